From an optimization exercise on the open Yosys and OpenROAD flow, aimed at small area; shortcuts taken in it are not production practice. At most, simulation tests tie the RTL to the original design; equivalence was not proved. Order is by start time. A run may have started before the one above it ended, and the first run may already hold edits. Not every run is shown, and edits may drop behaviour that the tests do not exercise. The RTL of run 1 was laid out without a check of its function. The clock port is modelled as an ideal driver; clocking choices that lean on that would not hold on a real chip.

<file path="run.sh">
#!/bin/bash
# synth_recipe.tcl (not shown) runs the flow's synth.tcl, then flattens the netlist and writes it again
# the make line also repeats each setting of config.mk as NAME=value (left out here)
make -C /OpenROAD-flow-scripts/flow DESIGN_CONFIG=/design/flow/config.mk WORK_HOME=/design/flow/orfs CLKGATE_MAP_FILE= SYNTH_SCRIPT=/design/flow/synth_recipe.tcl finish
</file>
<file path="config.mk">
export PLATFORM = sky130hd
export DESIGN_NAME = usart_fifo_core
export DESIGN_NICKNAME = usart_fifo_core
export VERILOG_FILES = /design/flow/design.v
export SDC_FILE = /design/flow/constraint.sdc
export NUM_CORES = 4
export LEC_CHECK = 0
export CAP_MARGIN = 20
export CORE_MARGIN = 2
export CORE_UTILIZATION = 40
export SLEW_MARGIN = 20
</file>
<file path="constraint.sdc">
create_clock -name core_clock -period 10.0 [get_ports {clk}]
set_input_delay 2.0000 -clock core_clock [delete_from_list [all_inputs] [get_ports {clk}]]
set_output_delay 2.0000 -clock core_clock [all_outputs]
set_load 0.01 [all_outputs]
</file>
<file path="design.v">
module sync_fifo #(
    parameter C     = 16,
    parameter IDX_W = 4,
    parameter OCC_W = 5
) (
    input  wire             clk,
    input  wire             rst,
    input  wire             push,       
    input  wire [7:0]       push_data,
    input  wire             pop,        
    output wire [7:0]       pop_data,   
    output wire [OCC_W-1:0] occ,
    output wire             full,
    output wire             empty
);
    reg [7:0]       mem [0:C-1];
    reg [IDX_W-1:0] head;
    reg [IDX_W-1:0] tail;
    reg [OCC_W-1:0] count;
    wire do_push = push && !full;
    wire do_pop  = pop  && !empty;
    assign occ      = count;
    assign full     = (count == C);
    assign empty    = (count == 0);
    assign pop_data = mem[tail];
    always @(posedge clk) begin
        if (do_push)
            mem[head] <= push_data;
    end
    always @(posedge clk) begin
        if (rst) begin
            head  <= 0;
            tail  <= 0;
            count <= 0;
        end else begin
            if (do_push)
                head <= (head == C - 1) ? 0 : head + 1'b1;
            if (do_pop)
                tail <= (tail == C - 1) ? 0 : tail + 1'b1;
            if (do_push && !do_pop)
                count <= count + 1'b1;
            else if (do_pop && !do_push)
                count <= count - 1'b1;
        end
    end
endmodule
module interrupt_arbiter #(
    parameter N_CH = 5
) (
    input  wire            ie,
    input  wire            in_handler,
    input  wire [N_CH-1:0] rx_pending,
    input  wire [N_CH-1:0] tx_pending,
    output reg             grant,
    output reg  [3:0]      grant_irq
);
    integer i;
    always @(*) begin
        grant     = 1'b0;
        grant_irq = 4'd0;
        if (ie && !in_handler) begin
            for (i = 2 * N_CH - 1; i >= 0; i = i - 1) begin
                if ((i % 2 == 0) ? rx_pending[i / 2] : tx_pending[i / 2]) begin
                    grant     = 1'b1;
                    grant_irq = i[3:0];
                end
            end
        end
    end
endmodule
module usart_fifo_core #(
    parameter N_CH  = 5,
    parameter C     = 16,
    parameter IDX_W = 4,
    parameter OCC_W = 5
) (
    input  wire              clk,
    input  wire              rst,
    input  wire              cmd_valid,
    output wire              cmd_ready,
    input  wire [15:0]       cmd_data,
    output reg               rsp_valid,
    output reg  [15:0]       rsp_data,
    output reg  [N_CH-1:0]   tx_start,
    output wire [8*N_CH-1:0] tx_data,
    input  wire [N_CH-1:0]   tx_done,
    input  wire [N_CH-1:0]   rx_valid,
    input  wire [8*N_CH-1:0] rx_byte,
    output reg  [N_CH-1:0]   rx_overrun,
    output reg               cmd_fault
);
    localparam [3:0] OP_PUSH   = 4'h1, OP_POP    = 4'h2, OP_ENQ_OUT = 4'h3,
                     OP_ENQ_IN = 4'h4, OP_DEQ_IN = 4'h5, OP_PUMP    = 4'h6,
                     OP_IE_SET = 4'h7, OP_IE_CLR = 4'h8;
    localparam [2:0] E_NONE = 3'd0, E_FULL = 3'd1, E_EMPTY = 3'd2,
                     E_HW_NOT_READY = 3'd3, E_UNEXP_FULL = 3'd4,
                     E_INVALID_CH = 3'd6;
    localparam [2:0] H_IDLE = 3'd0, H_EXEC = 3'd1, H_PAYLOAD = 3'd2, H_S3 = 3'd3,
                     H_P1 = 3'd4, H_P2 = 3'd5, H_P3 = 3'd6;
    localparam [2:0] I_IDLE = 3'd0, I_G1 = 3'd1, I_G2 = 3'd2, I_G3 = 3'd3,
                     I_P1 = 3'd4, I_P2 = 3'd5, I_P3 = 3'd6, I_T4 = 3'd7;
    localparam DIR_OUT = 1'b0, DIR_IN = 1'b1;
    reg [2:0]  hstate;
    reg [3:0]  h_op;
    reg        h_dir;
    reg [2:0]  h_ch;
    reg [7:0]  h_arg;
    reg [7:0]  h_cnt;      
    reg [2:0]  h_err;      
    reg [7:0]  h_b;        
    reg        ie;
    reg        in_handler;
    reg [3:0]  cur_irq;
    reg [2:0]  istate;
    reg [7:0]  i_b;        
    reg [N_CH-1:0] txe;
    reg [N_CH-1:0] tx_pending;
    reg [N_CH-1:0] rx_pending;
    reg [7:0]      tx_data_q [0:N_CH-1];
    reg [7:0]      rx_data_q [0:N_CH-1];
    reg        f_push, f_pop, f_dir;
    reg [2:0]  f_ch;
    reg [7:0]  f_wdata;
    wire [7:0]       out_rdata [0:7];
    wire [7:0]       in_rdata  [0:7];
    wire [OCC_W-1:0] out_occ   [0:7];
    wire [7:0]       out_full, out_empty, in_full, in_empty;
    genvar g;
    generate
        for (g = 0; g < 8; g = g + 1) begin : ch
            if (g < N_CH) begin : used
                wire [OCC_W-1:0] in_occ_unused;
                sync_fifo #(.C(C), .IDX_W(IDX_W), .OCC_W(OCC_W)) u_out (
                    .clk(clk), .rst(rst),
                    .push(f_push && f_ch == g && f_dir == DIR_OUT),
                    .push_data(f_wdata),
                    .pop(f_pop && f_ch == g && f_dir == DIR_OUT),
                    .pop_data(out_rdata[g]),
                    .occ(out_occ[g]), .full(out_full[g]), .empty(out_empty[g])
                );
                sync_fifo #(.C(C), .IDX_W(IDX_W), .OCC_W(OCC_W)) u_in (
                    .clk(clk), .rst(rst),
                    .push(f_push && f_ch == g && f_dir == DIR_IN),
                    .push_data(f_wdata),
                    .pop(f_pop && f_ch == g && f_dir == DIR_IN),
                    .pop_data(in_rdata[g]),
                    .occ(in_occ_unused), .full(in_full[g]), .empty(in_empty[g])
                );
                assign tx_data[8*g +: 8] = tx_data_q[g];
            end else begin : unused
                assign out_rdata[g] = 8'h00;
                assign in_rdata[g]  = 8'h00;
                assign out_occ[g]   = {OCC_W{1'b0}};
                assign out_full[g]  = 1'b0;
                assign out_empty[g] = 1'b1;
                assign in_full[g]   = 1'b0;
                assign in_empty[g]  = 1'b1;
            end
        end
    endgenerate
    wire [7:0] txe_v = {{(8-N_CH){1'b0}}, txe};
    wire       sel_full  = f_dir ? in_full[f_ch]  : out_full[f_ch];
    wire       sel_empty = f_dir ? in_empty[f_ch] : out_empty[f_ch];
    wire [7:0] sel_rdata = f_dir ? in_rdata[f_ch] : out_rdata[f_ch];
    wire [2:0] irq_ch    = cur_irq[3:1];
    wire       grant;
    wire [3:0] grant_irq;
    interrupt_arbiter #(.N_CH(N_CH)) u_arb (
        .ie(ie), .in_handler(in_handler),
        .rx_pending(rx_pending), .tx_pending(tx_pending),
        .grant(grant), .grant_irq(grant_irq)
    );
    wire host_go = !in_handler && !grant;
    assign cmd_ready = host_go && !cmd_fault && (hstate == H_IDLE || hstate == H_PAYLOAD);
    wire cmd_fire = cmd_valid && cmd_ready;
    function legal_header;
        input [15:0] w;
        begin
            case (w[15:12])
                OP_PUSH:    legal_header = 1'b1;
                OP_POP:     legal_header = (w[7:0] == 8'h00);
                OP_ENQ_OUT: legal_header = !w[11];
                OP_ENQ_IN:  legal_header = !w[11];
                OP_DEQ_IN:  legal_header = !w[11] && (w[7:0] == 8'h00);
                OP_PUMP:    legal_header = !w[11] && (w[7:0] == 8'h00);
                OP_IE_SET:  legal_header = (w[11:0] == 12'h000);
                OP_IE_CLR:  legal_header = (w[11:0] == 12'h000);
                default:    legal_header = 1'b0;
            endcase
        end
    endfunction
    wire h_ch_bad = (h_ch >= N_CH);
    wire [8:0] room = C - out_occ[h_ch];
    always @(*) begin
        f_push  = 1'b0;
        f_pop   = 1'b0;
        f_dir   = DIR_OUT;
        f_ch    = h_ch;
        f_wdata = h_arg;
        if (in_handler) begin
            f_ch    = irq_ch;
            f_dir   = (istate == I_G2) ? DIR_IN : DIR_OUT;
            f_wdata = i_b;
            f_push  = (istate == I_G2);
            f_pop   = (istate == I_P2);
        end else if (host_go) begin
            case (hstate)
                H_EXEC: begin
                    case (h_op)
                        OP_PUSH:   begin f_dir = h_dir;  f_push = !h_ch_bad; end
                        OP_POP:    begin f_dir = h_dir;  f_pop  = !h_ch_bad; end
                        OP_ENQ_IN: begin f_dir = DIR_IN; f_push = !h_ch_bad; end
                        OP_DEQ_IN: begin f_dir = DIR_IN; f_pop  = !h_ch_bad; end
                        default:   ;
                    endcase
                end
                H_PAYLOAD: begin
                    f_wdata = cmd_data[7:0];
                    f_push  = cmd_fire && (cmd_data[15:8] == 8'h00) && (h_err == E_NONE);
                end
                H_P2: f_pop = 1'b1;
                default: ;
            endcase
        end
    end
    integer c;
    always @(posedge clk) begin
        if (rst) begin
            hstate     <= H_IDLE;
            h_op       <= 4'h0;
            h_dir      <= 1'b0;
            h_ch       <= 3'd0;
            h_arg      <= 8'h00;
            h_cnt      <= 8'h00;
            h_err      <= E_NONE;
            h_b        <= 8'h00;
            ie         <= 1'b0;
            in_handler <= 1'b0;
            cur_irq    <= 4'h0;
            istate     <= I_IDLE;
            i_b        <= 8'h00;
            txe        <= {N_CH{1'b1}};
            tx_pending <= {N_CH{1'b0}};
            rx_pending <= {N_CH{1'b0}};
            rx_overrun <= {N_CH{1'b0}};
            cmd_fault  <= 1'b0;
            rsp_valid  <= 1'b0;
            rsp_data   <= 16'h0000;
            tx_start   <= {N_CH{1'b0}};
        end else begin
            rsp_valid <= 1'b0;
            tx_start  <= {N_CH{1'b0}};
            if (in_handler) begin
                case (istate)
                    I_G1: begin
                        i_b <= rx_data_q[irq_ch];
                        rx_pending[irq_ch] <= 1'b0;
                        istate <= I_G2;
                    end
                    I_G2: istate <= I_G3;             
                    I_P1: istate <= txe[irq_ch] ? I_P2 : I_T4;
                    I_P2: begin
                        if (sel_empty) begin
                            istate <= I_T4;
                        end else begin
                            i_b    <= sel_rdata;
                            istate <= I_P3;
                        end
                    end
                    I_P3: begin
                        tx_data_q[irq_ch] <= i_b;
                        txe[irq_ch]       <= 1'b0;
                        tx_start[irq_ch]  <= 1'b1;
                        istate <= I_T4;
                    end
                    default: begin                    
                        in_handler <= 1'b0;
                        istate     <= I_IDLE;
                    end
                endcase
            end else if (grant) begin
                in_handler <= 1'b1;
                cur_irq    <= grant_irq;
                if (grant_irq[0]) begin
                    tx_pending[grant_irq[3:1]] <= 1'b0;
                    istate <= I_P1;
                end else begin
                    istate <= I_G1;
                end
            end else begin
                case (hstate)
                    H_IDLE: begin
                        if (cmd_fire) begin
                            if (legal_header(cmd_data)) begin
                                h_op   <= cmd_data[15:12];
                                h_dir  <= cmd_data[11];
                                h_ch   <= cmd_data[10:8];
                                h_arg  <= cmd_data[7:0];
                                hstate <= H_EXEC;
                            end else begin
                                cmd_fault <= 1'b1;
                            end
                        end
                    end
                    H_EXEC: begin
                        hstate <= H_IDLE;
                        case (h_op)
                            OP_PUSH, OP_ENQ_IN: begin
                                rsp_valid <= 1'b1;
                                if (h_ch_bad)      rsp_data <= {5'b0, E_INVALID_CH, 8'h00};
                                else if (sel_full) rsp_data <= {5'b0, E_FULL, 8'h00};
                                else               rsp_data <= {5'b0, E_NONE, 8'h00};
                            end
                            OP_POP, OP_DEQ_IN: begin
                                rsp_valid <= 1'b1;
                                if (h_ch_bad)       rsp_data <= {5'b0, E_INVALID_CH, 8'h00};
                                else if (sel_empty) rsp_data <= {5'b0, E_EMPTY, 8'h00};
                                else                rsp_data <= {5'b0, E_NONE, sel_rdata};
                            end
                            OP_PUMP: begin
                                if (h_ch_bad) begin
                                    rsp_valid <= 1'b1;
                                    rsp_data  <= {5'b0, E_INVALID_CH, 8'h00};
                                end else if (!txe_v[h_ch]) begin
                                    rsp_valid <= 1'b1;
                                    rsp_data  <= {5'b0, E_HW_NOT_READY, 8'h00};
                                end else begin
                                    hstate <= H_P2;
                                end
                            end
                            OP_IE_SET: begin
                                ie        <= 1'b1;
                                rsp_valid <= 1'b1;
                                rsp_data  <= 16'h0000;
                            end
                            OP_IE_CLR: begin
                                ie        <= 1'b0;
                                rsp_valid <= 1'b1;
                                rsp_data  <= 16'h0000;
                            end
                            OP_ENQ_OUT: begin
                                if (h_ch_bad)
                                    h_err <= E_INVALID_CH;
                                else if (room < {1'b0, h_arg})
                                    h_err <= E_FULL;
                                else
                                    h_err <= E_NONE;
                                h_cnt <= h_arg;
                                if (h_arg != 8'h00) begin
                                    hstate <= H_PAYLOAD;
                                end else if (h_ch_bad) begin
                                    rsp_valid <= 1'b1;
                                    rsp_data  <= {5'b0, E_INVALID_CH, 8'h00};
                                end else begin
                                    hstate <= H_S3;    
                                end
                            end
                            default: ;
                        endcase
                    end
                    H_PAYLOAD: begin
                        if (cmd_fire) begin
                            if (cmd_data[15:8] != 8'h00) begin
                                cmd_fault <= 1'b1;     
                                hstate    <= H_IDLE;
                            end else begin
                                h_cnt <= h_cnt - 1'b1;
                                if (h_err == E_NONE && sel_full)
                                    h_err <= E_UNEXP_FULL;
                                if (h_cnt == 8'd1) begin
                                    if (h_err != E_NONE || sel_full) begin
                                        rsp_valid <= 1'b1;
                                        rsp_data  <= {5'b0, (h_err != E_NONE) ? h_err : E_UNEXP_FULL, 8'h00};
                                        hstate    <= H_IDLE;
                                    end else begin
                                        hstate <= H_S3;
                                    end
                                end
                            end
                        end
                    end
                    H_S3: begin
                        if (txe_v[h_ch]) begin
                            hstate <= H_P1;
                        end else begin
                            rsp_valid <= 1'b1;
                            rsp_data  <= 16'h0000;
                            hstate    <= H_IDLE;
                        end
                    end
                    H_P1: begin
                        if (txe_v[h_ch]) begin
                            hstate <= H_P2;
                        end else begin
                            rsp_valid <= 1'b1;
                            rsp_data  <= 16'h0000;
                            hstate    <= H_IDLE;
                        end
                    end
                    H_P2: begin
                        if (sel_empty) begin
                            rsp_valid <= 1'b1;
                            rsp_data  <= (h_op == OP_PUMP) ? {5'b0, E_EMPTY, 8'h00} : 16'h0000;
                            hstate    <= H_IDLE;
                        end else begin
                            h_b    <= sel_rdata;
                            hstate <= H_P3;
                        end
                    end
                    H_P3: begin
                        tx_data_q[h_ch] <= h_b;
                        txe[h_ch]       <= 1'b0;
                        tx_start[h_ch]  <= 1'b1;
                        rsp_valid <= 1'b1;
                        rsp_data  <= 16'h0000;
                        hstate    <= H_IDLE;
                    end
                    default: hstate <= H_IDLE;
                endcase
            end
            for (c = 0; c < N_CH; c = c + 1) begin
                if (tx_done[c] && !txe[c]) begin
                    txe[c]        <= 1'b1;
                    tx_pending[c] <= 1'b1;
                end
                if (rx_valid[c]) begin
                    if (rx_pending[c] && !(in_handler && istate == I_G1 && irq_ch == c))
                        rx_overrun[c] <= 1'b1;
                    rx_pending[c] <= 1'b1;
                end
            end
        end
    end
    always @(posedge clk) begin
        for (c = 0; c < N_CH; c = c + 1)
            if (rx_valid[c])
                rx_data_q[c] <= rx_byte[8*c +: 8];
    end
endmodule
</file>
==> flow_summary.json, run 1 <==
{
  "status": "no timing/DRC/antenna violations",
  "dp_hpwl_um": 112000,
  "critPathCaptureType": "flop",
  "postCtsSetupRepairBufs": 0,
  "async_flop_share": 0,
  "cts_htree_levels": 4,
  "synth_area_leaders": "edfxtp_1, mux4_2, dfxtp_1",
  "track_usage": 0.197,
  "clock_skew_ps": 30.3,
  "yosysTopAreaCellShare": 0.607,
  "synth_edf_count": 1360,
  "drc_errors": 0,
  "required_ps": 10720,
  "clkLatencyLatePin_ps": 820,
  "syn_avg_cell_area_sq_um": 16.1,
  "fmax_mhz": 157,
  "dr_total_vias": 37500,
  "pin_count": 138,
  "tritoncts": "built",
  "io_buffers": 132,
  "grt_max_degree": 89,
  "wl_met3_um": 8210,
  "nets": 4560,
  "rsz0062_at_grt": "false",
  "tns_ps": 0,
  "cpPeakStageDelay_ps": 740,
  "dr_wl_met2_um": 82500,
  "worstPathArrival_ps": 7070,
  "max_cap_viol_count": 0,
  "crit_family": "simple AND/OR/NAND/NOR gates",
  "drtPass1Iterations": 5,
  "cts_buffers": 167,
  "crit_fanout": 17,
  "antenna_found_initial": 3,
  "worstSetupStartpointType": "input port",
  "synth_most_common_cell": "edfxtp_1",
  "cts_hold_buffers": 0,
  "worstPathCellList": "clkdlybuf4s50_1 > nor3_1 > and4b_1 > or4b_1 > a2111oi_4 > buf_4 > o21a_1 > ha_1 > inv_1 > fa_1 > a21o_1 > a21oi_1 > xnor2_1 > or3_1 > a21oi_1",
  "period_minus_slack_ps": 6350,
  "die_h_um": 414,
  "setup-violations-final": 0,
  "clockRootBuffer": "clkbuf_16",
  "wl_per_cell_um": 25.2,
  "drt-met1-wl_um": 70500,
  "cpMostUsedCell": "a21oi_1",
  "synth_top_flop_cell": "edfxtp_1",
  "ys_types": 81,
  "tightest_slew_ps": 1190,
  "drtAntennaViolNets": 0,
  "die-area_sq_um": 171000,
  "drive_gt1_frac": 0.168,
  "cts_sinks": 1622,
  "fp-row-count": 150,
  "maxUsedRoutingLayer": "met4",
  "synth_area_sq_um": 67200,
  "fin_util": 0.460,
  "globalplace.congestion": 0.903,
  "hold_class": "flop to flop",
  "period_share": 0.635,
  "crit_type": "input port to flop",
  "vias_per_cell": 5.59,
  "max_slew_margin": 0.200,
  "syn-instance-count": 4188,
  "path_clk_slew_ps": 60,
  "core_area_sq_um": 167000,
  "synth_common_cells": "edfxtp_1, mux4_2, nor2_1, dfxtp_1, nand2_1",
  "yosysWarnings": 5,
  "cts_resized": 0,
  "slew_violations": 0,
  "die_w_um": 414,
  "slowest_stage": "or4b_1",
  "grt_pass1_vias": 37100,
  "area_growth_pct": 14.3,
  "n_fill_cell": 14400,
  "clockBufferDepth": 3,
  "critical_path_buf_inv_count": 3,
  "ys_ff_latch": 1622,
  "routed_wl_um": 169000,
  "overflow": 0,
  "ys_seq_area_frac": 0.686,
  "start_util": 0.402,
  "first_iter_violations": 3769,
  "hold_viol_final": 0,
  "grt_pass1_wl_um": 248000,
  "synth.largest_area_cell": "edfxtp_1"
}
flip-flops by register name, summed over array words and instances (netlist names), 20 cells and up, named ones only:
| register | flops |
|---|---|
| ch.used.u_out.count | 25 |
| ch.used.u_out.head | 20 |
| tx_data_q | 40 |
| ch.used.u_in.mem | 640 |
| ch.used.u_out.mem | 640 |
| rx_data_q | 40 |
| ch.used.u_out.tail | 20 |
| ch.used.u_in.count | 25 |
| ch.used.u_in.head | 20 |
| ch.used.u_in.tail | 20 |
worst paths after layout:
kind | from | to | slack, ps | cells past startpoint
min reg2reg | rx_overrun[3] | rx_overrun[3] | 470 | 2
min | rx_overrun[3] | rx_overrun[3] | 470 | 2
max reg2reg | hstate[1] | ch[3].used.u_in.count[4] | 4260 | 14
max | cmd_data[8] | ch[3].used.u_in.count[4] | 3650 | 15
layout by cell type (no fill, tap or decap), drive strengths merged, types with 48 or more instances in the layout:
cell type	n
a21oi	214
a22oi	50
and3	74
buf	98
clkbuf	236
clkdlybuf4s50	131
clkinv	50
dfxtp	262
edfxtp	1360
ha	121
inv	102
mux2i	128
mux4	331
nand2	239
nand3	48
nor2	303
nor2b	50
nor3	57
o21ai	109
cell type report:
cell class	instances	area [sq um]	area share
sequential	1622	46100	0.600
tap	2204	2760	0.0359
clock buffer	235	4630	0.0602
clock inverter	75	870	0.0113
inverter	95	357	0.00464
timing repair buffer	230	2070	0.0269
antenna	2	5.00	0.0000651
multi-input combinational	2244	20100	0.261
cells by family after synthesis:
logic type,after synthesis,share of synthesized area
DFF,1622,0.686
xor gates and xnor gates,65,0.00847
adders and majority gates,131,0.0255
and+or+nand+nor,930,0.0663
buffers and inverters,326,0.0193
AOI/OAI and AO/OA,637,0.0621
muxes,476,0.133
other,1,0.0000558
worst reg2reg max path: stages, from the launching register on:
cell and delay, ps:
dfxtp_1 740, or3b_1 650, and4b_1 430, or4b_1 740
a2111oi_4 530, buf_4 310, o21a_1 530, ha_1 300
inv_1 110, fa_1 420, a21o_1 180, a21oi_1 180
xnor2_1 90, or3_1 300, a21oi_1 150
through the flow:
stage / cells / worst slack [ps] / hold slack [ps] / instance area [sq um]
final: 6707 / 3650 / 470 / 76900
after global routing: 6706 / 3470 / 509 / 76900
after CTS: 6705 / 3740 / 472 / 76800
after detailed placement: 6395 / 2910 / 460 / 71300
after global placement: 6392 / 3030 / 453 / 71300
after floorplan: 4192 / 253 / 452 / 67200
metal layers:
layer  vias up  GRT usage
met4         0     0.0843
met1     19400      0.260
met5         -          0
met2      1018      0.324
met3       281     0.0301
li1      16800          -
Power of run 1 is not shown: the default activity estimate is doubtful for this run.
==> inputs of run 2 (changes only) <==
==> design.v (replaced) <==
module sync_fifo #(
    parameter NB  = 10,    
    parameter C   = 16
) (
    input  wire          clk,
    input  wire          rst,
    input  wire [NB-1:0] sel,        
    input  wire          push,
    input  wire [7:0]    push_data,
    input  wire          pop,
    output wire [7:0]    pop_data,   
    output wire [4:0]    occ,        
    output wire          full,
    output wire          empty
);
    reg [7:0] mem   [0:NB*C-1];
    reg [3:0] tail  [0:NB-1];
    reg [4:0] count [0:NB-1];
    reg [3:0] s_tail;
    reg [4:0] s_count;
    integer f, r;
    always @(*) begin
        s_tail  = 4'd0;
        s_count = 5'd0;
        for (f = 0; f < NB; f = f + 1) begin
            s_tail  = s_tail  | ({4{sel[f]}} & tail[f]);
            s_count = s_count | ({5{sel[f]}} & count[f]);
        end
    end
    assign occ   = s_count;
    assign full  = s_count[4];
    assign empty = (s_count == 5'd0);
    wire [3:0] s_head = s_tail + s_count[3:0];
    wire       do_push = push && !s_count[4];    
    reg [7:0] rd;
    always @(*) begin
        rd = 8'h00;
        for (f = 0; f < NB; f = f + 1)
            for (r = 0; r < C; r = r + 1)
                rd = rd | ({8{sel[f] && s_tail == r}} & mem[f*C + r]);
    end
    assign pop_data = rd;
    always @(posedge clk) begin
        for (f = 0; f < NB; f = f + 1)
            for (r = 0; r < C; r = r + 1)
                if (do_push && sel[f] && s_head == r)
                    mem[f*C + r] <= push_data;
    end
    wire [4:0] n_count = do_push ? s_count + 1'b1 : s_count - 1'b1;
    wire [3:0] n_tail  = s_tail + 1'b1;
    always @(posedge clk) begin
        for (f = 0; f < NB; f = f + 1) begin
            if (rst) begin
                tail[f]  <= 4'd0;
                count[f] <= 5'd0;
            end else if (sel[f]) begin
                if (do_push || pop) count[f] <= n_count;
                if (pop)         tail[f]  <= n_tail;
            end
        end
    end
endmodule
module interrupt_arbiter #(
    parameter N_CH = 5
) (
    input  wire [N_CH-1:0] rx_pending,
    input  wire [N_CH-1:0] tx_pending,
    output wire            any,
    output reg  [2:0]      ch,
    output reg             is_tx
);
    integer i;
    assign any = |{rx_pending, tx_pending};
    always @(*) begin
        ch    = 3'd0;
        is_tx = 1'b0;
        for (i = N_CH - 1; i >= 0; i = i - 1) begin
            if (rx_pending[i] || tx_pending[i]) begin
                ch    = i[2:0];
                is_tx = !rx_pending[i];
            end
        end
    end
endmodule
module usart_fifo_core #(
    parameter N_CH  = 5,
    parameter C     = 16
) (
    input  wire              clk,
    input  wire              rst,
    input  wire              cmd_valid,
    output wire              cmd_ready,
    input  wire [15:0]       cmd_data,
    output reg               rsp_valid,
    output wire [15:0]       rsp_data,
    output wire [N_CH-1:0]   tx_start,
    output wire [8*N_CH-1:0] tx_data,
    input  wire [N_CH-1:0]   tx_done,
    input  wire [N_CH-1:0]   rx_valid,
    input  wire [8*N_CH-1:0] rx_byte,
    output reg  [N_CH-1:0]   rx_overrun,
    output reg               cmd_fault
);
    localparam [2:0] E_NONE = 3'd0, E_FULL = 3'd1, E_EMPTY = 3'd2,
                     E_HW_NOT_READY = 3'd3, E_INVALID_CH = 3'd6;
    localparam [3:0] H_IDLE = 4'd0, H_PUSH = 4'd1, H_POP = 4'd2, H_ENQ = 4'd3,
                     H_PUMP = 4'd4, H_IE = 4'd5, H_PAYLOAD = 4'd6, H_S3 = 4'd7,
                     H_P1 = 4'd8, H_P2 = 4'd9, H_P3 = 4'd10;
    localparam [2:0] I_IDLE = 3'd0, I_G1 = 3'd1, I_G2 = 3'd2, I_G3 = 3'd3,
                     I_P1 = 3'd4, I_P2 = 3'd5, I_P3 = 3'd6, I_T4 = 3'd7;
    reg [3:0] hstate;
    reg       h_pump;     
    reg       h_dir;      
    reg [2:0] h_ch;
    reg [7:0] h_arg;      
    reg       h_full;     
    reg       ie;
    reg [2:0] istate;
    reg [2:0] i_ch;
    reg [N_CH-1:0] txe;
    reg [N_CH-1:0] tx_pending;
    reg [N_CH-1:0] rx_pending;
    reg [7:0]      rx_data_q [0:N_CH-1];
    reg        dpop;      
    reg        dtx;       
    reg [2:0]  rsp_err;
    reg        rsp_dat;   
    wire in_handler = (istate != I_IDLE);
    wire h_ch_bad   = (h_ch >= N_CH);
    wire       s_dir = in_handler ? (istate == I_G1) : h_dir;
    wire [2:0] s_ch  = in_handler ? i_ch : h_ch;
    wire [2*N_CH-1:0] s_sel;
    genvar g;
    generate
        for (g = 0; g < N_CH; g = g + 1) begin : sel
            assign s_sel[g]        = !s_dir && s_ch == g;
            assign s_sel[N_CH + g] =  s_dir && s_ch == g;
            assign tx_data[8*g +: 8] = s_rdata;
            assign tx_start[g] = dtx && s_ch == g;
        end
    endgenerate
    wire [7:0] s_rdata;
    wire [4:0] s_occ;
    wire       s_full, s_empty;
    reg        f_push;
    reg [7:0]  f_wdata;
    sync_fifo #(.NB(2 * N_CH), .C(C)) u_buf (
        .clk(clk), .rst(rst), .sel(s_sel),
        .push(f_push), .push_data(f_wdata), .pop(dpop),
        .pop_data(s_rdata), .occ(s_occ), .full(s_full), .empty(s_empty)
    );
    assign rsp_data = {5'b0, rsp_err, rsp_dat ? s_rdata : 8'h00};
    wire       any_req;
    wire [2:0] req_ch;
    wire       req_tx;
    interrupt_arbiter #(.N_CH(N_CH)) u_arb (
        .rx_pending(rx_pending), .tx_pending(tx_pending),
        .any(any_req), .ch(req_ch), .is_tx(req_tx)
    );
    wire grant   = ie && !in_handler && any_req;
    wire host_go = !in_handler && !grant;
    assign cmd_ready = host_go && !cmd_fault && (hstate == H_IDLE || hstate == H_PAYLOAD);
    wire cmd_fire = cmd_valid && cmd_ready;
    wire pay_ok   = (cmd_data[15:8] == 8'h00);
    wire [7:0] txe_v = {{(8-N_CH){1'b0}}, txe};
    wire       h_txe = txe_v[h_ch];
    wire no_room = ({1'b0, h_arg} + {4'b0, s_occ}) > C;
    always @(*) begin
        f_push  = 1'b0;
        f_wdata = h_arg;
        if (in_handler) begin
            f_wdata = rx_data_q[i_ch];
            f_push  = (istate == I_G1);
        end else if (host_go) begin
            if (hstate == H_PUSH)
                f_push = !h_ch_bad;
            if (hstate == H_PAYLOAD) begin
                f_wdata = cmd_data[7:0];
                f_push  = cmd_fire && pay_ok && !h_ch_bad && !h_full;
            end
        end
    end
    reg        hd_legal;
    reg [3:0]  hd_state;
    reg        hd_dir;
    always @(*) begin
        hd_legal = 1'b0;
        hd_state = H_IDLE;
        hd_dir   = cmd_data[11];
        case (cmd_data[15:12])
            4'h1: begin hd_legal = 1'b1;                                     hd_state = H_PUSH; end
            4'h2: begin hd_legal = (cmd_data[7:0] == 8'h00);                 hd_state = H_POP;  end
            4'h3: begin hd_legal = !cmd_data[11];                            hd_state = H_ENQ;  end
            4'h4: begin hd_legal = !cmd_data[11];                            hd_state = H_PUSH; hd_dir = 1'b1; end
            4'h5: begin hd_legal = !cmd_data[11] && (cmd_data[7:0] == 8'h00); hd_state = H_POP;  hd_dir = 1'b1; end
            4'h6: begin hd_legal = !cmd_data[11] && (cmd_data[7:0] == 8'h00); hd_state = H_PUMP; end
            4'h7: begin hd_legal = (cmd_data[11:0] == 12'h000);              hd_state = H_IE;   hd_dir = 1'b1; end
            4'h8: begin hd_legal = (cmd_data[11:0] == 12'h000);              hd_state = H_IE;   hd_dir = 1'b0; end
            default: ;
        endcase
    end
    integer c;
    always @(posedge clk) begin
        if (rst) begin
            hstate     <= H_IDLE;
            ie         <= 1'b0;
            istate     <= I_IDLE;
            txe        <= {N_CH{1'b1}};
            tx_pending <= {N_CH{1'b0}};
            rx_pending <= {N_CH{1'b0}};
            rx_overrun <= {N_CH{1'b0}};
            cmd_fault  <= 1'b0;
            rsp_valid  <= 1'b0;
            dpop       <= 1'b0;
            dtx        <= 1'b0;
        end else begin
            rsp_valid <= 1'b0;
            dpop      <= 1'b0;
            dtx       <= 1'b0;
            if (in_handler) begin
                case (istate)
                    I_G1: begin
                        rx_pending[i_ch] <= 1'b0;
                        istate <= I_G2;
                    end
                    I_G2: istate <= I_G3;
                    I_P1: istate <= txe_v[i_ch] ? I_P2 : I_T4;
                    I_P2: istate <= s_empty ? I_T4 : I_P3;
                    I_P3: begin
                        txe[i_ch] <= 1'b0;
                        dpop   <= 1'b1;
                        dtx    <= 1'b1;
                        istate <= I_T4;
                    end
                    default: istate <= I_IDLE;       
                endcase
            end else if (grant) begin
                i_ch <= req_ch;
                if (req_tx) begin
                    tx_pending[req_ch] <= 1'b0;
                    istate <= I_P1;
                end else begin
                    istate <= I_G1;
                end
            end else begin
                case (hstate)
                    H_IDLE: begin
                        if (cmd_fire) begin
                            if (hd_legal) begin
                                hstate <= hd_state;
                                h_pump <= (cmd_data[15:12] == 4'h6);
                                h_dir  <= hd_dir;
                                h_ch   <= cmd_data[10:8];
                                h_arg  <= cmd_data[7:0];
                            end else begin
                                cmd_fault <= 1'b1;
                            end
                        end
                    end
                    H_PUSH: begin
                        hstate    <= H_IDLE;
                        rsp_valid <= 1'b1;
                        rsp_dat   <= 1'b0;
                        rsp_err   <= h_ch_bad ? E_INVALID_CH : s_full ? E_FULL : E_NONE;
                    end
                    H_POP: begin
                        hstate    <= H_IDLE;
                        rsp_valid <= 1'b1;
                        rsp_dat   <= !h_ch_bad && !s_empty;
                        dpop      <= !h_ch_bad && !s_empty;
                        rsp_err   <= h_ch_bad ? E_INVALID_CH : s_empty ? E_EMPTY : E_NONE;
                    end
                    H_IE: begin
                        hstate    <= H_IDLE;
                        ie        <= h_dir;
                        rsp_valid <= 1'b1;
                        rsp_dat   <= 1'b0;
                        rsp_err   <= E_NONE;
                    end
                    H_PUMP: begin
                        rsp_dat <= 1'b0;
                        if (h_ch_bad) begin
                            hstate    <= H_IDLE;
                            rsp_valid <= 1'b1;
                            rsp_err   <= E_INVALID_CH;
                        end else if (!h_txe) begin
                            hstate    <= H_IDLE;
                            rsp_valid <= 1'b1;
                            rsp_err   <= E_HW_NOT_READY;
                        end else begin
                            hstate <= H_P2;
                        end
                    end
                    H_ENQ: begin
                        rsp_dat <= 1'b0;
                        h_full  <= no_room;
                        if (h_arg != 8'h00) begin
                            hstate <= H_PAYLOAD;
                        end else if (h_ch_bad) begin
                            hstate    <= H_IDLE;
                            rsp_valid <= 1'b1;
                            rsp_err   <= E_INVALID_CH;
                        end else begin
                            hstate <= H_S3;
                        end
                    end
                    H_PAYLOAD: begin
                        if (cmd_fire) begin
                            if (!pay_ok) begin
                                cmd_fault <= 1'b1;
                                hstate    <= H_IDLE;
                            end else begin
                                h_arg <= h_arg - 1'b1;
                                if (h_arg == 8'd1) begin
                                    if (h_ch_bad || h_full) begin
                                        hstate    <= H_IDLE;
                                        rsp_valid <= 1'b1;
                                        rsp_err   <= h_ch_bad ? E_INVALID_CH : E_FULL;
                                    end else begin
                                        hstate <= H_S3;
                                    end
                                end
                            end
                        end
                    end
                    H_S3: begin
                        if (h_txe) begin
                            hstate <= H_P1;
                        end else begin
                            hstate    <= H_IDLE;
                            rsp_valid <= 1'b1;
                            rsp_err   <= E_NONE;
                        end
                    end
                    H_P1: hstate <= H_P2;
                    H_P2: begin
                        if (s_empty) begin
                            hstate    <= H_IDLE;
                            rsp_valid <= 1'b1;
                            rsp_err   <= h_pump ? E_EMPTY : E_NONE;
                        end else begin
                            hstate <= H_P3;
                        end
                    end
                    H_P3: begin
                        txe[h_ch] <= 1'b0;
                        dpop      <= 1'b1;
                        dtx       <= 1'b1;
                        rsp_valid <= 1'b1;
                        rsp_err   <= E_NONE;
                        hstate    <= H_IDLE;
                    end
                    default: hstate <= H_IDLE;
                endcase
            end
            for (c = 0; c < N_CH; c = c + 1) begin
                if (tx_done[c] && !txe[c]) begin
                    txe[c]        <= 1'b1;
                    tx_pending[c] <= 1'b1;
                end
                if (rx_valid[c]) begin
                    if (rx_pending[c] && !(istate == I_G1 && i_ch == c))
                        rx_overrun[c] <= 1'b1;
                    rx_pending[c] <= 1'b1;
                end
            end
        end
    end
    always @(posedge clk) begin
        for (c = 0; c < N_CH; c = c + 1)
            if (rx_valid[c])
                rx_data_q[c] <= rx_byte[8*c +: 8];
    end
endmodule
==> run 2 against run 1 <==
  * Now fails the layout checks on setup timing
  * Setup slack got worse by 3700 ps
  * Critical path depth down 1
  * Cell area fell by 6.9%
  * Global-route usage is 21 points higher
  * Synthesized area shrank 9.3%
  * Synthesized cell count rose by 7.1%
  * Register-to-register slack got worse by 2400 ps
  * Maximum frequency fell by 37%
  * Critical path type is now flop to primary output
  * Largest cell class unchanged
==> flow_summary.json, run 2 <==
{
  "status": "failed layout checks",
  "violatedChecks": "setup timing",
  "instances_no_fill": 6894,
  "yosysWarnings": 7,
  "cts_hold_buffers": 0,
  "clock_skew_ps": 62.9,
  "track_usage": 0.403,
  "clockBufferDepth": 3,
  "finalWorstSetupSlack_ps": -12.9,
  "fp-row-count": 143,
  "grt_pass1_vias": 44700,
  "period_minus_slack_ps": 10010,
  "largest_register": "u_buf.mem",
  "first_iter_violations": 10600,
  "tritoncts": "built",
  "crit_fanout": 26,
  "cpPeakStageDelay_ps": 890,
  "syn_avg_cell_area_sq_um": 13.6,
  "drtPass1Iterations": 10,
  "crit_type": "flop to primary output",
  "clockRootBuffer": "clkbuf_16",
  "dr_total_vias": 50300,
  "hold_class": "flop to flop",
  "mostFrequentLayoutCells": "edfxtp_1, nand2_1, buf_4",
  "area_growth_pct": 17.4,
  "routed_wl_um": 325000,
  "antenna_found_initial": 26,
  "cts_sinks": 1463,
  "vias_per_cell": 7.29,
  "synth.largest_area_cell": "edfxtp_1",
  "synth_area_sq_um": 61000,
  "die_h_um": 394,
  "syn-instance-count": 4485,
  "synth_edf_count": 1341,
  "required_ps": 8000,
  "ys_types": 101,
  "core_area_sq_um": 152000,
  "cts_resized": 1,
  "overflow": 0,
  "die_w_um": 394,
  "io_buffers": 132,
  "start_util": 0.402,
  "globalplace.congestion": 1.10,
  "yosysTopAreaCellShare": 0.660,
  "synth_top_flop_cell": "edfxtp_1",
  "largestRegisters": "u_buf.mem (1280), u_buf.count (50)",
  "largest_reg_flops": 1280,
  "synth_most_common_cell": "edfxtp_1",
  "max_slew_margin": 0.0654,
  "clkLatencyLatePin_ps": 860,
  "timing.hold.ws_ps": 463,
  "drc_errors": 0,
  "max_cap_viol_count": 0,
  "worstPathArrival_ps": 8010,
  "drive_gt1_frac": 0.149,
  "synth_common_cells": "edfxtp_1, nor2_1, nand2_1, a22oi_1, clkbuf_1",
  "fmax_mhz": 99.9,
  "postCtsSetupRepairBufs": 0,
  "tightest_slew_ps": 1400,
  "tns_ps": -44.7,
  "cts_htree_levels": 4,
  "async_flop_share": 0,
  "grt_max_degree": 161,
  "grt_pass1_wl_um": 420000,
  "path_clk_slew_ps": 60,
  "ys_seq_area_frac": 0.700,
  "drtAntennaViolNets": 0,
  "ys_ff_latch": 1463,
  "rsz0062_at_grt": "false",
  "setup-violations-final": 5,
  "critPathCaptureType": "primary output",
  "slowest_stage": "edfxtp_1",
  "period_share": 1.00,
  "pin_count": 138,
  "worstPathCellList": "nor2b_1 > mux2_4 > buf_4 > nand3_1 > nand2_2 > buf_4 > a2111oi_2 > buf_4 > a221oi_1 > nand4_1 > nor4_1 > buf_4 > nand4_1 > clkdlybuf4s50_1",
  "slew_violations": 0,
  "critical_path_buf_inv_count": 5,
  "cpMostUsedCell": "buf_4",
  "cts_buffers": 158,
  "layout_commonest_cell": "edfxtp_1",
  "wl_per_cell_um": 47.1,
  "die-area_sq_um": 156000,
  "hold_viol_final": 0,
  "crit_family": "simple AND/OR/NAND/NOR gates",
  "fin_util": 0.472,
  "place_inst": 6574,
  "worstSetupStartpointType": "flop",
  "nets": 4813,
  "dp_hpwl_um": 219000,
  "synth_area_leaders": "edfxtp_1, dfxtp_1, a22oi_1"
}
[run 2: cell types whose count changed after synthesis, sizes merged, moves of 81 or more]
cell / delta
mux4: -329
a22oi: +187
dfxtp: -140
nand3: +127
mux2i: -97
ha: -92
nand4: +83
clkbuf: +81
[run 2: area by class of cell]
cell class | instances | area [sq um]
multi-input cells | 2613 | 17100
repair buffers | 440 | 3810
well taps | 2030 | 2540
fillers | 13400 | 80100
inverters | 36 | 138
clock inverters | 94 | 1030
clock buffers | 201 | 4190
diodes | 17 | 42.5
flip-flops and latches | 1463 | 42700
[run 2: cell families (layout without fill, tap and decap cells)]
group                    after synthesis  in the layout  synth area share
flip-flops                          1463           1463             0.700
multiplexers                          56             56            0.0101
AND/OR/NAND/NOR                     1300           1300             0.104
buffers and inverters                413            771            0.0297
adder cells (fa/ha/maj)               32             32           0.00693
other                                  1             22         0.0000615
AO/OA/AOI/OAI                       1204           1204             0.147
XOR/XNOR                              16             16           0.00230
[run 2: per-layer routing]
| layer | global-route usage | vias up | wire (um) |
|---|---|---|---|
| met5 | 0.0111 | - | 455 |
| met4 | 0.250 | 32 | 26100 |
| met3 | 0.193 | 1282 | 52400 |
| met2 | 0.554 | 5256 | 130000 |
| met1 | 0.506 | 25200 | 116000 |
| li1 | - | 18500 | - |
[run 2: worst paths after layout]
path,slack [ps],cells past startpoint,to,startpoint
setup / recovery,-10,14,tx_data[30],h_ch[1]
hold / removal,460,2,u_buf.tail[8][3],u_buf.tail[8][3]
setup reg to reg,1830,16,u_buf.mem[65][6],i_ch[2]
hold reg to reg,460,2,u_buf.tail[8][3],u_buf.tail[8][3]
[run 2: worst min-delay path, delay by kind of cell (launching register included)]
family / cells / cell delay [ps]
DFF: 1 / 310
and+or+nand+nor: 1 / 50
AOI/OAI and AO/OA: 1 / 50
[run 2: stage by stage]
stage | cell area [sq um] | setup WS, ps
3_3_place_gp | 66000 | 421
5_1_grt | 71500 | 17.2
4_1_cts | 71400 | 11.5
2_1_floorplan | 61000 | 3100
3_5_place_dp | 66100 | 792
6_report | 71600 | -12.9
Power of run 2 is not shown: the default activity estimate is doubtful for this run.
==> inputs of run 3 (changes only) <==
--- a/design.v
+++ b/design.v
@@ -5,20 +5,22 @@
     input  wire          clk,
     input  wire          rst,
     input  wire [NB-1:0] sel,        
-    input  wire          push,
+    input  wire          push,       
     input  wire [7:0]    push_data,
-    input  wire          pop,
+    input  wire          pop,        
     output wire [7:0]    pop_data,   
     output wire [4:0]    occ,        
     output wire          full,
     output wire          empty
 );
-    reg [7:0] mem   [0:NB*C-1];
+    localparam NR = NB * C;           
+    localparam NG = (NR + 2) / 3;     
+    reg [7:0] mem   [0:NR-1];
     reg [3:0] tail  [0:NB-1];
     reg [4:0] count [0:NB-1];
     reg [3:0] s_tail;
     reg [4:0] s_count;
-    integer f, r;
+    integer f;
     always @(*) begin
         s_tail  = 4'd0;
         s_count = 5'd0;
@@ -30,22 +32,54 @@
     assign occ   = s_count;
     assign full  = s_count[4];
     assign empty = (s_count == 5'd0);
-    wire [3:0] s_head = s_tail + s_count[3:0];
+    wire [3:0] s_head  = s_tail + s_count[3:0];
     wire       do_push = push && !s_count[4];    
-    reg [7:0] rd;
-    always @(*) begin
-        rd = 8'h00;
-        for (f = 0; f < NB; f = f + 1)
-            for (r = 0; r < C; r = r + 1)
-                rd = rd | ({8{sel[f] && s_tail == r}} & mem[f*C + r]);
-    end
-    assign pop_data = rd;
+    wire [NB-1:0] sel_n = ~sel;
+    wire [C-1:0]  tdec_n, hdec_n;
+    wire [NR-1:0] rsel, we;
+    genvar gf, gr, gg, gb;
+    generate
+        for (gr = 0; gr < C; gr = gr + 1) begin : dec
+            assign tdec_n[gr] = !(s_tail == gr);
+            assign hdec_n[gr] = !(do_push && s_head == gr);
+        end
+        for (gf = 0; gf < NB; gf = gf + 1) begin : rs_f
+            for (gr = 0; gr < C; gr = gr + 1) begin : rs_r
+                nor2g u_rsel (.a(sel_n[gf]), .b(tdec_n[gr]), .y(rsel[gf*C + gr]));
+                nor2g u_we   (.a(sel_n[gf]), .b(hdec_n[gr]), .y(we[gf*C + gr]));
+            end
+        end
+    endgenerate
+    integer i;
     always @(posedge clk) begin
-        for (f = 0; f < NB; f = f + 1)
-            for (r = 0; r < C; r = r + 1)
-                if (do_push && sel[f] && s_head == r)
-                    mem[f*C + r] <= push_data;
+        for (i = 0; i < NR; i = i + 1)
+            if (we[i])
+                mem[i] <= push_data;
     end
+    wire [3*NG-1:0]   rsel_p = {{(3*NG-NR){1'b0}}, rsel};
+    wire [8*3*NG-1:0] mem_f;
+    wire [8*NG-1:0]   grp_n;           
+    generate
+        for (gr = 0; gr < 3*NG; gr = gr + 1) begin : mf
+            if (gr < NR) begin : u
+                assign mem_f[8*gr +: 8] = mem[gr];
+            end else begin : z
+                assign mem_f[8*gr +: 8] = 8'h00;
+            end
+        end
+        for (gg = 0; gg < NG; gg = gg + 1) begin : grp
+            for (gb = 0; gb < 8; gb = gb + 1) begin : bt
+                aoi222 u_aoi (
+                    .a0(rsel_p[3*gg]),     .b0(mem_f[8*(3*gg) + gb]),
+                    .a1(rsel_p[3*gg + 1]), .b1(mem_f[8*(3*gg + 1) + gb]),
+                    .a2(rsel_p[3*gg + 2]), .b2(mem_f[8*(3*gg + 2) + gb]),
+                    .y(grp_n[gb*NG + gg]));
+            end
+        end
+        for (gb = 0; gb < 8; gb = gb + 1) begin : orr
+            assign pop_data[gb] = ~&grp_n[gb*NG +: NG];
+        end
+    endgenerate
     wire [4:0] n_count = do_push ? s_count + 1'b1 : s_count - 1'b1;
     wire [3:0] n_tail  = s_tail + 1'b1;
     always @(posedge clk) begin
@@ -55,11 +89,23 @@
                 count[f] <= 5'd0;
             end else if (sel[f]) begin
                 if (do_push || pop) count[f] <= n_count;
-                if (pop)         tail[f]  <= n_tail;
+                if (pop)            tail[f]  <= n_tail;
             end
         end
     end
 endmodule
+module aoi222 (
+    input  wire a0, b0, a1, b1, a2, b2,
+    output wire y
+);
+    assign y = ~((a0 & b0) | (a1 & b1) | (a2 & b2));
+endmodule
+module nor2g (
+    input  wire a, b,
+    output wire y
+);
+    assign y = ~(a | b);
+endmodule
 module interrupt_arbiter #(
     parameter N_CH = 5
 ) (
@@ -121,7 +167,8 @@
     reg [N_CH-1:0] tx_pending;
     reg [N_CH-1:0] rx_pending;
     reg [7:0]      rx_data_q [0:N_CH-1];
-    reg        dpop;      
+    reg        f_pop;
+    reg [7:0]  o_byte;
     reg        dtx;       
     reg [2:0]  rsp_err;
     reg        rsp_dat;   
@@ -135,7 +182,7 @@
         for (g = 0; g < N_CH; g = g + 1) begin : sel
             assign s_sel[g]        = !s_dir && s_ch == g;
             assign s_sel[N_CH + g] =  s_dir && s_ch == g;
-            assign tx_data[8*g +: 8] = s_rdata;
+            assign tx_data[8*g +: 8] = o_byte;
             assign tx_start[g] = dtx && s_ch == g;
         end
     endgenerate
@@ -146,10 +193,10 @@
     reg [7:0]  f_wdata;
     sync_fifo #(.NB(2 * N_CH), .C(C)) u_buf (
         .clk(clk), .rst(rst), .sel(s_sel),
-        .push(f_push), .push_data(f_wdata), .pop(dpop),
+        .push(f_push), .push_data(f_wdata), .pop(f_pop),
         .pop_data(s_rdata), .occ(s_occ), .full(s_full), .empty(s_empty)
     );
-    assign rsp_data = {5'b0, rsp_err, rsp_dat ? s_rdata : 8'h00};
+    assign rsp_data = {5'b0, rsp_err, rsp_dat ? o_byte : 8'h00};
     wire       any_req;
     wire [2:0] req_ch;
     wire       req_tx;
@@ -167,13 +214,19 @@
     wire no_room = ({1'b0, h_arg} + {4'b0, s_occ}) > C;
     always @(*) begin
         f_push  = 1'b0;
+        f_pop   = 1'b0;
         f_wdata = h_arg;
         if (in_handler) begin
             f_wdata = rx_data_q[i_ch];
             f_push  = (istate == I_G1);
+            f_pop   = (istate == I_P3);
         end else if (host_go) begin
             if (hstate == H_PUSH)
                 f_push = !h_ch_bad;
+            if (hstate == H_POP)
+                f_pop = !h_ch_bad && !s_empty;
+            if (hstate == H_P3)
+                f_pop = 1'b1;
             if (hstate == H_PAYLOAD) begin
                 f_wdata = cmd_data[7:0];
                 f_push  = cmd_fire && pay_ok && !h_ch_bad && !h_full;
@@ -211,11 +264,9 @@
             rx_overrun <= {N_CH{1'b0}};
             cmd_fault  <= 1'b0;
             rsp_valid  <= 1'b0;
-            dpop       <= 1'b0;
             dtx        <= 1'b0;
         end else begin
             rsp_valid <= 1'b0;
-            dpop      <= 1'b0;
             dtx       <= 1'b0;
             if (in_handler) begin
                 case (istate)
@@ -228,7 +279,6 @@
                     I_P2: istate <= s_empty ? I_T4 : I_P3;
                     I_P3: begin
                         txe[i_ch] <= 1'b0;
-                        dpop   <= 1'b1;
                         dtx    <= 1'b1;
                         istate <= I_T4;
                     end
@@ -267,7 +317,6 @@
                         hstate    <= H_IDLE;
                         rsp_valid <= 1'b1;
                         rsp_dat   <= !h_ch_bad && !s_empty;
-                        dpop      <= !h_ch_bad && !s_empty;
                         rsp_err   <= h_ch_bad ? E_INVALID_CH : s_empty ? E_EMPTY : E_NONE;
                     end
                     H_IE: begin
@@ -344,7 +393,6 @@
                     end
                     H_P3: begin
                         txe[h_ch] <= 1'b0;
-                        dpop      <= 1'b1;
                         dtx       <= 1'b1;
                         rsp_valid <= 1'b1;
                         rsp_err   <= E_NONE;
@@ -366,6 +414,8 @@
             end
         end
     end
+    always @(posedge clk)
+        o_byte <= s_rdata;
     always @(posedge clk) begin
         for (c = 0; c < N_CH; c = c + 1)
             if (rx_valid[c])
--- a/config.mk
+++ b/config.mk
@@ -9,3 +9,5 @@
 export CORE_MARGIN = 2
 export CORE_UTILIZATION = 40
 export SLEW_MARGIN = 20
+export SYNTH_HIERARCHICAL = 1
+export SYNTH_MINIMUM_KEEP_SIZE = 0
==> run 3 against run 2 <==
  * Synthesized cell count down 24%
  * Maximum frequency up 44%
  * The run now finishes clean
  * Core utilization down 0.48 points
  * Flip-flop and latch count is 7 higher
  * First-iteration DRC count is 29% lower
  * Sequential share of layout area rose by 7.1 points
==> flow_summary.json, run 3 <==
{
  "status": "no timing/DRC/antenna violations",
  "syn_avg_cell_area_sq_um": 16.3,
  "antenna_found_initial": 3,
  "path_clk_slew_ps": 60,
  "clockRootBuffer": "clkbuf_16",
  "cts_hold_buffers": 0,
  "tns_ps": 0,
  "rsz0062_at_grt": "false",
  "slew_violations": 0,
  "largest_register": "u_buf.mem",
  "worstSetupStartpointType": "flop",
  "track_usage": 0.220,
  "die_w_um": 376,
  "worstPathArrival_ps": 7330,
  "period_share": 0.694,
  "cts_buffers": 147,
  "first_iter_violations": 7449,
  "ys_ff_latch": 1470,
  "fp-row-count": 136,
  "yosysTopAreaCellShare": 0.727,
  "overflow": 0,
  "hold_viol_final": 0,
  "instances_no_fill": 5582,
  "critical_path_buf_inv_count": 2,
  "crit_type": "flop to flop",
  "io_buffers": 132,
  "design_area_sq_um": 64200,
  "clkLatencyLatePin_ps": 780,
  "synth_common_cells": "edfxtp_1, a222oi_1, nor2_1, nand2_1, nand4_1",
  "placed_area_sq_um": 59100,
  "hold-path-cell-count": 2,
  "period_minus_slack_ps": 6940,
  "drc_errors": 0,
  "grt_pass1_vias": 32900,
  "max_cap_viol_count": 0,
  "cpPeakStageDelay_ps": 1030,
  "max_slew_margin": 0.193,
  "syn-instance-count": 3395,
  "dp_hpwl_um": 95500,
  "core_area_sq_um": 137000,
  "routed_wl_um": 160000,
  "start_util": 0.403,
  "rr_worst_depth": 16,
  "synth_area_sq_um": 55400,
  "largestRegisters": "u_buf.mem (1280), u_buf.count (50)",
  "required_ps": 10400,
  "synth_edf_count": 1341,
  "clock_skew_ps": 34.0,
  "pin_count": 138,
  "largest_reg_flops": 1280,
  "cts_htree_levels": 4,
  "tightest_slew_ps": 1210,
  "cts_sinks": 1470,
  "cts_resized": 0,
  "globalplace.congestion": 0.935,
  "setup-violations-final": 0,
  "ys_types": 92,
  "async_flop_share": 0,
  "vias_per_cell": 6.29,
  "wl_per_cell_um": 28.7,
  "cp.depth": 16,
  "synth_area_leaders": "edfxtp_1, a222oi_1, dfxtp_1",
  "tritoncts": "built",
  "fmax_mhz": 144,
  "yosysWarnings": 13,
  "hold_class": "flop to flop",
  "crit_family": "simple AND/OR/NAND/NOR gates",
  "ys_seq_area_frac": 0.774,
  "drtAntennaViolNets": 0,
  "mostFrequentLayoutCells": "edfxtp_1, a222oi_1, nor2_1",
  "nets": 3764,
  "worstPathCellList": "or3_1 > or3_1 > o31ai_1 > nand2b_1 > nor2_1 > buf_4 > a22o_1 > a221oi_2 > and4_1 > inv_2 > ha_1 > ha_1 > a21oi_2 > xnor2_1 > nand3_1 > nor2_1",
  "drive_gt1_frac": 0.0901,
  "area_growth_pct": 15.9,
  "place_inst": 5308,
  "clockBufferDepth": 3,
  "crit_fanout": 13,
  "synth_top_flop_cell": "edfxtp_1",
  "grt_pass1_wl_um": 228000,
  "critPathCaptureType": "flop",
  "synth.largest_area_cell": "edfxtp_1",
  "dr_total_vias": 35100,
  "synth_most_common_cell": "edfxtp_1",
  "layout_commonest_cell": "edfxtp_1",
  "postCtsSetupRepairBufs": 0,
  "slowest_stage": "nand3_1",
  "die_h_um": 376,
  "grt_max_degree": 161,
  "drtPass1Iterations": 11,
  "die-area_sq_um": 141000
}
==> run 3: tightest hold or removal path, cell delays in order (launching register included) <==
cell	delay, ps
dfxtp_1	310
nand2_1	50
a21oi_1	50
==> run 3: path summary, 6_finish.rpt <==
check                     from                end  slack (ps)
max                  istate[0]  u_buf.mem[102][3]        3060
min          u_buf.count[4][0]  u_buf.count[4][0]         450
max reg2reg          istate[0]  u_buf.mem[102][3]        3060
min reg2reg  u_buf.count[4][0]  u_buf.count[4][0]         450
==> run 3: metal layers <==
layer,track usage,routed length (um),up-vias
li1,-,-,14900
met4,0.0816,5670,2
met5,0,13,-
met2,0.335,72600,2279
met3,0.0506,16900,344
met1,0.310,64900,17600
==> run 3: area by class of cell <==
type | instances | area (sq um)
fill | 11800 | 73300
sequential | 1470 | 42900
tap | 1794 | 2240
multi-input combinational | 1809 | 12000
clock inverter | 96 | 1080
inverter | 39 | 146
timing repair buffer | 196 | 1900
antenna | 3 | 7.51
clock buffer | 175 | 4000
==> run 3: stage by stage <==
stage / hold slack (ps) / setup WS (ps) / util
6_report: 453 / 3060 / 0.467
5_1_grt: 473 / 2910 / 0.467
4_1_cts: 457 / 3390 / 0.467
3_5_place_dp: 448 / 2610 / 0.430
3_3_place_gp: 442 / 2560 / 0.430
2_1_floorplan: 436 / 332 / -
==> run 3: cells by family (layout without fill, tap and decap cells) <==
| group | Yosys count | in the layout | share of synthesized area |
|---|---|---|---|
| other | 2 | 40 | 0.000136 |
| multiplexers | 6 | 6 | 0.00133 |
| adder cells (fa/ha/maj) | 33 | 33 | 0.00757 |
| XOR/XNOR | 19 | 19 | 0.00409 |
| AND/OR/NAND/NOR | 963 | 963 | 0.0824 |
| flip-flops | 1470 | 1470 | 0.774 |
| AO/OA/AOI/OAI | 751 | 751 | 0.117 |
| buffers and inverters | 151 | 506 | 0.0143 |
==> run 3: modules after synthesis, one instance, submodules excluded, excerpt <==
module	flops+latches	copies in the design	area, sq um	cells inside
aoi222	0	432	10.0	1
nor2g	0	320	3.75	1
usart_fifo_core	100	1	5730	606
Power of run 3 is not shown: the default activity estimate is doubtful for this run.
==> inputs of run 4 (changes only) <==
--- a/design.v
+++ b/design.v
@@ -14,7 +14,6 @@
     output wire          empty
 );
     localparam NR = NB * C;           
-    localparam NG = (NR + 2) / 3;     
     reg [7:0] mem   [0:NR-1];
     reg [3:0] tail  [0:NB-1];
     reg [4:0] count [0:NB-1];
@@ -56,26 +55,31 @@
             if (we[i])
                 mem[i] <= push_data;
     end
-    wire [3*NG-1:0]   rsel_p = {{(3*NG-NR){1'b0}}, rsel};
-    wire [8*3*NG-1:0] mem_f;
-    wire [8*NG-1:0]   grp_n;           
+    localparam NG3 = NR / 3;          
+    localparam REM = NR % 3;
+    localparam NG  = NG3 + (REM != 0);
+    wire [8*NG-1:0] grp_n;            
     generate
-        for (gr = 0; gr < 3*NG; gr = gr + 1) begin : mf
-            if (gr < NR) begin : u
-                assign mem_f[8*gr +: 8] = mem[gr];
-            end else begin : z
-                assign mem_f[8*gr +: 8] = 8'h00;
-            end
-        end
-        for (gg = 0; gg < NG; gg = gg + 1) begin : grp
+        for (gg = 0; gg < NG3; gg = gg + 1) begin : grp
             for (gb = 0; gb < 8; gb = gb + 1) begin : bt
                 aoi222 u_aoi (
-                    .a0(rsel_p[3*gg]),     .b0(mem_f[8*(3*gg) + gb]),
-                    .a1(rsel_p[3*gg + 1]), .b1(mem_f[8*(3*gg + 1) + gb]),
-                    .a2(rsel_p[3*gg + 2]), .b2(mem_f[8*(3*gg + 2) + gb]),
+                    .a0(rsel[3*gg]),     .b0(mem[3*gg][gb]),
+                    .a1(rsel[3*gg + 1]), .b1(mem[3*gg + 1][gb]),
+                    .a2(rsel[3*gg + 2]), .b2(mem[3*gg + 2][gb]),
                     .y(grp_n[gb*NG + gg]));
             end
         end
+        if (REM == 1) begin : last1
+            for (gb = 0; gb < 8; gb = gb + 1) begin : bt
+                nand2g u_nand (.a(rsel[NR-1]), .b(mem[NR-1][gb]), .y(grp_n[gb*NG + NG3]));
+            end
+        end
+        if (REM == 2) begin : last2
+            for (gb = 0; gb < 8; gb = gb + 1) begin : bt
+                aoi22g u_aoi (.a0(rsel[NR-2]), .b0(mem[NR-2][gb]),
+                              .a1(rsel[NR-1]), .b1(mem[NR-1][gb]), .y(grp_n[gb*NG + NG3]));
+            end
+        end
         for (gb = 0; gb < 8; gb = gb + 1) begin : orr
             assign pop_data[gb] = ~&grp_n[gb*NG +: NG];
         end
@@ -106,6 +110,18 @@
 );
     assign y = ~(a | b);
 endmodule
+module nand2g (
+    input  wire a, b,
+    output wire y
+);
+    assign y = ~(a & b);
+endmodule
+module aoi22g (
+    input  wire a0, b0, a1, b1,
+    output wire y
+);
+    assign y = ~((a0 & b0) | (a1 & b1));
+endmodule
 module interrupt_arbiter #(
     parameter N_CH = 5
 ) (
@@ -182,7 +198,7 @@
         for (g = 0; g < N_CH; g = g + 1) begin : sel
             assign s_sel[g]        = !s_dir && s_ch == g;
             assign s_sel[N_CH + g] =  s_dir && s_ch == g;
-            assign tx_data[8*g +: 8] = o_byte;
+            assign tx_data[8*g +: 8] = o_byte & {8{tx_start[g]}};    
             assign tx_start[g] = dtx && s_ch == g;
         end
     endgenerate
==> flow/run.sh (new file) <==
#!/bin/bash
# Own layout flow: the standard layout (standard.sh), with clock tree
# synthesis told not to add dummy loads. Everything else is the standard flow.
set -euo pipefail
export CTS_ARGS="-sink_clustering_enable -repair_clock_nets -dont_use_dummy_load -sink_clustering_size 18 -sink_clustering_max_diameter 60 -buf_list sky130_fd_sc_hd__clkbuf_8"
bash standard.sh > standard_make.log 2>&1
==> standard.sh (new file) <==
#!/bin/bash
# synth_recipe.tcl (not shown) runs the flow's synth.tcl, then flattens the netlist and writes it again
# the make line also repeats each setting of config.mk as NAME=value (left out here)
make -C /OpenROAD-flow-scripts/flow DESIGN_CONFIG=/design/flow/config.mk WORK_HOME=/design/flow/orfs CLKGATE_MAP_FILE= SYNTH_SCRIPT=/design/flow/synth_recipe.tcl "${@:-finish}"
--- a/config.mk
+++ b/config.mk
@@ -7,7 +7,10 @@
 export LEC_CHECK = 0
 export CAP_MARGIN = 20
 export CORE_MARGIN = 2
-export CORE_UTILIZATION = 40
+export CORE_UTILIZATION = 50
+export CTS_BUF_LIST = sky130_fd_sc_hd__clkbuf_8
+export CTS_CLUSTER_DIAMETER = 60
+export CTS_CLUSTER_SIZE = 18
 export SLEW_MARGIN = 20
 export SYNTH_HIERARCHICAL = 1
 export SYNTH_MINIMUM_KEEP_SIZE = 0
removed: run.sh
==> run 4 against run 3 <==
  * Setup slack better by 140 ps
  * Clock-buffer cell count down 63
  * Cell area decreased by 5.8%
  * Critical path type unchanged
  * Flip-flop and latch count did not move
  * Die area shrank 20%
  * Largest cell class unchanged
  * Non-clock buffer count unchanged
  * Synthesized area decreased by 0.15%
  * Routed wire length decreased by 0.65%
  * Synthesized cell count grew 0.27%
  * Critical path depth unchanged
==> flow_summary.json, run 4 <==
{
  "status": "no timing/DRC/antenna violations",
  "rr_worst_depth": 16,
  "wl_per_cell_um": 31.0,
  "synth_comb_area_leader": "compound AO/OA/AOI/OAI gates",
  "yosys.area_share.simple": 0.0882,
  "worstPathArrival_ps": 7430,
  "core_area_sq_um": 110000,
  "cts_htree_levels": 3,
  "period_share": 0.679,
  "tightest_slew_ps": 1330,
  "drtPass1Iterations": 13,
  "cts_sinks": 1470,
  "clockBufferDepth": 3,
  "max_slew_margin": 0.111,
  "clkLatencyLatePin_ps": 820,
  "track_usage": 0.275,
  "drc_errors": 0,
  "tns_ps": 0,
  "first_iter_violations": 7264,
  "pin_count": 138,
  "ys_seq_area_frac": 0.775,
  "grt_max_degree": 161,
  "clock_skew_ps": 93.1,
  "period_minus_slack_ps": 6790,
  "drtAntennaViolNets": 0,
  "vias_per_cell": 6.85,
  "rsz0062_at_grt": "false",
  "n_fill_cell": 8617,
  "dr_total_vias": 35100,
  "area_growth_pct": 9.33,
  "ys_ff_latch": 1470,
  "synth_mux_area_frac": 0.000950,
  "critPathCaptureType": "flop",
  "drive_gt1_frac": 0.0632,
  "hold_class": "flop to flop",
  "synthAdderAreaFrac": 0.00826,
  "die_h_um": 337,
  "io_buffers": 132,
  "largest_register": "u_buf.mem",
  "crit_fanout": 15,
  "hold-path-cell-count": 2,
  "synth_most_common_cell": "edfxtp_1",
  "dp_hpwl_um": 99400,
  "start_util": 0.502,
  "cts_resized": 0,
  "syn_avg_cell_area_sq_um": 16.2,
  "fp-row-count": 122,
  "routed_wl_um": 159000,
  "mostFrequentLayoutCells": "edfxtp_1, a222oi_1, nor2_1",
  "nets": 3745,
  "grt_pass1_vias": 33400,
  "fmax_mhz": 147,
  "synth_edf_count": 1341,
  "synth_compound_area_frac": 0.115,
  "syn-instance-count": 3404,
  "timing.hold.ws_ps": 463,
  "layout_commonest_cell": "edfxtp_1",
  "max_cap_viol_count": 0,
  "tritoncts": "built",
  "ys_types": 84,
  "yosysWarnings": 16,
  "synthXorXnorAreaFrac": 0.00371,
  "largest_reg_flops": 1280,
  "overflow": 0,
  "largestRegisters": "u_buf.mem (1280), u_buf.count (50)",
  "worstSetupStartpointType": "flop",
  "synth.largest_area_cell": "edfxtp_1",
  "yosysTopAreaCellShare": 0.728,
  "globalplace.congestion": 0.943,
  "cts_hold_buffers": 0,
  "synth_area_leaders": "edfxtp_1, a222oi_1, dfxtp_1",
  "slew_violations": 0,
  "path_clk_slew_ps": 110,
  "synth_area_sq_um": 55300,
  "hold_viol_final": 0,
  "die_w_um": 337,
  "async_flop_share": 0,
  "grt_pass1_wl_um": 228000,
  "clockRootBuffer": "clkbuf_8",
  "die-area_sq_um": 113000,
  "antenna_found_initial": 3,
  "synth_top_flop_cell": "edfxtp_1",
  "synth_common_cells": "edfxtp_1, a222oi_1, nor2_1, nand2_1, nand4_1",
  "setup-violations-final": 0,
  "required_ps": 10640,
  "crit_type": "flop to flop",
  "postCtsSetupRepairBufs": 0,
  "cts_buffers": 112
}
-- run 4: changes by cell type in the layout (fill, tap and decap cells not counted), moves of 13 or more --
cell,delta
and2_1,+40
bufinv_16,-19
clkbuf_1,-17
clkbuf_16,-156
clkbuf_8,+110
clkinv_1,-19
clkinv_2,-26
clkinvlp_4,-13
conb_1,-32
nand2_1,+13
-- run 4: final timing paths --
check / slack, ps / endpoint / start
min: 460 / u_buf.count[2][1] / u_buf.count[2][1]
max: 3210 / o_byte[1] / istate[0]
max reg2reg: 3210 / o_byte[1] / istate[0]
min reg2reg: 460 / u_buf.count[2][1] / u_buf.count[2][1]
-- run 4: logic make-up after synthesis --
| kind of cell | after synthesis |
|---|---|
| flops | 1470 |
| simple gates | 1016 |
| compound gates | 740 |
| buf+inv | 117 |
| fa+ha+maj | 36 |
| xor+xnor | 20 |
| mux | 4 |
| other cells | 1 |
-- run 4: metal layers --
layer / share of wire / wire length, um / GRT usage
met1: 0.39 / 61600 / 0.380
met2: 0.47 / 75000 / 0.439
met3: 0.10 / 16300 / 0.0511
met4: 0.039 / 6200 / 0.103
met5: 0 / 0 / 0
-- run 4: per-module statistics from Yosys (local to each module, per instance), excerpt --
module / times used / cell area (sq um)
usart_fifo_core: 1 / 5750
nor2g: 320 / 3.75
nand2g: 8 / 3.75
aoi222: 424 / 10.0
-- run 4: final cells by class --
cell class	count	area, sq um	share of cell area
diodes	4	10.0	0.000166
inverters	40	150	0.00248
multi-input cells	1821	12100	0.200
repair buffers	196	1940	0.0321
clock buffers	112	1540	0.0255
flip-flops and latches	1470	42900	0.709
well taps	1488	1860	0.0308
-- run 4: through the flow --
| step | worst slack, ps | area, sq um | utilization | instances |
|---|---|---|---|---|
| global route | 3010 | 60500 | 0.549 | 5131 |
| detailed placement | 2730 | 58800 | 0.534 | 5012 |
| CTS | 2760 | 60400 | 0.548 | 5124 |
| finish | 3210 | 60500 | 0.549 | 5131 |
| global placement | 2810 | 58800 | 0.534 | 5011 |
| floorplan | 273 | 55300 | - | 3408 |
-- run 4: critical path, cell delays in order, from the launching register on --
cell	delay, ps
dfxtp_1	470
nor3_4	650
a21oi_1	270
o21ai_1	250
nor2_1	100
buf_4	230
a22o_1	250
a221oi_1	220
and3_1	590
inv_1	200
ha_1	290
nand2_1	810
nor2_1	370
a222oi_1	560
nand4_1	210
nor4_1	980
nand4_1	190
Power of run 4 is not shown: the default activity estimate is doubtful for this run.
==> inputs of run 5 (changes only) <==
==> flow/run.sh (replaced) <==
#!/bin/bash
# Own layout flow: the standard layout (standard.sh), with clock tree
# synthesis told not to add dummy loads. Everything else is the standard flow.
set -euo pipefail
export CTS_ARGS="-sink_clustering_enable -repair_clock_nets -dont_use_dummy_load -sink_clustering_size 28 -sink_clustering_max_diameter 100 -buf_list sky130_fd_sc_hd__clkbuf_16"
bash standard.sh > standard_make.log 2>&1
--- a/config.mk
+++ b/config.mk
@@ -8,9 +8,9 @@
 export CAP_MARGIN = 20
 export CORE_MARGIN = 2
 export CORE_UTILIZATION = 50
-export CTS_BUF_LIST = sky130_fd_sc_hd__clkbuf_8
-export CTS_CLUSTER_DIAMETER = 60
-export CTS_CLUSTER_SIZE = 18
+export CTS_BUF_LIST = sky130_fd_sc_hd__clkbuf_16
+export CTS_CLUSTER_DIAMETER = 100
+export CTS_CLUSTER_SIZE = 28
 export SLEW_MARGIN = 20
 export SYNTH_HIERARCHICAL = 1
 export SYNTH_MINIMUM_KEEP_SIZE = 0
==> run 5 against run 4 <==
  * Still clean on timing, DRC and antenna
  * Maximum frequency is 0.82% higher
  * Cell area is 0.10% lower
  * Die area stayed put
  * Via count is 1.1% lower
  * Synthesized cell count stayed put
  * Clock skew is 15 ps higher
  * Sequential share of layout area is 0.073 points higher
  * Setup slack better by 55 ps
  * Non-clock buffer count is 1 lower
  * Critical path depth stayed put
  * Critical endpoint unchanged
==> flow_summary.json, run 5 <==
{
  "crit_fanout": 15,
  "worstPathArrival_ps": 7300,
  "drtAntennaViolNets": 0,
  "largest_register": "u_buf.mem",
  "required_ps": 10570,
  "clkLatencyLatePin_ps": 740,
  "drc_errors": 0,
  "track_usage": 0.274,
  "ys_types": 84,
  "preCtsSetupSlack_ps": 2730,
  "rsz0062_at_grt": "false",
  "hold-path-cell-count": 2,
  "cts_hold_buffers": 0,
  "tritoncts": "built",
  "ys_ff_latch": 1470,
  "core_area_sq_um": 110000,
  "cts_buffers": 60,
  "crit_family": "simple AND/OR/NAND/NOR gates",
  "fmax_mhz": 148,
  "n_fill_cell": 8593,
  "area_growth_pct": 9.22,
  "max_slew_margin": 0.173,
  "critPathCaptureType": "flop",
  "synth_top_flop_cell": "edfxtp_1",
  "fin_util": 0.548,
  "crit_type": "flop to flop",
  "globalplace.congestion": 0.943,
  "worst-r2r-setup-slack_ps": 3260,
  "wl_per_cell_um": 31.2,
  "pin_count": 138,
  "die_h_um": 337,
  "synth_common_cells": "edfxtp_1, a222oi_1, nor2_1, nand2_1, nand4_1",
  "grt_max_degree": 161,
  "largest_reg_flops": 1280,
  "hold_class": "flop to flop",
  "nets": 3692,
  "syn-instance-count": 3404,
  "clockBufferDepth": 3,
  "cpPeakStageDelay_ps": 940,
  "async_flop_share": 0,
  "period_share": 0.674,
  "placed_area_sq_um": 58800,
  "whs_endpoint": "u_buf.count[2][1]",
  "critical_path_buf_inv_count": 2,
  "first_iter_violations": 7385,
  "max_cap_viol_count": 0,
  "clock_skew_ps": 108,
  "clockRootBuffer": "clkbuf_16",
  "min_from": "u_buf.count[2][1]",
  "design_area_sq_um": 60400,
  "synth_edf_count": 1341,
  "layout_commonest_cell": "edfxtp_1",
  "synth_area_sq_um": 55300,
  "yosysTopAreaCellShare": 0.728,
  "antenna_found_initial": 4,
  "synth.largest_area_cell": "edfxtp_1",
  "hold_viol_final": 0,
  "grt_pass1_vias": 32900,
  "dr_total_vias": 34800,
  "critical_path.startpoint": "istate[0]",
  "cts_resized": 0,
  "ys_seq_area_frac": 0.775,
  "cts_htree_levels": 2,
  "setup-violations-final": 0,
  "rr_worst_depth": 16,
  "vias_per_cell": 6.85,
  "worstSetupStartpointType": "flop",
  "synth_area_leaders": "edfxtp_1, a222oi_1, dfxtp_1",
  "die_w_um": 337,
  "mostFrequentLayoutCells": "edfxtp_1, a222oi_1, nor2_1",
  "cts_sinks": 1470,
  "io_buffers": 132,
  "cp.depth": 16,
  "synth_most_common_cell": "edfxtp_1",
  "fp-row-count": 122,
  "regToRegStartpoint": "istate[0]",
  "slowest_stage": "nor4_1",
  "path_clk_slew_ps": 110,
  "drive_gt1_frac": 0.0491,
  "grt_pass1_wl_um": 227000,
  "die-area_sq_um": 113000,
  "drtPass1Iterations": 13,
  "postCtsSetupRepairBufs": 0,
  "tns_ps": 0,
  "start_util": 0.502,
  "routed_wl_um": 159000,
  "overflow": 0,
  "largestRegisters": "u_buf.mem (1280), u_buf.count (50)",
  "dp_hpwl_um": 99400,
  "period_minus_slack_ps": 6740,
  "syn_avg_cell_area_sq_um": 16.2,
  "r2r-end": "o_byte[1]",
  "yosysWarnings": 16,
  "worstPathCellList": "nor3_4 > a21oi_1 > o21ai_1 > nor2_1 > buf_4 > a22o_1 > a221oi_1 > and3_1 > inv_1 > ha_1 > nand2_1 > nor2_1 > a222oi_1 > nand4_1 > nor4_1 > nand4_1",
  "finalWorstSetupSlack_ps": 3260,
  "tightest_slew_ps": 1240,
  "status": "no timing/DRC/antenna violations",
  "slew_violations": 0
}
==> run 5: area by class of cell <==
| cell class | instances | area (sq um) | area share |
|---|---|---|---|
| antenna | 3 | 7.51 | 0.000124 |
| clock buffer | 60 | 1500 | 0.0249 |
| inverter | 40 | 150 | 0.00249 |
| multi-input combinational | 1821 | 12100 | 0.200 |
| sequential | 1470 | 42900 | 0.709 |
| tap | 1488 | 1860 | 0.0308 |
| timing repair buffer | 195 | 1930 | 0.0319 |
==> run 5: logic make-up (layout without fill, tap and decap cells) <==
group	after synthesis	count (layout)	share of synthesized area
buf+inv	117	295	0.00889
simple gates	1016	1016	0.0882
other cells	1	8	0.0000678
flops	1470	1470	0.775
fa+ha+maj	36	36	0.00826
compound gates	740	740	0.115
mux	4	4	0.000950
xor+xnor	20	20	0.00371
==> run 5: per-module statistics from Yosys, one instance, submodules excluded, a selection <==
| module | times used | flops+latches |
|---|---|---|
| usart_fifo_core | 1 | 100 |
| aoi222 | 424 | 0 |
| nor2g | 320 | 0 |
| nand2g | 8 | 0 |
==> run 5: worst max path at each step <==
stage	to	slack, ps
3_3_place_gp	o_byte[7]	2810
3_5_place_dp	o_byte[7]	2730
2_1_floorplan	u_buf.mem[0][0]	270
5_1_grt	o_byte[1]	3020
6_report	o_byte[1]	3260
4_1_cts	o_byte[7]	2760
==> run 5: metrics by stage <==
stage,std cells,hold WS (ps)
3_3_place_gp,5011,446
5_1_grt,5074,481
4_1_cts,5072,461
2_1_floorplan,3408,436
6_report,5077,463
3_5_place_dp,5012,450
==> run 5: routing by layer <==
layer / up-vias / routed length [um] / GRT usage
li1: 14600 / - / -
met1: 17500 / 61800 / 0.380
met2: 2277 / 74900 / 0.438
met3: 333 / 16000 / 0.0463
met4: 4 / 5810 / 0.0991
met5: - / 42 / 0.00213
==> run 5: worst register-to-register path, stage by stage (launching register included) <==
cell and delay (ps):
dfxtp_1 470, nor3_4 660, a21oi_1 270, o21ai_1 240
nor2_1 100, buf_4 230, a22o_1 250, a221oi_1 230
and3_1 580, inv_1 200, ha_1 290, nand2_1 810
nor2_1 380, a222oi_1 560, nand4_1 210, nor4_1 940
nand4_1 200
Power of run 5 is not shown: the default activity estimate is doubtful for this run.
==> inputs of run 6 (changes only) <==
==> flow/run.sh (replaced) <==
#!/bin/bash
# Own layout flow: the standard layout (standard.sh), with clock tree
# synthesis told not to add dummy loads, and ports buffered with
# the smallest buffer. Everything else is the standard flow.
set -euo pipefail
export CTS_ARGS="-sink_clustering_enable -repair_clock_nets -dont_use_dummy_load -sink_clustering_size 28 -sink_clustering_max_diameter 100 -buf_list sky130_fd_sc_hd__clkbuf_16"
export BUFFER_PORTS_ARGS="-buffer_cell sky130_fd_sc_hd__buf_1"
bash standard.sh > standard_make.log 2>&1
--- a/config.mk
+++ b/config.mk
@@ -7,7 +7,7 @@
 export LEC_CHECK = 0
 export CAP_MARGIN = 20
 export CORE_MARGIN = 2
-export CORE_UTILIZATION = 50
+export CORE_UTILIZATION = 60
 export CTS_BUF_LIST = sky130_fd_sc_hd__clkbuf_16
 export CTS_CLUSTER_DIAMETER = 100
 export CTS_CLUSTER_SIZE = 28
==> run 6 against run 5 <==
  * Clock-buffer cell count is 2 lower
  * Cell count shrank 6.1%
  * First-iteration DRC count rose by 4.9%
  * Global-route usage rose by 4.9 points
  * Critical path type unchanged
  * Critical path depth did not move
==> flow_summary.json, run 6 <==
{
  "status": "no timing/DRC/antenna violations",
  "track_usage": 0.323,
  "postCtsSetupRepairBufs": 0,
  "tns_ps": 0,
  "slowest_stage": "nor4_1",
  "worstPathCellList": "nor3_4 > a21oi_1 > o21ai_1 > nor2_1 > buf_4 > a22o_1 > a221oi_1 > and3_1 > inv_1 > ha_1 > nand2_1 > nor2_1 > a222oi_1 > nand4_1 > nor4_1 > nand4_1",
  "core_area_sq_um": 91500,
  "grt_pass1_vias": 32800,
  "n_fill_cell": 6510,
  "critical_path.startpoint": "istate[0]",
  "pin_count": 138,
  "hold_viol_final": 0,
  "clockRootBuffer": "clkbuf_16",
  "overflow": 0,
  "drc_errors": 0,
  "largest_reg_flops": 1280,
  "clkLatencyLatePin_ps": 710,
  "fp-row-count": 111,
  "vias_per_cell": 7.34,
  "synth_edf_count": 1341,
  "antenna_found_initial": 5,
  "crit_fanout": 15,
  "cts_htree_levels": 2,
  "rsz0062_at_grt": "false",
  "cpPeakStageDelay_ps": 1010,
  "cp-endpoint": "o_byte[0]",
  "min_from": "u_buf.count[8][1]",
  "path_clk_slew_ps": 120,
  "cts_sinks": 1470,
  "crit_family": "simple AND/OR/NAND/NOR gates",
  "worstSetupStartpointType": "flop",
  "ys_types": 84,
  "synth.largest_area_cell": "edfxtp_1",
  "critical_path_buf_inv_count": 2,
  "dp_hpwl_um": 99700,
  "grt_max_degree": 161,
  "grt_pass1_wl_um": 224000,
  "first_iter_violations": 7749,
  "critPathCaptureType": "flop",
  "io_buffers": 132,
  "syn-instance-count": 3404,
  "cts_resized": 0,
  "hold_class": "flop to flop",
  "largestRegisters": "u_buf.mem (1280), u_buf.count (50)",
  "synth_common_cells": "edfxtp_1, a222oi_1, nor2_1, nand2_1, nand4_1",
  "ys_ff_latch": 1470,
  "max_cap_viol_count": 0,
  "ys_seq_area_frac": 0.775,
  "setup-violations-final": 0,
  "largest_register": "u_buf.mem",
  "die_w_um": 308,
  "cts_buffers": 58,
  "fmax_mhz": 138,
  "wl_per_cell_um": 32.4,
  "syn_avg_cell_area_sq_um": 16.2,
  "multi_input_area_sq_um": 12100,
  "drtAntennaViolNets": 0,
  "synth_area_sq_um": 55300,
  "max_slew_margin": 0.185,
  "nets": 3687,
  "period_share": 0.726,
  "crit_type": "flop to flop",
  "die_h_um": 308,
  "async_flop_share": 0,
  "period_minus_slack_ps": 7260,
  "worstPathArrival_ps": 7770,
  "drtPass1Iterations": 13,
  "drive_gt1_frac": 0.0486,
  "regToRegStartpoint": "istate[0]",
  "tightest_slew_ps": 1220,
  "fin_util": 0.645,
  "tritoncts": "built",
  "synth_top_flop_cell": "edfxtp_1",
  "area_growth_pct": 6.80,
  "clock_skew_ps": 84.0,
  "yosysTopAreaCellShare": 0.728,
  "required_ps": 10510,
  "rr_worst_depth": 16,
  "clockBufferDepth": 3,
  "ff_latch_area_sq_um": 42900,
  "synth_most_common_cell": "edfxtp_1",
  "r2r-end": "o_byte[0]",
  "design_area_sq_um": 59100,
  "n_antenna_cell": 0,
  "synth_area_leaders": "edfxtp_1, a222oi_1, dfxtp_1",
  "routed_wl_um": 155000,
  "cts_hold_buffers": 0,
  "start_util": 0.604,
  "globalplace.congestion": 0.947,
  "layout_commonest_cell": "edfxtp_1",
  "slew_violations": 0,
  "die-area_sq_um": 94600,
  "placed_area_sq_um": 57600,
  "mostFrequentLayoutCells": "edfxtp_1, a222oi_1, nor2_1",
  "cp.depth": 16,
  "hold-path-cell-count": 2,
  "dr_total_vias": 35000,
  "yosysWarnings": 16,
  "worst-r2r-setup-slack_ps": 2740
}
run 6: how the worst min path moves through the flow:
stage | slack (ps) | end
floorplan | 440 | u_buf.count[1][1]
global placement | 440 | u_buf.count[8][1]
detailed placement | 450 | u_buf.tail[5][1]
CTS | 460 | u_buf.tail[5][1]
global route | 480 | u_buf.tail[1][0]
finish | 460 | u_buf.count[8][1]
run 6: metal layers:
metal / global-route usage / vias to the layer above / wire length (um)
li1: - / 14600 / -
met1: 0.484 / 17700 / 61700
met2: 0.492 / 2398 / 70300
met3: 0.0499 / 246 / 17100
met4: 0.105 / 0 / 5490
met5: 0 / - / 0
run 6: logic make-up after synthesis:
logic type	synth area share
and+or+nand+nor	0.0882
muxes	0.000950
AOI/OAI and AO/OA	0.115
adders and majority gates	0.00826
buffers and inverters	0.00889
other	0.0000678
DFF	0.775
xor gates and xnor gates	0.00371
run 6: final cells by class:
type | instances | share of cell area
flip-flops and latches | 1470 | 0.726
multi-input cells | 1821 | 0.205
well taps | 1186 | 0.0251
clock buffers | 58 | 0.0246
repair buffers | 192 | 0.0171
inverters | 40 | 0.00254
run 6: per-module statistics from Yosys, one instance, submodules excluded, excerpt:
module / times used / cell area (sq um) / cells inside
nor2g: 320 / 3.75 / 1
nand2g: 8 / 3.75 / 1
aoi222: 424 / 10.0 / 1
usart_fifo_core: 1 / 5750 / 617
run 6: worst reg2reg max path, cell delays in order, from the launching register on:
cell,delay [ps]
dfxtp_1,490
nor3_4,660
a21oi_1,270
o21ai_1,230
nor2_1,90
buf_4,220
a22o_1,250
a221oi_1,220
and3_1,610
inv_1,190
ha_1,300
nand2_1,890
nor2_1,480
a222oi_1,590
nand4_1,400
nor4_1,1010
nand4_1,220
run 6: stage by stage:
| stage | setup WS [ps] | cells | hold slack (ps) |
|---|---|---|---|
| after floorplan | 273 | 3408 | 436 |
| after global placement | 2680 | 4708 | 441 |
| after detailed placement | 2500 | 4708 | 447 |
| after CTS | 2500 | 4766 | 463 |
| after global routing | 2570 | 4767 | 484 |
| final | 2740 | 4767 | 463 |
Power of run 6 is not shown: the default activity estimate is doubtful for this run.
==> inputs of run 7 (changes only) <==
--- a/config.mk
+++ b/config.mk
@@ -7,7 +7,7 @@
 export LEC_CHECK = 0
 export CAP_MARGIN = 20
 export CORE_MARGIN = 2
-export CORE_UTILIZATION = 60
+export CORE_UTILIZATION = 50
 export CTS_BUF_LIST = sky130_fd_sc_hd__clkbuf_16
 export CTS_CLUSTER_DIAMETER = 100
 export CTS_CLUSTER_SIZE = 28
==> run 7 against run 6 <==
  * Cell area grew 0.76%
  * Clock skew shrank 17 ps
  * First-iteration DRC count shrank 7.3%
  * Global-route usage shrank 4.7 points
  * Clock-buffer cell count grew 2
  * Core utilization shrank 11 points
  * Critical path depth is the same
  * Via count is essentially flat
  * Critical path type unchanged
==> flow_summary.json, run 7 <==
{
  "status": "no timing/DRC/antenna violations",
  "largestRegisters": "u_buf.mem (1280), u_buf.count (50)",
  "core_area_sq_um": 110000,
  "tns_ps": 0,
  "slowest_stage": "nor4_1",
  "cp-endpoint": "o_byte[1]",
  "fmax_mhz": 149,
  "postCtsSetupRepairBufs": 0,
  "area_growth_pct": 7.61,
  "tritoncts": "built",
  "cts_htree_levels": 2,
  "clkLatencyLatePin_ps": 740,
  "r2r-end": "o_byte[1]",
  "synth_edf_count": 1341,
  "largest_register": "u_buf.mem",
  "regToRegStartpoint": "istate[0]",
  "die_h_um": 337,
  "max_slew_margin": 0.179,
  "ys_types": 84,
  "hold_class": "flop to flop",
  "wl_per_cell_um": 31.5,
  "antenna_found_initial": 3,
  "ys_seq_area_frac": 0.775,
  "period_share": 0.672,
  "grt_pass1_wl_um": 228000,
  "drive_gt1_frac": 0.0507,
  "cts_sinks": 1470,
  "synth_most_common_cell": "edfxtp_1",
  "cts_hold_buffers": 0,
  "cts_buffers": 60,
  "rsz0062_at_grt": "false",
  "first_iter_violations": 7183,
  "tightest_slew_ps": 1230,
  "io_buffers": 132,
  "synth_area_leaders": "edfxtp_1, a222oi_1, dfxtp_1",
  "layout_commonest_cell": "edfxtp_1",
  "instances_no_fill": 5075,
  "pin_count": 138,
  "period_minus_slack_ps": 6720,
  "rr_worst_depth": 16,
  "timing.hold.ws_ps": 461,
  "drc_errors": 0,
  "track_usage": 0.276,
  "max_cap_viol_count": 0,
  "drtAntennaViolNets": 0,
  "cts_resized": 0,
  "slew_violations": 0,
  "synth_top_flop_cell": "edfxtp_1",
  "routed_wl_um": 160000,
  "start_util": 0.502,
  "syn-instance-count": 3404,
  "critPathCaptureType": "flop",
  "grt_pass1_vias": 32500,
  "required_ps": 10550,
  "die-area_sq_um": 113000,
  "worstPathCellList": "or3_1 > nor3_1 > o21ai_1 > nor2_1 > buf_4 > a22o_1 > a221oi_1 > and3_1 > inv_1 > ha_1 > nand2_1 > nor2_1 > a222oi_1 > nand4_1 > nor4_1 > nand4_1",
  "syn_avg_cell_area_sq_um": 16.2,
  "synth_common_cells": "edfxtp_1, a222oi_1, nor2_1, nand2_1, nand4_1",
  "crit_family": "simple AND/OR/NAND/NOR gates",
  "worst-r2r-setup-slack_ps": 3280,
  "clockRootBuffer": "clkbuf_16",
  "drtPass1Iterations": 11,
  "critical_path_buf_inv_count": 2,
  "clock_skew_ps": 67.5,
  "grt_max_degree": 161,
  "overflow": 0,
  "critical_path.startpoint": "istate[0]",
  "globalplace.congestion": 0.926,
  "crit_type": "flop to flop",
  "cpPeakStageDelay_ps": 1070,
  "nets": 3693,
  "mostFrequentLayoutCells": "edfxtp_1, a222oi_1, nor2_1",
  "setup-violations-final": 0,
  "ys_ff_latch": 1470,
  "dp_hpwl_um": 101000,
  "worstPathArrival_ps": 7270,
  "worstSetupStartpointType": "flop",
  "fp-row-count": 122,
  "async_flop_share": 0,
  "clockBufferDepth": 3,
  "crit_fanout": 15,
  "place_inst": 5014,
  "path_clk_slew_ps": 100,
  "largest_reg_flops": 1280,
  "yosysWarnings": 16,
  "synth_area_sq_um": 55300,
  "synth.largest_area_cell": "edfxtp_1",
  "cp.depth": 16,
  "n_antenna_cell": 0,
  "vias_per_cell": 6.90,
  "yosysTopAreaCellShare": 0.728,
  "hold_viol_final": 0,
  "dr_total_vias": 35000,
  "die_w_um": 337
}
-- run 7: cell families (layout without fill, tap and decap cells) --
kind of cell,Yosys count,after routing,synth area share
flops,1470,1470,0.775
simple gates,1016,1016,0.0882
compound gates,740,740,0.115
buf+inv,117,296,0.00889
fa+ha+maj,36,36,0.00826
xor+xnor,20,20,0.00371
mux,4,4,0.000950
other cells,1,5,0.0000678
-- run 7: stage by stage --
| stage | worst slack, ps | area (sq um) | utilization |
|---|---|---|---|
| detailed placement | 2640 | 58000 | 0.526 |
| floorplan | 273 | 55300 | - |
| global route | 3020 | 59500 | 0.540 |
| CTS | 2670 | 59500 | 0.540 |
| global placement | 2690 | 57900 | 0.526 |
| finish | 3280 | 59500 | 0.540 |
-- run 7: final cells by class --
cell class	count	area [sq um]
clock buffers	60	1500
fillers	8681	50700
inverters	40	150
multi-input cells	1821	12100
flip-flops and latches	1470	42900
well taps	1488	1860
repair buffers	196	1020
-- run 7: worst min path at each step --
stage	end	cells after the start	startpoint	slack, ps
6_report	u_buf.tail[7][2]	2	u_buf.tail[7][2]	460
5_1_grt	u_buf.tail[5][2]	2	u_buf.tail[5][2]	480
4_1_cts	u_buf.tail[7][2]	2	u_buf.tail[7][2]	460
3_5_place_dp	u_buf.tail[7][2]	2	u_buf.tail[7][2]	450
3_3_place_gp	u_buf.tail[3][2]	2	u_buf.tail[3][2]	450
2_1_floorplan	u_buf.count[1][1]	2	u_buf.count[1][1]	440
-- run 7: routing by layer --
layer / wire length [um] / global-route usage / vias up
li1: - / - / 14600
met1: 62900 / 0.396 / 17600
met2: 74200 / 0.433 / 2475
met3: 17600 / 0.0512 / 288
met4: 5310 / 0.0837 / 0
met5: 0 / 0 / -
-- run 7: Yosys stat by module, one instance, submodules excluded, a selection --
module           copies in the design  cells  cell area (sq um)  flip-flops and latches
usart_fifo_core                     1    617               5750                     100
aoi222                            424      1               10.0                       0
nand2g                              8      1               3.75                       0
nor2g                             320      1               3.75                       0
-- run 7: worst min-delay path, delay by kind of cell, from the launching register on --
family	cells	cell delay, ps
compound gates	1	50
flops	1	320
simple gates	1	50
Power of run 7 is not shown: the default activity estimate is doubtful for this run.
==> inputs of run 8 (changes only) <==
--- a/config.mk
+++ b/config.mk
@@ -5,12 +5,12 @@
 export SDC_FILE = /design/flow/constraint.sdc
 export NUM_CORES = 4
 export LEC_CHECK = 0
-export CAP_MARGIN = 20
+export CAP_MARGIN = 5
 export CORE_MARGIN = 2
 export CORE_UTILIZATION = 50
 export CTS_BUF_LIST = sky130_fd_sc_hd__clkbuf_16
 export CTS_CLUSTER_DIAMETER = 100
 export CTS_CLUSTER_SIZE = 28
-export SLEW_MARGIN = 20
+export SLEW_MARGIN = 5
 export SYNTH_HIERARCHICAL = 1
 export SYNTH_MINIMUM_KEEP_SIZE = 0
==> run 8 against run 7 <==
  * Sequential share of layout area increased by 0.091 points
  * Setup slack got worse by 910 ps
  * Still clean
  * Global-route usage decreased by 0.058 points
  * Clock-buffer cell count decreased by 1
  * First-iteration DRC count increased by 0.52%
  * Core utilization decreased by 0.068 points
  * Worst hold slack improved by 3.6 ps
  * Maximum frequency decreased by 12%
  * Critical path depth unchanged
  * Highest routed layer unchanged
  * Largest cell class unchanged
  * Synthesized area unchanged
==> flow_summary.json, run 8 <==
{
  "status": "no timing/DRC/antenna violations",
  "period_share": 0.763,
  "worstPathArrival_ps": 8150,
  "drc_errors": 0,
  "io_buffers": 132,
  "async_flop_share": 0,
  "first_iter_violations": 7220,
  "drtPass1Iterations": 12,
  "hold_class": "flop to flop",
  "largest_register": "u_buf.mem",
  "ys_ff_latch": 1470,
  "synth_area_sq_um": 55300,
  "n_fill_cell": 8697,
  "max_cap_viol_count": 0,
  "clockRootBuffer": "clkbuf_16",
  "slew_violations": 0,
  "drtAntennaViolNets": 0,
  "drive_gt1_frac": 0.0483,
  "hold_viol_final": 0,
  "fp-row-count": 122,
  "cts_htree_levels": 2,
  "nets": 3690,
  "start_util": 0.502,
  "die_w_um": 337,
  "cts_buffers": 59,
  "synth_common_cells": "edfxtp_1, a222oi_1, nor2_1, nand2_1, nand4_1",
  "tritoncts": "built",
  "antenna_found_initial": 4,
  "yosysWarnings": 16,
  "clockBufferDepth": 3,
  "regToRegStartpoint": "istate[0]",
  "required_ps": 10520,
  "die_h_um": 337,
  "largest_reg_flops": 1280,
  "vias_per_cell": 6.88,
  "track_usage": 0.276,
  "crit_type": "flop to flop",
  "grt_busiest_layer": "met2",
  "max_slew_margin": 0.111,
  "grt_pass1_wl_um": 228000,
  "critPathCaptureType": "flop",
  "clock_skew_ps": 84.9,
  "fmax_mhz": 131,
  "globalplace.congestion": 0.926,
  "path_clk_slew_ps": 110,
  "layout_commonest_cell": "edfxtp_1",
  "tightest_slew_ps": 1330,
  "critical_path.startpoint": "istate[0]",
  "synth_most_common_cell": "edfxtp_1",
  "use_met1": 0.395,
  "rsz0062_at_grt": "false",
  "dr_total_vias": 34900,
  "mostFrequentLayoutCells": "edfxtp_1, a222oi_1, nor2_1",
  "grt_pass1_vias": 32600,
  "worstSetupStartpointType": "flop",
  "min_from": "u_buf.tail[7][0]",
  "cts_hold_buffers": 0,
  "area_growth_pct": 7.48,
  "synth_edf_count": 1341,
  "cts_sinks": 1470,
  "routed_wl_um": 160000,
  "period_minus_slack_ps": 7630,
  "dp_hpwl_um": 101000,
  "wl_per_cell_um": 31.5,
  "grt_util_met3": 0.0472,
  "synth.largest_area_cell": "edfxtp_1",
  "syn_avg_cell_area_sq_um": 16.2,
  "use_met2": 0.434,
  "postCtsSetupRepairBufs": 0,
  "setup-violations-final": 0,
  "overflow": 0,
  "die-area_sq_um": 113000,
  "grt_max_degree": 161,
  "syn-instance-count": 3404,
  "ys_types": 84,
  "largestRegisters": "u_buf.mem (1280), u_buf.count (50)",
  "tns_ps": 0,
  "crit_fanout": 17,
  "pin_count": 138,
  "ys_seq_area_frac": 0.775,
  "core_area_sq_um": 110000,
  "synth_top_flop_cell": "edfxtp_1",
  "cts_resized": 0,
  "synth_area_leaders": "edfxtp_1, a222oi_1, dfxtp_1",
  "yosysTopAreaCellShare": 0.728,
  "clkLatencyLatePin_ps": 730
}
-- run 8: kinds of logic after synthesis --
logic type | Yosys count | synth area share
AO/OA/AOI/OAI | 740 | 0.115
XOR/XNOR | 20 | 0.00371
adder cells (fa/ha/maj) | 36 | 0.00826
buffers and inverters | 117 | 0.00889
flip-flops | 1470 | 0.775
multiplexers | 4 | 0.000950
other | 1 | 0.0000678
AND/OR/NAND/NOR | 1016 | 0.0882
-- run 8: layout make-up --
| cell class | instances | area, sq um | area share |
|---|---|---|---|
| flip-flops and latches | 1470 | 42900 | 0.721 |
| multi-input cells | 1821 | 12100 | 0.203 |
| clock buffers | 59 | 1480 | 0.0248 |
| repair buffers | 194 | 1000 | 0.0169 |
| well taps | 1488 | 1860 | 0.0313 |
| diodes | 1 | 2.50 | 0.0000421 |
| inverters | 40 | 150 | 0.00253 |
-- run 8: per-module statistics from Yosys, one instance, submodules excluded, a selection --
module	times used	cell area, sq um	flip-flops and latches
usart_fifo_core	1	5750	100
nand2g	8	3.75	0
aoi222	424	10.0	0
nor2g	320	3.75	0
-- run 8: stage by stage --
step | utilization | cell area [sq um] | std cells | hold slack, ps | setup WS [ps]
after global routing | 0.539 | 59400 | 5072 | 477 | 1920
after CTS | 0.539 | 59400 | 5072 | 464 | 2600
after global placement | 0.526 | 57900 | 5013 | 449 | 2690
after floorplan | - | 55300 | 3408 | 436 | 273
final | 0.539 | 59400 | 5073 | 464 | 2370
after detailed placement | 0.526 | 58000 | 5013 | 449 | 2590
-- run 8: metal layers --
metal	vias to the layer above	share of wire	routed length, um
li1	14600	-	-
met1	17500	0.39	62700
met2	2454	0.46	74100
met3	277	0.11	17700
met4	0	0.032	5150
met5	-	0	0
-- run 8: path summary, 6_finish.rpt --
kind                                          to  slack, ps  depth (start not counted)
worst max-delay path                   o_byte[5]       2370                         16
worst min-delay path            u_buf.tail[7][0]        460                          2
worst max register to register         o_byte[5]       2370                         16
worst min register to register  u_buf.tail[7][0]        460                          2
-- run 8: critical path: stages (launching register included) --
cell and delay [ps]:
dfxtp_1 480, nor3_4 1020, a21oi_1 330, o21ai_1 250
nor2_1 100, buf_4 230, a22o_1 240, a221oi_1 210
and3_1 590, inv_1 210, ha_1 320, nand2_1 880
nor2_1 350, a222oi_1 510, nand4_1 360, nor4_1 1060
nand4_1 300
Power of run 8 is not shown: the default activity estimate is doubtful for this run.

static timing again, ports no longer ideal:
No port has a modelled driver above. Below, the same layouts with a new extraction and two added sets of constraints.
Step 1 assumes that a clkbuf_16 drives the clock port and a buf_2 every other input.
Step 2 times the ports against the registers' clock, not the clock port: input delays grow and output delays shrink by t, the midpoint of the rising clock arrivals with the driver on.
Three values: ideal ports, drivers, drivers and shift; two values: the first two.
| run | t, ns | setup WS [ns] | cell pins on the clock port's net |
|---|---|---|---|
| run 1 | 0.893 | 3.645 / 3.697 / 2.804 | 1 |
| run 2 | 0.914 | -0.013 / -0.098 / 0.816 | 1 |
| run 3 | 0.837 | 3.065 / 3.065 / 2.297 | 1 |
| run 4 | 0.843 | 3.209 / 3.209 / 2.781 | 1 |
| run 5 | 0.759 | 3.265 / 3.265 / 2.842 | 1 |
| run 6 | 0.738 | 2.737 / 2.737 / 2.737 | 1 |
| run 7 | 0.778 | 3.279 / 3.279 / 3.092 | 1 |
| run 8 | 0.764 | 2.371 / 2.371 / 2.371 | 1 |
For run 1, which loses most, drivers alone change the setup slack by +0.052 ns; drivers and shift together by -0.841 ns.
